Source: an optimization exercise on an open RTL-to-GDS flow (aim: small area and few clock cycles). Production flows keep margins and buffers that such runs may drop.
In this exercise RTL edits were held to simulation tests only and were not proved equivalent to the original.
Order is by start time. A run may have started before the one above it ended, and the first run may already hold edits.
Not every run is shown, and edits may drop behaviour that the tests do not exercise.
Power and IR drop assume default switching activity.

### design.v
module rl_t6 (
    input  wire [3:0] n,
    output reg  [5:0] p
);
    always @(*) begin
        case (n)
            4'h0: p = 6'h24; 4'h1: p = 6'h25; 4'h2: p = 6'h26; 4'h3: p = 6'h27;
            4'h4: p = 6'h2C; 4'h5: p = 6'h2D; 4'h6: p = 6'h2E; 4'h7: p = 6'h2F;
            4'h8: p = 6'h34; 4'h9: p = 6'h35; 4'hA: p = 6'h36; 4'hB: p = 6'h37;
            4'hC: p = 6'h3C; 4'hD: p = 6'h3D; 4'hE: p = 6'h3A; default: p = 6'h3B;
        endcase
    end
endmodule
module rl_hdr_synth (
    input  wire [7:0]  track,
    input  wire [7:0]  sector,
    output wire [55:0] hdr
);
    wire [7:0] c = track ^ sector ^ 8'h96;
    wire [5:0] p_sh, p_sl, p_th, p_tl, p_ch, p_cl;
    rl_t6 u_sh (.n(sector[7:4]), .p(p_sh));
    rl_t6 u_sl (.n(sector[3:0]), .p(p_sl));
    rl_t6 u_th (.n(track[7:4]),  .p(p_th));
    rl_t6 u_tl (.n(track[3:0]),  .p(p_tl));
    rl_t6 u_ch (.n(c[7:4]),      .p(p_ch));
    rl_t6 u_cl (.n(c[3:0]),      .p(p_cl));
    assign hdr = {8'h75, p_sh, p_sl, p_th, p_tl, 6'h35, 6'h2E, p_ch, p_cl};
endmodule
module rapidlok_track_decoder (
    input  wire        clk,
    input  wire        rst,
    input  wire        in_valid,
    output wire        in_ready,
    input  wire [7:0]  in_data,
    input  wire        in_last,
    input  wire [7:0]  trk,
    output reg         hdr_valid,
    output reg  [4:0]  hdr_sec,
    output reg  [15:0] hdr_pos,
    output reg         pay_valid,
    output reg  [15:0] pay_data,
    output reg         span_valid,
    output reg         span_mark,
    output reg         trk_done,
    output reg  [4:0]  trk_nfound
);
    localparam NSLOT = 21;
    localparam PH_MARK = 2'd0;    
    localparam PH_DATA = 2'd1;    
    localparam PH_IDLE = 2'd2;    
    reg [7:0]  win [0:6];
    reg [2:0]  wcnt;
    reg [15:0] qpos;
    reg        flushing;         
    reg [7:0]  trk_l;            
    reg        trk_started;
    wire full = (wcnt == 3'd7);
    wire proc = full || (flushing && wcnt != 3'd0);
    assign in_ready = !flushing && (!full || proc);
    wire take = in_valid && in_ready;
    wire trk_end = flushing && (wcnt == 3'd0);
    wire [55:0] window = {win[0], win[1], win[2], win[3], win[4], win[5], win[6]};
    wire [4:0] total = (trk_l >= 8'd31) ? 5'd16 :
                       (trk_l <= 8'd17) ? 5'd20 :
                       (trk_l <= 8'd24) ? 5'd18 : 5'd17;
    reg  [NSLOT-1:0] found;
    wire [NSLOT-1:0] match;
    genvar gs;
    generate
        for (gs = 0; gs < NSLOT; gs = gs + 1) begin : g_slot
            wire [55:0] h;
            rl_hdr_synth u_syn (.track(trk_l), .sector(gs[7:0]), .hdr(h));
            assign match[gs] = full && (window == h) && (gs <= total) && !found[gs];
        end
    endgenerate
    reg [4:0] match_sec;
    integer k;
    always @(*) begin
        match_sec = 5'd0;
        for (k = 0; k < NSLOT; k = k + 1)
            if (match[k]) match_sec = k[4:0];
    end
    wire new_hdr = proc && (match != {NSLOT{1'b0}});
    reg        span_open;
    reg [1:0]  phase;
    reg [5:0]  off;              
    reg        prev_ff;          
    reg [9:0]  dcnt;             
    reg [1:0]  tcnt;             
    reg [15:0] tri_buf;              
    reg [15:0] pend0, pend1;     
    reg [1:0]  npend;
    reg [4:0]  nfound;
    wire [7:0] x = win[0];
    wire [23:0] v = {tri_buf, x};
    wire [15:0] w = ~{v[22:21], v[19:18], v[16:15], v[13:12],
                      v[10:9],  v[7:6],   v[4:3],   v[1:0]};
    always @(posedge clk) begin
        if (rst) begin
            wcnt        <= 3'd0;
            qpos        <= 16'd0;
            flushing    <= 1'b0;
            trk_l       <= 8'd0;
            trk_started <= 1'b0;
            found       <= {NSLOT{1'b0}};
            span_open   <= 1'b0;
            phase       <= PH_IDLE;
            off         <= 6'd0;
            prev_ff     <= 1'b0;
            dcnt        <= 10'd0;
            tcnt        <= 2'd0;
            tri_buf         <= 16'd0;
            pend0       <= 16'd0;
            pend1       <= 16'd0;
            npend       <= 2'd0;
            nfound      <= 5'd0;
            hdr_valid   <= 1'b0;
            hdr_sec     <= 5'd0;
            hdr_pos     <= 16'd0;
            pay_valid   <= 1'b0;
            pay_data    <= 16'd0;
            span_valid  <= 1'b0;
            span_mark   <= 1'b0;
            trk_done    <= 1'b0;
            trk_nfound  <= 5'd0;
        end else begin
            hdr_valid  <= 1'b0;
            pay_valid  <= 1'b0;
            span_valid <= 1'b0;
            trk_done   <= 1'b0;
            if (proc) begin
                win[0] <= win[1];
                win[1] <= win[2];
                win[2] <= win[3];
                win[3] <= win[4];
                win[4] <= win[5];
                win[5] <= win[6];
                qpos   <= qpos + 16'd1;
            end
            if (take) begin
                win[proc ? wcnt - 3'd1 : wcnt] <= in_data;
                if (!trk_started) begin
                    trk_l       <= trk;
                    trk_started <= 1'b1;
                end
                if (in_last) flushing <= 1'b1;
            end
            wcnt <= wcnt + {2'd0, take} - {2'd0, proc};
            if (proc) begin
                if (new_hdr) begin
                    if (span_open) begin
                        span_valid <= 1'b1;
                        span_mark  <= (phase == PH_DATA);
                    end
                    hdr_valid <= 1'b1;
                    hdr_sec   <= match_sec;
                    hdr_pos   <= qpos;
                    found     <= found | match;
                    nfound    <= nfound + 5'd1;
                    span_open <= 1'b1;
                    phase     <= PH_MARK;
                    off       <= 6'd1;
                    prev_ff   <= 1'b0;
                    dcnt      <= 10'd0;
                    tcnt      <= 2'd0;
                    npend     <= 2'd0;
                end else if (span_open) begin
                    if (off != 6'd63) off <= off + 6'd1;
                    case (phase)
                        PH_MARK: begin
                            if (off >= 6'd7) begin
                                if (prev_ff && x == 8'h6B) begin
                                    phase <= PH_DATA;
                                end else if (off == 6'd38) begin
                                    phase <= PH_IDLE;
                                end
                                prev_ff <= (x == 8'hFF);
                            end
                        end
                        PH_DATA: begin
                            if (dcnt != 10'd582) begin
                                dcnt <= dcnt + 10'd1;
                                if (tcnt == 2'd2) begin
                                    tcnt <= 2'd0;
                                    if (npend == 2'd2) begin
                                        pay_valid <= 1'b1;
                                        pay_data  <= pend0;
                                        pend0     <= pend1;
                                        pend1     <= w;
                                    end else if (npend == 2'd1) begin
                                        pend1 <= w;
                                        npend <= 2'd2;
                                    end else begin
                                        pend0 <= w;
                                        npend <= 2'd1;
                                    end
                                end else begin
                                    tri_buf  <= {tri_buf[7:0], x};
                                    tcnt <= tcnt + 2'd1;
                                end
                            end
                        end
                        default: ;
                    endcase
                end
            end
            if (trk_end) begin
                if (span_open) begin
                    span_valid <= 1'b1;
                    span_mark  <= (phase == PH_DATA);
                end
                trk_done    <= 1'b1;
                trk_nfound  <= nfound;
                flushing    <= 1'b0;
                trk_started <= 1'b0;
                qpos        <= 16'd0;
                found       <= {NSLOT{1'b0}};
                span_open   <= 1'b0;
                phase       <= PH_IDLE;
                nfound      <= 5'd0;
            end
        end
    end
endmodule
### run.sh
#!/bin/bash
# synth_recipe.tcl (not shown) runs the flow's synth.tcl, then flattens the netlist and writes it again
# the make line also repeats each setting of config.mk as NAME=value (left out here)
make -C /OpenROAD-flow-scripts/flow DESIGN_CONFIG=/design/flow/config.mk WORK_HOME=/design/flow/orfs CLKGATE_MAP_FILE= SYNTH_SCRIPT=/design/flow/synth_recipe.tcl finish
### config.mk
export PLATFORM = sky130hd
export DESIGN_NAME = rapidlok_track_decoder
export DESIGN_NICKNAME = rapidlok_track_decoder
export VERILOG_FILES = /design/flow/design.v
export SDC_FILE = /design/flow/constraint.sdc
export NUM_CORES = 4
export LEC_CHECK = 0
export CAP_MARGIN = 20
export CORE_MARGIN = 2
export CORE_UTILIZATION = 40
export SLEW_MARGIN = 20
### constraint.sdc
create_clock -name core_clock -period 10.0 [get_ports {clk}]
set_input_delay 2.0000 -clock core_clock [delete_from_list [all_inputs] [get_ports {clk}]]
set_output_delay 2.0000 -clock core_clock [all_outputs]
set_load 0.01 [all_outputs]
==> results of run 1 <==
## power by group
part           internal (mW)  total [mW]  leakage, nW  switching (mW)
Combinational         0.0850       0.228         1.84           0.143
Sequential              1.03        1.08         1.97          0.0470
Clock                  0.657        1.04        0.476           0.382
## worst min path at each step
stage	startpoint	end	slack [ns]	cells past startpoint
detailed placement	trk_nfound[3]	trk_nfound[3]	0.46	2
CTS	trk_nfound[4]	trk_nfound[4]	0.46	2
global route	hdr_sec[1]	hdr_sec[1]	0.48	2
finish	trk_nfound[3]	trk_nfound[3]	0.46	2
global placement	found[18]	found[18]	0.44	2
floorplan	found[18]	found[18]	0.43	2
## flip-flops by register name, summed over array words and instances, names as in the netlist, 8 cells and up
signal	flops
win	56
found	21
hdr_pos	16
pay_data	16
pend0	16
pend1	16
qpos	16
tri_buf	13
dcnt	10
trk_l	8
## through the flow
step,std cells,utilization (%),setup slack (ns)
floorplan,1104,-,6.456
global placement,1477,44.00,5.536
detailed placement,1477,44.00,5.474
CTS,1525,47.56,6.009
global route,1525,47.57,5.856
finish,1525,47.57,6.024
## cell families after synthesis
group	after synthesis	synth area share, %
compound gates	189	11.96
xor+xnor	54	4.512
fa+ha+maj	14	1.689
buf+inv	71	2.881
flops	237	49.05
mux	100	9.799
simple gates	439	20.11
## cells in the final DEF (no fill, tap or decap), types with 31 or more instances in the layout
cell             instances
dfxtp_1                181
nor2_1                 177
nand2_1                 74
clkdlybuf4s50_1         66
a21oi_1                 59
edfxtp_1                56
mux2i_1                 53
mux2_2                  47
o21ai_0                 33
xor2_1                  32
nor3_1                  31
## per-layer routing
metal | global-route usage (%) | routed length, um | vias up | share of wire, %
met5 | 0 | 16 | - | 0.061
met2 | 28.86 | 11790 | 178 | 45
met1 | 25.66 | 12670 | 3852 | 48
met4 | 5.622 | 658 | 2 | 2.5
li1 | - | - | 4099 | -
met3 | 3.150 | 1189 | 46 | 4.5
## critical path, delay by kind of cell
kind	cells	cell delay, ns
AND/OR/NAND/NOR	3	0.74
buffers and inverters	1	0.49
AO/OA/AOI/OAI	1	0.88
## layout make-up
| cell class | count | area [um2] |
|---|---|---|
| Fill cell | 2520 | 14010 |
| Clock buffer | 39 | 804.5 |
| Multi-Input combinational cell | 796 | 5201 |
| Tap cell | 341 | 426.7 |
| Inverter | 29 | 108.9 |
| Timing Repair Buffer | 74 | 720.7 |
| Clock inverter | 9 | 145.1 |
| Sequential cell | 237 | 5305 |
==> impl_metrics.py, run 1 <==
metrics = {
    "worst_setup_path": {
        "r2r_start": "win[5][4]",
        "setup.worst_path.class": "primary input to register",
        "cp_common_cell": "nand2_1",
        "cp-start-kind": "primary input",
        "cp_data_arrival_time_ns": 4.12,
        "crit_chain": "clkdlybuf4s50_1 > nand2_1 > nor2_1 > nand2_1 > o21ai_0",
        "r2r_end": "dcnt[6]",
        "critPathRequiredTime_ns": 10.14,
        "worst_setup_path_end_kind": "register",
        "slowest_delay_ns": 0.88,
        "r2r_slack_ns": 6.26,
        "endpoint": "win[1][5]",
        "reg2reg_depth": 8,
        "slowest_stage": "o21ai_0",
        "cp_max_fo": 12,
        "startpoint": "in_valid",
    },
    "sta": {
        "final-setup-viol-count": 0,
        "fin_worst_skew_ns": 0.01464,
        "hold_violations": 0,
        "fmax_mhz": 251.5,
        "setup_tns_ns": 0,
        "holdWs_ns": 0.4581,
        "period_share_pct": 39.76,
        "rsz0062_at_grt": "false",
        "max-slew-margin-rel_pct": 26.93,
        "slew_viol_final": 0,
        "worst_slew_pin_slew_ns": 1.085,
        "fin_crit_ns": 3.976,
    },
    "yosys": {
        "synthCells": 1104,
        "syn_area_per_cell_um2": 9.797,
        "synth_edf_count": 56,
        "yosys.cell_types.count": 83,
        "yosysTopAreaCell": "dfxtp_1",
        "yosysMostFrequentCell": "dfxtp_1",
        "synthTopCellsByCount": "dfxtp_1, nor2_1, nand2_1",
        "synth_warnings": 2,
        "synth.cell_area_mm2": 0.01082,
        "syn_nets": 1138,
        "ys_seq_area_share_pct": 49.05,
        "ys.flop_type": "dfxtp_1",
        "yosysTopAreaCellShare_pct": 33.50,
        "synth.area.top_cells": "dfxtp_1, edfxtp_1, nor2_1",
        "ys_seq_elements": 237,
        "async_flop_share_pct": 0,
    },
    "floorplanning": {
        "rows": 60,
        "die_area_mm2": 0.02837,
        "io_pins": 68,
        "initial_core_util_pct": 40.47,
        "fp.dieH_um": 168.4,
        "core_area_mm2": 0.02673,
        "fp.dieW_um": 168.4,
    },
    "cells_and_area": {
        "stdcell_area_mm2": 0.01271,
        "nets": 1198,
        "drive_gt1_share_pct": 11.99,
        "diodes": 0,
        "syn_to_final_growth_pct": 17.54,
    },
    "global_routing": {
        "grt_use_total_pct": 18.29,
        "antenna_found_initial": 1,
        "grt_max_degree": 84,
        "grt_pass1_vias": 7693,
        "grt_pass1_wl_mm": 41.90,
        "overflow": 0,
    },
    "clock_tree": {
        "path_clk_slew_ns": 0.06,
        "cts_root_buf": "clkbuf_16",
        "cts_sinks": 237,
        "clk_latency_ns": 0.53,
        "clockBufferDepth": 3,
        "numCtsBuffers": 26,
        "hold_buffers": 0,
        "cts_tree": "done",
        "cts_setup_buffers": 0,
        "htreeDepth": 1,
        "cts_resized": 0,
    },
    "worst_hold_path": {
        "min_path_type": "register to register",
    },
    "power_and_ir_drop": {
        "p_total_mw": 2.343,
        "ir_worst_vdd_v": 0.0001611,
        "p_leak_nw": 4.285,
        "power.density_mw_per_mm2": 184.3,
    },
    "flow_run": {
        "drv_cap": 0,
    },
    "placement": {
        "hpwl_mm": 18.57,
        "port_buffers": 67,
        "routabilityCongestion": 0.9260,
        "dpl-instance-area_mm2": 0.01176,
    },
    "route": {
        "dr.pass1.iters": 5,
        "ant_nets": 0,
        "dr_total_vias": 8177,
        "totalWireLength_mm": 26.32,
        "wl_per_cell_um": 17.26,
        "drt_iter0_drc": 697,
        "viasPerCell": 5.362,
        "drcViolationCount": 0,
    },
    "outcome": {
        "status": "finished clean",
    },
}
Testbench counts, summed over its fixed seeds: cycles 191,654.
==> run 2, diff against run 1 <==
==> design.v (replaced) <==
module rapidlok_track_decoder (
    input  wire        clk,
    input  wire        rst,
    input  wire        in_valid,
    output wire        in_ready,
    input  wire [7:0]  in_data,
    input  wire        in_last,
    input  wire [7:0]  trk,
    output wire        hdr_valid,
    output wire [4:0]  hdr_sec,
    output wire [15:0] hdr_pos,
    output wire        pay_valid,
    output wire [15:0] pay_data,
    output wire        span_valid,
    output wire        span_mark,
    output wire        trk_done,
    output wire [4:0]  trk_nfound
);
    localparam PH_NONE = 2'd0;    
    localparam PH_MARK = 2'd1;    
    localparam PH_DATA = 2'd2;    
    localparam PH_IDLE = 2'd3;    
    reg  [2:0]  k;        
    reg         alt;      
    reg  [4:0]  s;        
    reg  [2:0]  r;        
    reg  [15:0] qpos;     
    reg  [20:0] found;
    reg  [4:0]  nfound;
    reg         fin;      
    wire [7:0] b = in_data;
    wire [3:0] thi = trk[7:4];
    wire [3:0] tlo = trk[3:0];
    wire [3:0] chi = {~thi[3], thi[2], thi[1], ~(thi[0] ^ s[4])};
    wire [3:0] clo = tlo ^ s[3:0] ^ 4'h6;
    wire [5:0] p_thi = {1'b1, thi[3], thi[2], ~(thi[3] & thi[2] & thi[1]), thi[1], thi[0]};
    wire [5:0] p_tlo = {1'b1, tlo[3], tlo[2], ~(tlo[3] & tlo[2] & tlo[1]), tlo[1], tlo[0]};
    wire [5:0] p_chi = {1'b1, chi[3], chi[2], ~(chi[3] & chi[2] & chi[1]), chi[1], chi[0]};
    wire [5:0] p_clo = {1'b1, clo[3], clo[2], ~(clo[3] & clo[2] & clo[1]), clo[1], clo[0]};
    wire [3:0] p_slo = {s[2], ~(s[3] & s[2] & s[1]), s[1], s[0]};    
    wire [7:0] h1 = {5'b10010, s[4], 1'b1, s[3]};
    wire [7:0] h2 = {p_slo, p_thi[5:2]};
    wire [7:0] h3 = {p_thi[1:0], p_tlo};
    wire [7:0] h5 = {4'b1110, p_chi[5:2]};
    wire [7:0] h6 = {p_chi[1:0], p_clo};
    reg ok;
    always @(*) begin
        case (k)
            3'd1: ok = (b[7:3] == 5'b10010) && b[1];
            3'd2: ok = (b[6] == ~(s[3] & b[7] & b[5])) && (b[3:0] == h2[3:0]);
            3'd3: ok = (b == h3);
            3'd4: ok = (b == 8'hD6);
            3'd5: ok = (b == h5);
            default: ok = (b == h6);
        endcase
    end
    wire [4:0] total = (trk >= 8'd31) ? 5'd16 :
                       (trk <= 8'd17) ? 5'd20 :
                       (trk <= 8'd24) ? 5'd18 : 5'd17;
    wire found_s = found[s];
    wire held = (k != 3'd0);
    wire adv  = held && ok && (k != 3'd6) && !in_last;
    wire det  = (k == 3'd6) && ok && (s <= total) && !found_s;
    wire die  = held && !adv && !det;
    assign in_ready = !die;
    wire take   = in_valid && !die;
    wire replay = in_valid && die;
    wire start  = (b == 8'h75) && !in_last;
    wire [2:0] nfree = k - {2'd0, alt};
    reg [7:0] hb;         
    always @(*) begin
        case (r)
            3'd0: hb = 8'h75;
            3'd1: hb = h1;
            3'd2: hb = h2;
            3'd3: hb = h3;
            3'd4: hb = 8'hD6;
            default: hb = h5;
        endcase
    end
    wire       proc = replay || (take && !held && !start);
    wire [7:0] x    = replay ? hb : b;
    reg  [1:0]  phase;
    reg  [7:0]  cnt;      
    reg  [1:0]  tcnt;     
    reg  [9:0]  tri_buf;  
    reg  [15:0] q0, q1;   
    wire hdr_go  = take && det;
    wire dstep   = proc && !fin && (phase == PH_DATA) && (cnt < 8'd194);
    wire pair_go = dstep && (tcnt == 2'd2);
    assign hdr_valid  = hdr_go;
    assign hdr_sec    = s;
    assign hdr_pos    = qpos;
    assign pay_valid  = pair_go && (cnt >= 8'd2);
    assign pay_data   = q0;
    assign span_valid = (hdr_go || fin) && (phase != PH_NONE);
    assign span_mark  = (phase == PH_DATA);
    assign trk_done   = fin;
    assign trk_nfound = nfound;
    wire [15:0] w = ~{tri_buf, x[7], x[6], x[4], x[3], x[1], x[0]};
    always @(posedge clk) begin
        if (rst) begin
            k      <= 3'd0;
            alt    <= 1'b0;
            r      <= 3'd0;
            qpos   <= 16'hFFFA;
            found  <= 21'd0;
            nfound <= 5'd0;
            fin    <= 1'b0;
            phase  <= PH_NONE;
        end else begin
            if (replay) begin
                if (r == nfree - 3'd1) begin
                    r   <= 3'd0;
                    k   <= {2'd0, alt};
                    alt <= 1'b0;
                end else begin
                    r <= r + 3'd1;
                end
            end else if (take) begin
                qpos <= in_last ? 16'hFFFA : qpos + 16'd1;
                if (adv) begin
                    k   <= k + 3'd1;
                    alt <= (k == 3'd3) && (b == 8'h75);
                    if (k == 3'd1) s[4:3] <= {b[2], b[0]};
                    if (k == 3'd2) s[2:0] <= {b[7], b[5], b[4]};
                end else begin
                    k   <= {2'd0, start};
                    alt <= 1'b0;
                end
            end
            fin <= take && in_last;
            if (fin) begin
                phase  <= PH_NONE;
                found  <= 21'd0;
                nfound <= 5'd0;
            end else if (hdr_go) begin
                phase  <= PH_MARK;
                cnt    <= 8'd7;
                tcnt   <= 2'd0;
                found  <= found | (21'd1 << s);
                nfound <= nfound + 5'd1;
            end else if (proc) begin
                case (phase)
                    PH_MARK: begin
                        if (tcnt[0] && x == 8'h6B) begin
                            phase <= PH_DATA;
                            cnt   <= 8'd0;
                            tcnt  <= 2'd0;
                        end else begin
                            if (cnt == 8'd38) phase <= PH_IDLE;
                            tcnt[0] <= (x == 8'hFF);
                            cnt     <= cnt + 8'd1;
                        end
                    end
                    PH_DATA: begin
                        if (cnt < 8'd194) begin
                            case (tcnt)
                                2'd0: begin
                                    tri_buf[9:5] <= {x[6], x[5], x[3], x[2], x[0]};
                                    tcnt <= 2'd1;
                                end
                                2'd1: begin
                                    tri_buf[4:0] <= {x[7], x[5], x[4], x[2], x[1]};
                                    tcnt <= 2'd2;
                                end
                                default: begin
                                    q0   <= q1;
                                    q1   <= w;
                                    cnt  <= cnt + 8'd1;
                                    tcnt <= 2'd0;
                                end
                            endcase
                        end
                    end
                    default: ;
                endcase
            end
        end
    end
endmodule
==> impl_metrics.py, run 2 <==
metrics = {
    "cells_and_area": {
        "nets": 697,
        "largest_reg_flops": 21,
        "drive_gt1_share_pct": 7.089,
        "diodes": 0,
        "syn_to_final_growth_pct": 17.45,
        "top_register": "found",
        "final_common_cell": "clkdlybuf4s50_1",
        "most-common-layout-cells": "clkdlybuf4s50_1, edfxtp_1, dfxtp_1",
    },
    "yosys": {
        "synthCells": 611,
        "synthTopCellsByCount": "edfxtp_1, dfxtp_1, nand2_1",
        "ys_seq_area_share_pct": 45.91,
        "syn_area_per_cell_um2": 9.813,
        "ys_seq_elements": 109,
        "synth_edf_count": 57,
        "synth.cell_area_mm2": 0.005996,
        "yosysTopAreaCellShare_pct": 28.55,
        "yosys.cell_types.count": 71,
        "synth_warnings": 1,
        "yosysTopAreaCell": "edfxtp_1",
        "syn_nets": 650,
        "ys.flop_type": "edfxtp_1",
        "synth.area.top_cells": "edfxtp_1, dfxtp_1, ha_1",
        "async_flop_share_pct": 0,
        "yosysMostFrequentCell": "edfxtp_1",
    },
    "power_and_ir_drop": {
        "p_leak_nw": 2.518,
        "ir_worst_vdd_v": 0.0001009,
        "internal_power_mw": 0.6836,
        "p_total_mw": 0.8696,
        "switching_share_pct": 21.39,
        "p_seq_share_pct": 54.0,
        "clkPwrFrac_pct": 40.8,
        "switchingPower_mw": 0.1860,
        "power.density_mw_per_mm2": 123.5,
        "p_comb_share_pct": 5.2,
    },
    "floorplanning": {
        "fp.dieH_um": 126.4,
        "core_area_mm2": 0.01459,
        "die_area_mm2": 0.01598,
        "io_pins": 68,
        "initial_core_util_pct": 41.10,
        "fp.dieW_um": 126.4,
        "rows": 44,
    },
    "flow_run": {
        "drv_cap": 0,
    },
    "clock_tree": {
        "hold_buffers": 0,
        "cts_tree": "done",
        "path_clk_slew_ns": 0.07,
        "cts_setup_buffers": 0,
        "htreeDepth": 3,
        "clockBufferDepth": 2,
        "cts_root_buf": "clkbuf_16",
        "cts_sinks": 109,
        "numCtsBuffers": 9,
        "clk_latency_ns": 0.35,
        "cts_resized": 0,
    },
    "global_routing": {
        "grt_max_degree": 33,
        "grt_pass1_wl_mm": 24.79,
        "overflow": 0,
        "grt_pass1_vias": 4843,
        "antenna_found_initial": 0,
        "grt_use_total_pct": 19.44,
    },
    "route": {
        "totalWireLength_mm": 15.19,
        "dr.pass1.iters": 5,
        "ant_nets": 0,
        "drt_iter0_drc": 341,
        "wl_per_cell_um": 17.93,
        "viasPerCell": 5.732,
        "drcViolationCount": 0,
        "dr_total_vias": 4855,
    },
    "sta": {
        "setup_tns_ns": 0,
        "fin_worst_skew_ns": 0.009054,
        "holdWs_ns": 0.4194,
        "slew_viol_final": 0,
        "period_share_pct": 80.49,
        "hold_violations": 0,
        "max-slew-margin-rel_pct": 41.94,
        "final-setup-viol-count": 0,
        "fmax_mhz": 124.2,
        "setup_slack_ns": 1.951,
        "worst_slew_pin_slew_ns": 0.8677,
        "fin_crit_ns": 8.049,
        "rsz0062_at_grt": "false",
    },
    "worst_setup_path": {
        "setup.worst_path.class": "primary input to output port",
        "crit_chain": "clkdlybuf4s50_1 > nor2_1 > nand3b_1 > o21ai_0 > nand3_1 > ha_1 > nor2b_1 > o21ai_0 > a21oi_1 > nor4_4 > nand2_1 > or2_1 > inv_2 > o22a_1 > clkdlybuf4s50_1",
        "cp-start-kind": "primary input",
        "cp_data_arrival_time_ns": 6.05,
        "slowest_stage": "clkdlybuf4s50_1",
        "worst_setup_path_end_kind": "output port",
        "critPathRequiredTime_ns": 8.00,
        "cp_max_fo": 31,
        "slowest_delay_ns": 0.61,
    },
    "outcome": {
        "status": "finished clean",
    },
    "placement": {
        "hpwl_mm": 10.77,
        "port_buffers": 67,
        "dp_slack_ns": 2.004,
        "routabilityCongestion": 0.9332,
    },
    "worst_hold_path": {
        "min_path_type": "register to register",
    },
}
==> run 2: cell types whose count changed after synthesis, sizes merged, moves of 15 or more <==
cell	previous run	this run
mux2i	53	10
nand4	24	7
a21oi	62	35
nor2	180	41
xor2	33	12
dfxtp	181	52
nand2	75	48
mux2	47	8
or3	21	6
==> run 2: final timing paths <==
check	endpoint	startpoint	slack, ns	depth (start not counted)
worst max-delay path	span_valid	trk[1]	1.95	15
worst min-delay path	q0[5]	q1[5]	0.42	0
worst max register to register	tri_buf[9]	k[2]	4.74	11
worst min register to register	q0[5]	q1[5]	0.42	0
==> run 2: metrics by stage <==
stage | area, um2 | utilization, % | instances
global route | 7042 | 48.27 | 847
floorplan | 5996 | - | 611
detailed placement | 6744 | 46.23 | 831
global placement | 6744 | 46.23 | 831
finish | 7042 | 48.27 | 847
CTS | 7038 | 48.24 | 847
==> run 2: power groups by stage <==
| stage | logic (mW) | clock network [mW] | registers (mW) |
|---|---|---|---|
| 3_5_place_dp | 0.0449 | 0 | 0.480 |
| 3_3_place_gp | 0.0441 | 0 | 0.480 |
| 4_1_cts | 0.0452 | 0.366 | 0.469 |
| 5_1_grt | 0.0496 | 0.381 | 0.470 |
| 6_report | 0.0456 | 0.354 | 0.470 |
| 2_1_floorplan | 0.0249 | 0 | 0.480 |
==> run 2: cell families (layout without fill, tap and decap cells) <==
family / Yosys count / count (layout) / share of synthesized area (%)
simple gates: 225 / 225 / 20.31
compound gates: 132 / 132 / 14.90
flops: 109 / 109 / 45.91
buf+inv: 70 / 122 / 5.279
xor+xnor: 34 / 34 / 4.967
mux: 22 / 22 / 4.675
fa+ha+maj: 19 / 19 / 3.965
==> run 2: critical path, delay by kind of cell <==
kind                       cells  cell delay (ns)
buffers and inverters          3             1.63
and+or+nand+nor                7             1.54
AOI/OAI and AO/OA              4             0.56
adders and majority gates      1             0.31
==> run 2: area by class of cell <==
type,count,area [um2]
Fill cell,1327,7547
Multi-Input combinational cell,432,2933
Sequential cell,109,2753
Timing Repair Buffer,71,700.7
Clock buffer,12,257.7
Tap cell,184,230.2
Inverter,35,131.4
Clock inverter,4,36.28
==> run 2: routing by layer <==
metal / track usage, % / part of all wire [%] / vias to the layer above
met4: 6.529 / 1.4 / 0
li1: - / - / 2333
met5: 0 / 0 / -
met3: 4.682 / 7.1 / 19
met2: 31.74 / 47 / 178
met1: 25.39 / 44 / 2325
Testbench counts for the RTL of run 2, summed over its fixed seeds: cycles 192,272.
==> run 3, diff against run 2 <==
--- a/config.mk
+++ b/config.mk
@@ -7,2 +7,3 @@
 export LEC_CHECK = 0
+export ABC_AREA = 1
 export CAP_MARGIN = 20
==> impl_metrics.py, run 3 <==
metrics = {
    "worst_setup_path": {
        "cp_max_fo": 14,
        "r2r_slack_ns": 5.89,
        "critPathRequiredTime_ns": 8.00,
        "worst_setup_path_end_kind": "output port",
        "cp-start-kind": "primary input",
        "setup.worst_path.class": "primary input to output port",
        "cp_data_arrival_time_ns": 5.88,
    },
    "flow_run": {
        "drv_cap": 0,
    },
    "clock_tree": {
        "path_clk_slew_ns": 0.07,
        "hold_buffers": 0,
        "cts_tree": "done",
        "cts_resized": 0,
        "cts_setup_buffers": 0,
        "cts_root_buf": "clkbuf_16",
        "clockBufferDepth": 2,
        "cts_sinks": 109,
        "htreeDepth": 3,
        "clk_latency_ns": 0.35,
        "numCtsBuffers": 9,
    },
    "yosys": {
        "synthAdderAreaFrac_pct": 4.048,
        "synth_edf_count": 57,
        "synthTopCellsByCount": "nand2_1, inv_1, nor2_1",
        "synthSimpleGateAreaFrac_pct": 28.06,
        "yosysTopAreaCellShare_pct": 29.14,
        "syn_area_per_cell_um2": 7.969,
        "synth.cell_area_mm2": 0.005873,
        "synth_comb_area_leader": "simple AND/OR/NAND/NOR gates",
        "ys_seq_elements": 109,
        "yosysMostFrequentCell": "nand2_1",
        "yosys.cell_types.count": 47,
        "synthCells": 737,
        "synth_warnings": 1,
        "synth_mux_area_share_pct": 0,
        "synth.area.top_cells": "edfxtp_1, dfxtp_1, nand2_1",
        "yosysTopAreaCell": "edfxtp_1",
        "ys.flop_type": "edfxtp_1",
        "synth_compound_area_share_pct": 10.48,
        "ys_seq_area_share_pct": 46.87,
        "syn_nets": 776,
        "async_flop_share_pct": 0,
        "synthXorXnorAreaFrac_pct": 1.491,
    },
    "cells_and_area": {
        "final_common_cell": "nand2_1",
        "largest_reg_flops": 21,
        "final_cell_count_no_fill": 987,
        "most-common-layout-cells": "nand2_1, inv_1, nor2_1",
        "top_register": "found",
        "syn_to_final_growth_pct": 18.60,
        "stdcell_area_mm2": 0.006965,
        "diodes": 0,
        "drive_gt1_share_pct": 6.725,
        "nets": 837,
    },
    "placement": {
        "place_inst": 971,
        "routabilityCongestion": 0.8898,
        "dpl-instance-area_mm2": 0.006681,
        "port_buffers": 67,
        "dp_slack_ns": 2.207,
        "hpwl_mm": 11.13,
    },
    "sta": {
        "worst_slew_pin_slew_ns": 0.9593,
        "final-setup-viol-count": 0,
        "hold_violations": 0,
        "slew_viol_final": 0,
        "fin_crit_ns": 7.876,
        "setup_tns_ns": 0,
        "fmax_mhz": 127.0,
        "rsz0062_at_grt": "false",
        "period_share_pct": 78.76,
        "max-slew-margin-rel_pct": 35.52,
        "setup_slack_ns": 2.124,
        "fin_worst_skew_ns": 0.007943,
    },
    "floorplanning": {
        "fp.dieW_um": 125.2,
        "initial_core_util_pct": 40.72,
        "core_area_mm2": 0.01442,
        "rows": 44,
        "die_area_mm2": 0.01567,
        "io_pins": 68,
        "fp.dieH_um": 125.2,
    },
    "route": {
        "drt_iter0_drc": 471,
        "viasPerCell": 5.301,
        "wl_per_cell_um": 15.05,
        "dr.pass1.iters": 5,
        "ant_nets": 0,
        "drcViolationCount": 0,
        "totalWireLength_mm": 14.86,
        "dr_total_vias": 5232,
    },
    "worst_hold_path": {
        "min_path_type": "register to register",
    },
    "outcome": {
        "status": "finished clean",
    },
    "global_routing": {
        "grt_pass1_vias": 4797,
        "grt_pass1_wl_mm": 24.05,
        "grt_use_total_pct": 18.95,
        "grt_max_degree": 33,
        "antenna_found_initial": 0,
        "overflow": 0,
    },
    "power_and_ir_drop": {
        "power.density_mw_per_mm2": 122.8,
        "p_leak_nw": 2.853,
        "ir_worst_vdd_v": 0.00008147,
        "p_total_mw": 0.8557,
    },
}
==> run 3: cell types whose count changed after synthesis, sizes merged, moves of 16 or more <==
cell,previous run,this run
nand2,48,160
inv,35,109
nand3,14,60
nor2,41,78
xnor2,22,3
and3,16,0
==> run 3: cell type report <==
class,instances,area (um2)
Fill cell,1445,7458
Sequential cell,109,2753
Multi-Input combinational cell,499,2597
Timing Repair Buffer,69,685.7
Inverter,110,415.4
Clock buffer,10,239.0
Tap cell,184,230.2
Clock inverter,6,45.04
==> run 3: layer usage <==
layer | track usage (%) | vias to the layer above | routed length (um)
li1 | - | 2591 | -
met5 | 0 | - | 0
met2 | 30.85 | 164 | 6931
met4 | 5.556 | 0 | 253
met3 | 3.808 | 20 | 857
met1 | 25.67 | 2457 | 6815
==> run 3: final timing paths <==
check,to,depth (start not counted),start
max,pay_valid,19,trk[7]
min,q0[5],0,q1[5]
max reg2reg,cnt[2],15,s[2]
min reg2reg,q0[5],0,q1[5]
==> run 3: critical path, stage by stage <==
cell and delay (ns):
clkdlybuf4s50_1 0.51, inv_1 0.17, nand3_1 0.17, nor3_1 0.17
o31ai_1 0.12, nor4_1 0.23, ha_1 0.30, nand4_1 0.11
a21oi_1 0.08, nand2_1 0.08, a21oi_2 0.06, o21ai_4 0.30
nand3_4 0.21, nand2_1 0.15, inv_1 0.05, nor2_1 0.18
nand3_1 0.15, nor4_1 0.24, clkdlybuf4s50_1 0.60
==> run 3: stage by stage <==
stage	utilization, %	hold WS, ns
after floorplan	-	0.4003
after global placement	46.32	0.4017
after detailed placement	46.32	0.4045
after CTS	48.29	0.4220
after global routing	48.29	0.4341
final	48.29	0.4213
==> run 3: where the power goes <==
group | switching (mW) | internal, mW
sequential | 0.00115 | 0.468
combinational | 0.0298 | 0.0164
clock | 0.163 | 0.177
total | 0.194 | 0.661
==> run 3: logic make-up (layout without fill, tap and decap cells) <==
logic type	count (synthesis)	after routing
xor+xnor	10	10
compound gates	108	108
simple gates	362	362
buf+inv	129	195
flops	109	109
fa+ha+maj	19	19
==> run 4, diff against run 3 <==
==> flow/run.sh (new file) <==
#!/bin/bash
set -euo pipefail
export BUFFER_PORTS_ARGS="-buffer_cell sky130_fd_sc_hd__buf_1"
bash standard.sh finish > flow_make.log 2>&1
==> standard.sh (new file) <==
#!/bin/bash
# synth_recipe.tcl (not shown) runs the flow's synth.tcl, then flattens the netlist and writes it again
# the make line also repeats each setting of config.mk as NAME=value (left out here)
make -C /OpenROAD-flow-scripts/flow DESIGN_CONFIG=/design/flow/config.mk WORK_HOME=/design/flow/orfs CLKGATE_MAP_FILE= SYNTH_SCRIPT=/design/flow/synth_recipe.tcl "${@:-finish}"
removed: run.sh
==> impl_metrics.py, run 4 <==
metrics = {
    "outcome": {
        "status": "finished clean",
    },
    "worst_setup_path": {
        "slowest_delay_ns": 0.31,
        "critical-path-top-delay-family": "simple AND/OR/NAND/NOR gates",
        "cp_data_arrival_time_ns": 5.13,
        "cp_common_cell": "inv_1",
        "cp_max_fo": 14,
        "critPathRequiredTime_ns": 8.00,
        "cp-start-kind": "primary input",
        "crit_chain": "buf_1 > inv_1 > a31oi_1 > inv_1 > nor4_1 > ha_1 > nand4_1 > a21oi_1 > nand2_1 > a21oi_2 > o21ai_4 > nand3_4 > nand2_1 > inv_1 > nor2_1 > nand3_1 > nor4_1 > buf_1",
        "slowest_stage": "nor4_1",
        "setup.worst_path.class": "primary input to output port",
        "cp_num_buf_inv": 5,
        "worst_setup_path_end_kind": "output port",
    },
    "route": {
        "totalWireLength_mm": 14.06,
        "dr.pass1.iters": 5,
        "ant_nets": 0,
        "drt_iter0_drc": 392,
        "m1WireLength_mm": 6.857,
        "dr.max_layer_used": "met4",
        "dr_wl_met3_um": 537,
        "wl_per_cell_um": 14.23,
        "drcViolationCount": 0,
        "wl_met2_mm": 6.450,
        "dr_total_vias": 5096,
        "viasPerCell": 5.158,
    },
    "sta": {
        "rsz0062_at_grt": "false",
        "fmax_mhz": 140.3,
        "hold_violations": 0,
        "period_share_pct": 71.28,
        "fin_worst_skew_ns": 0.01054,
        "setup_tns_ns": 0,
        "final-setup-viol-count": 0,
        "fin_crit_ns": 7.128,
        "slew_viol_final": 0,
        "max-slew-margin-rel_pct": 50.32,
        "worst_slew_pin_slew_ns": 0.7394,
        "holdWs_ns": 0.4214,
    },
    "floorplanning": {
        "initial_core_util_pct": 40.72,
        "die_area_mm2": 0.01567,
        "fp.dieH_um": 125.2,
        "fp.dieW_um": 125.2,
        "io_pins": 68,
        "rows": 44,
        "core_area_mm2": 0.01442,
    },
    "yosys": {
        "async_flop_share_pct": 0,
        "ys.flop_type": "edfxtp_1",
        "yosys.cell_types.count": 47,
        "synth.area.top_cells": "edfxtp_1, dfxtp_1, nand2_1",
        "synth_edf_count": 57,
        "synthCells": 737,
        "synth_warnings": 1,
        "synth_comb_area_leader": "simple AND/OR/NAND/NOR gates",
        "syn_nets": 776,
        "ys_seq_elements": 109,
        "synthAdderAreaFrac_pct": 4.048,
        "synthSimpleGateAreaFrac_pct": 28.06,
        "synth_compound_area_share_pct": 10.48,
        "yosysMostFrequentCell": "nand2_1",
        "yosysTopAreaCellShare_pct": 29.14,
        "synthTopCellsByCount": "nand2_1, inv_1, nor2_1",
        "syn_area_per_cell_um2": 7.969,
        "synth.cell_area_mm2": 0.005873,
        "yosysTopAreaCell": "edfxtp_1",
        "synth_mux_area_share_pct": 0,
        "synthXorXnorAreaFrac_pct": 1.491,
        "ys_seq_area_share_pct": 46.87,
    },
    "global_routing": {
        "grt_pass1_vias": 4662,
        "grt_max_degree": 33,
        "grt_pass1_wl_mm": 23.16,
        "grt_use_total_pct": 18.14,
        "antenna_found_initial": 0,
        "overflow": 0,
    },
    "cells_and_area": {
        "syn_to_final_growth_pct": 11.31,
        "top_register": "found",
        "diodes": 0,
        "final_cell_count_no_fill": 988,
        "most-common-layout-cells": "nand2_1, inv_1, nor2_1",
        "fillerInstances": 1476,
        "drive_gt1_share_pct": 6.841,
        "largest_reg_flops": 21,
        "final_common_cell": "nand2_1",
        "nets": 838,
    },
    "clock_tree": {
        "hold_buffers": 0,
        "cts_sinks": 109,
        "cts_tree": "done",
        "path_clk_slew_ns": 0.06,
        "cts_resized": 0,
        "clk_latency_ns": 0.35,
        "cts_setup_buffers": 0,
        "cts_root_buf": "clkbuf_16",
        "clockBufferDepth": 2,
        "htreeDepth": 3,
        "numCtsBuffers": 9,
    },
    "placement": {
        "place_inst": 972,
        "hpwl_mm": 10.46,
        "routabilityCongestion": 0.9748,
        "port_buffers": 67,
    },
    "power_and_ir_drop": {
        "ir_worst_vdd_v": 0.00008552,
        "switchingPower_mw": 0.1852,
        "switching_share_pct": 22.09,
        "p_leak_nw": 2.682,
        "p_seq_share_pct": 56.0,
        "clkPwrFrac_pct": 39.4,
        "power.density_mw_per_mm2": 128.2,
        "p_comb_share_pct": 4.6,
        "internal_power_mw": 0.6531,
    },
    "flow_run": {
        "drv_cap": 0,
    },
    "worst_hold_path": {
        "min_path_type": "register to register",
    },
}
-- run 4: cell types whose count changed in the layout (fill, tap and decap cells not counted), sizes merged --
| cell | before | now |
|---|---|---|
| clkdlybuf4s50 | 67 | 0 |
| buf | 2 | 70 |
| clkinv | 3 | 5 |
| clkinvlp | 2 | 0 |
-- run 4: worst reg2reg max path: stages, from the launching register on --
cell	delay, ns
dfxtp_1	0.48
inv_2	0.11
ha_1	0.33
inv_1	0.18
nand2_2	0.09
nor2_2	0.15
nand2_1	0.10
nand2_1	0.07
nand2_1	0.05
nand3_1	0.08
nor2_1	0.06
nand3_1	0.09
nand2_2	0.12
o21ai_4	0.15
nand2_1	0.17
nand2_1	0.39
or2_1	0.28
nand4_1	0.15
nor3_1	0.60
-- run 4: path summary, 6_finish.rpt --
| kind | slack (ns) | startpoint | to | depth (start not counted) |
|---|---|---|---|---|
| max | 2.87 | trk[1] | pay_valid | 18 |
| min | 0.42 | q1[7] | q0[7] | 0 |
| max reg2reg | 5.97 | k[2] | tri_buf[6] | 18 |
| min reg2reg | 0.42 | q1[7] | q0[7] | 0 |
-- run 4: final cells by class --
class                   count  area [um2]  share of cell area (%)
clock buffers              10       239.0                   3.655
flip-flops and latches    109        2753                   42.11
repair buffers             70       274.0                   4.191
inverters                 110       415.4                   6.354
multi-input cells         499        2591                   39.64
well taps                 184       230.2                   3.522
clock inverters             6       35.03                  0.5359
-- run 4: cell families (layout without fill, tap and decap cells) --
group / count (synthesis) / after routing
AOI/OAI and AO/OA: 108 / 108
DFF: 109 / 109
buffers and inverters: 129 / 196
xor gates and xnor gates: 10 / 10
adders and majority gates: 19 / 19
and+or+nand+nor: 362 / 362
-- run 4: metrics by stage --
| step | setup WS (ns) | utilization, % | total power [mW] | instance area [um2] |
|---|---|---|---|---|
| finish | 2.872 | 45.32 | 0.8383 | 6538 |
| global route | 2.589 | 45.32 | 0.8725 | 6538 |
| CTS | 2.918 | 45.32 | 0.8495 | 6538 |
| detailed placement | 2.934 | 43.42 | 0.5175 | 6264 |
| global placement | 3.015 | 43.42 | 0.5175 | 6264 |
| floorplan | 3.619 | - | 0.5031 | 5873 |
-- run 4: power groups by stage --
stage	combinational [mW]	clock (mW)	sequential, mW
after floorplan	0.0236	0	0.479
after global placement	0.0382	0	0.479
after detailed placement	0.0382	0	0.479
after CTS	0.0385	0.342	0.469
after global routing	0.0436	0.360	0.469
final	0.0388	0.330	0.469
-- run 4: per-layer routing --
layer | up-vias | GRT usage, %
met1 | 2352 | 25.27
met3 | 16 | 2.353
li1 | 2593 | -
met5 | - | 0
met4 | 0 | 6.667
met2 | 135 | 29.03
==> run 5, diff against run 4 <==
==> flow/run.sh (replaced) <==
#!/bin/bash
# The standard layout (standard.sh) with three changes:
#  - synthesis maps the logic with an area-oriented ABC script and no adder
#    extraction (flow/synth.tcl, flow/area.abc); flip-flops are mapped as before
#  - the port buffers are the smallest buffer, sky130_fd_sc_hd__buf_1
#  - clock tree synthesis uses small clock buffers
set -euo pipefail
here=$(pwd)
sed "s#SYNTH_SCRIPT=[^ ]*#SYNTH_SCRIPT=$here/flow/synth.tcl#" standard.sh > flow_standard.sh
export FLOW_ABC_SCRIPT=$here/flow/area.abc
export BUFFER_PORTS_ARGS="-buffer_cell sky130_fd_sc_hd__buf_1"
if [[ -f flow/cts_args ]]; then export CTS_ARGS="$(cat flow/cts_args)"; fi
bash flow_standard.sh ADDER_MAP_FILE= finish > flow_make.log 2>&1
==> flow/area.abc (new file) <==
strash
&get -n
&fraig -x
&put
scorr
dc2
strash
dch -f
amap
topo
==> flow/synth.tcl (new file) <==
# The standard flow's synthesis script (synth_recipe.tcl), with ABC run on an area-oriented
# script of our own. Flip-flop mapping and naming are unchanged.
proc synth {args} { yosys synth -nofsm -noshare {*}$args }
proc abc {args} {
  set i [lsearch -exact $args -script]
  if {$i >= 0} { set args [lreplace $args [expr {$i + 1}] [expr {$i + 1}] $::env(FLOW_ABC_SCRIPT)] }
  yosys abc {*}$args
}
source $::env(SCRIPTS_DIR)/synth.tcl
# left out here: clear keep_hierarchy, flatten, clean up, hide names made inside functions, write 1_2_yosys.v
==> impl_metrics.py, run 5 <==
metrics = {
    "outcome": {
        "status": "finished clean",
    },
    "sta": {
        "rsz0062_at_grt": "false",
        "max-slew-margin-rel_pct": 37.07,
        "fin_crit_ns": 8.268,
        "worst_slew_pin_slew_ns": 0.9353,
        "hold_violations": 0,
        "fin_worst_skew_ns": 0.008660,
        "slew_viol_final": 0,
        "holdWs_ns": 0.4235,
        "final-setup-viol-count": 0,
        "setup_tns_ns": 0,
        "period_share_pct": 82.68,
        "fmax_mhz": 121.0,
    },
    "yosys": {
        "yosysMostFrequentCell": "nor2_1",
        "syn_area_per_cell_um2": 8.979,
        "synth_edf_count": 57,
        "synth.area.top_cells": "edfxtp_1, dfxtp_1, nor2_1",
        "syn_nets": 570,
        "yosys.cell_types.count": 40,
        "synthTopCellsByCount": "nor2_1, clkinv_1, edfxtp_1",
        "ys_seq_area_share_pct": 55.74,
        "yosysTopAreaCellShare_pct": 34.66,
        "ys.flop_type": "edfxtp_1",
        "synth.cell_area_mm2": 0.004938,
        "ys_seq_elements": 109,
        "synthCells": 550,
        "async_flop_share_pct": 0,
        "yosysTopAreaCell": "edfxtp_1",
        "synth_warnings": 1,
    },
    "worst_setup_path": {
        "cp.depth": 16,
        "critPathRequiredTime_ns": 8.00,
        "cp-start-kind": "primary input",
        "cp_data_arrival_time_ns": 6.27,
        "cp_max_fo": 26,
        "slowest_stage": "nor4_1",
        "r2r_end": "cnt[5]",
        "slowest_delay_ns": 0.73,
        "crit_chain": "buf_1 > clkinv_1 > a211oi_1 > a211oi_1 > a221oi_1 > o2111ai_1 > a2111oi_0 > a31oi_1 > nor4_1 > nor3_1 > nor2_1 > nand2_1 > clkinv_1 > nor2_1 > a21oi_1 > buf_1",
        "setup.worst_path.class": "primary input to output port",
        "worst_setup_path_end_kind": "output port",
        "critical-path-top-delay-family": "simple AND/OR/NAND/NOR gates",
        "cp_num_buf_inv": 4,
        "reg2reg_depth": 14,
        "endpoint": "span_valid",
        "startpoint": "trk[6]",
        "r2r_slack_ns": 3.75,
        "r2r_start": "k[2]",
    },
    "route": {
        "viasPerCell": 5.511,
        "wl_met2_mm": 5.232,
        "m1WireLength_mm": 5.664,
        "dr_total_vias": 4304,
        "drcViolationCount": 0,
        "totalWireLength_mm": 11.73,
        "wl_per_cell_um": 15.02,
        "dr.pass1.iters": 5,
        "dr_wl_met3_um": 570,
        "ant_nets": 0,
        "drt_iter0_drc": 404,
        "dr.max_layer_used": "met4",
    },
    "clock_tree": {
        "numCtsBuffers": 9,
        "cts_resized": 0,
        "cts_root_buf": "clkbuf_16",
        "clockBufferDepth": 2,
        "hold_buffers": 0,
        "clk_latency_ns": 0.36,
        "htreeDepth": 3,
        "path_clk_slew_ns": 0.08,
        "cts_sinks": 109,
        "cts_setup_buffers": 0,
        "cts_tree": "done",
    },
    "worst_hold_path": {
        "holdPathStages": 0,
        "min_path_type": "register to register",
    },
    "global_routing": {
        "overflow": 0,
        "antenna_found_initial": 0,
        "grt_pass1_vias": 3859,
        "grt_use_total_pct": 18.43,
        "grt_max_degree": 33,
        "grt_pass1_wl_mm": 18.97,
    },
    "cells_and_area": {
        "most-common-layout-cells": "nor2_1, clkinv_1, buf_1",
        "drive_gt1_share_pct": 2.839,
        "diodes": 0,
        "syn_to_final_growth_pct": 15.13,
        "nets": 649,
        "top_register": "found",
        "final_core_util_pct": 47.33,
        "final_common_cell": "nor2_1",
        "largest_reg_flops": 21,
        "final_cell_count_no_fill": 781,
    },
    "placement": {
        "place_inst": 765,
        "port_buffers": 67,
        "routabilityCongestion": 0.8848,
        "hpwl_mm": 8.648,
    },
    "power_and_ir_drop": {
        "power.density_mw_per_mm2": 158.3,
        "ir_worst_vdd_v": 0.00008336,
        "clkPwrFrac_pct": 39.7,
        "internal_power_mw": 0.6710,
        "p_leak_nw": 1.853,
        "p_seq_share_pct": 52.9,
        "p_comb_share_pct": 7.4,
        "switchingPower_mw": 0.2288,
        "switching_share_pct": 25.43,
    },
    "floorplanning": {
        "fp.dieW_um": 115.1,
        "fp.dieH_um": 115.1,
        "initial_core_util_pct": 41.11,
        "rows": 40,
        "io_pins": 68,
        "die_area_mm2": 0.01325,
        "core_area_mm2": 0.01201,
    },
    "flow_run": {
        "drv_cap": 0,
    },
}
run 5: cell count changes after synthesis, moves of 16 or more:
cell      previous run  this run
nand2_1            150        31
inv_1              100         0
clkinv_1             1        72
nand3_1             56        12
nor2_1              75       118
ha_1                19         0
nand4_1             21         3
and3_1               0        16
run 5: per-stage QoR:
stage | worst slack [ns] | area (um2) | power (mW)
finish | 1.732 | 5685 | 0.8998
global placement | 2.171 | 5384 | 0.5520
global route | 1.479 | 5685 | 0.9377
detailed placement | 1.907 | 5384 | 0.5516
CTS | 1.865 | 5685 | 0.9114
floorplan | 3.052 | 4938 | 0.5284
run 5: cell families after synthesis:
kind of cell | after synthesis | share of synthesized area (%)
buffers and inverters | 72 | 5.473
AND/OR/NAND/NOR | 234 | 21.16
AO/OA/AOI/OAI | 135 | 17.63
flip-flops | 109 | 55.74
run 5: area by class of cell:
class                           count  area [um2]
Clock buffer                        9       225.2
Sequential cell                   109        2753
Tap cell                          147       183.9
Multi-Input combinational cell    369        1918
Clock inverter                      7       76.32
Inverter                           72       270.3
Fill cell                        1192        6326
Timing Repair Buffer               68       259.0
run 5: per-layer routing:
| layer | up-vias | track usage [%] |
|---|---|---|
| met4 | 0 | 7.631 |
| met1 | 1995 | 25.46 |
| met3 | 19 | 4.639 |
| li1 | 2170 | - |
| met2 | 120 | 27.73 |
| met5 | - | 0 |
run 5: power groups by stage:
stage / logic (mW) / registers, mW / clock network, mW
2_1_floorplan: 0.0432 / 0.485 / 0
3_3_place_gp: 0.0661 / 0.486 / 0
3_5_place_dp: 0.0657 / 0.486 / 0
4_1_cts: 0.0659 / 0.476 / 0.370
5_1_grt: 0.0748 / 0.476 / 0.387
6_report: 0.0666 / 0.476 / 0.358
run 5: worst min path at each step:
stage	from	to	slack, ns
after floorplan	q1[0]	q0[0]	0.40
after global placement	q1[13]	q0[13]	0.40
after detailed placement	q1[8]	q0[8]	0.40
after CTS	q1[1]	q0[1]	0.42
after global routing	q1[1]	q0[1]	0.43
final	q1[15]	q0[15]	0.42
==> run 6, diff against run 5 <==
--- a/design.v
+++ b/design.v
@@ -23,3 +23,2 @@
     reg  [2:0]  k;        
-    reg         alt;      
     reg  [4:0]  s;        
@@ -45,2 +44,3 @@
     wire [7:0] h6 = {p_chi[1:0], p_clo};
+    wire alt = (k == 3'd4) && (h3 == 8'h75);
     reg ok;
@@ -103,3 +103,2 @@
             k      <= 3'd0;
-            alt    <= 1'b0;
             r      <= 3'd0;
@@ -115,3 +114,2 @@
                     k   <= {2'd0, alt};
-                    alt <= 1'b0;
                 end else begin
@@ -123,3 +121,2 @@
                     k   <= k + 3'd1;
-                    alt <= (k == 3'd3) && (b == 8'h75);
                     if (k == 3'd1) s[4:3] <= {b[2], b[0]};
@@ -128,3 +125,2 @@
                     k   <= {2'd0, start};
-                    alt <= 1'b0;
                 end
==> flow/cts_args (new file) <==
-sink_clustering_enable -repair_clock_nets -buf_list sky130_fd_sc_hd__clkbuf_8 -root_buf sky130_fd_sc_hd__clkbuf_16 -dont_use_dummy_load
==> impl_metrics.py, run 6 <==
metrics = {
    "worst_setup_path": {
        "cp-start-kind": "primary input",
        "slowest_delay_ns": 0.41,
        "slowest_stage": "a2111oi_0",
        "crit_chain": "buf_1 > clkinv_1 > nor3_1 > nor4_1 > o32ai_1 > nor2_1 > a2111oi_0 > a31oi_1 > or2_0 > nor3_1 > nor3b_1 > nor2_1 > clkinv_1 > nor2_1 > buf_4 > o22a_1 > buf_1",
        "critPathRequiredTime_ns": 8.00,
        "setup.worst_path.class": "primary input to output port",
        "cp_max_fo": 26,
        "startpoint": "trk[6]",
        "cp_data_arrival_time_ns": 5.66,
        "r2r_start": "k[0]",
        "worst_setup_path_end_kind": "output port",
        "cp_common_cell": "nor2_1",
    },
    "placement": {
        "dp_slack_ns": 2.414,
        "hpwl_mm": 8.694,
        "routabilityCongestion": 0.8912,
        "port_buffers": 67,
    },
    "yosys": {
        "synth_edf_count": 57,
        "async_flop_share_pct": 0,
        "synth_warnings": 1,
        "synthCells": 545,
        "ys_seq_elements": 108,
        "yosys.cell_types.count": 39,
        "yosysTopAreaCellShare_pct": 34.73,
        "yosysTopAreaCell": "edfxtp_1",
        "syn_nets": 565,
        "synthTopCellsByCount": "nor2_1, clkinv_1, edfxtp_1",
        "synth.cell_area_mm2": 0.004928,
        "yosysMostFrequentCell": "nor2_1",
        "synth.area.top_cells": "edfxtp_1, dfxtp_1, nor2_1",
        "syn_area_per_cell_um2": 9.043,
        "ys_seq_area_share_pct": 55.45,
        "ys.flop_type": "edfxtp_1",
    },
    "floorplanning": {
        "rows": 40,
        "fp.dieH_um": 115,
        "io_pins": 68,
        "initial_core_util_pct": 41.03,
        "die_area_mm2": 0.01323,
        "fp.dieW_um": 115,
        "core_area_mm2": 0.01201,
    },
    "global_routing": {
        "overflow": 0,
        "grt_pass1_wl_mm": 18.89,
        "grt_pass1_vias": 3866,
        "antenna_found_initial": 0,
        "grt_use_total_pct": 18.14,
        "grt_max_degree": 33,
    },
    "clock_tree": {
        "hold_buffers": 0,
        "cts_root_buf": "clkbuf_16",
        "cts_sinks": 108,
        "cts_resized": 0,
        "htreeDepth": 3,
        "numCtsBuffers": 9,
        "cts_tree": "done",
        "clockBufferDepth": 2,
        "path_clk_slew_ns": 0.07,
        "clk_latency_ns": 0.35,
        "cts_setup_buffers": 0,
    },
    "cells_and_area": {
        "syn_to_final_growth_pct": 14.06,
        "drive_gt1_share_pct": 2.240,
        "final_common_cell": "nor2_1",
        "seqCellArea_mm2": 0.002733,
        "multi_input_area_mm2": 0.001921,
        "final_core_util_pct": 46.80,
        "nets": 647,
        "top_register": "found",
        "most-common-layout-cells": "nor2_1, clkinv_1, buf_1",
        "largest_reg_flops": 21,
        "fillerInstances": 1186,
        "diodes": 0,
    },
    "route": {
        "drcViolationCount": 0,
        "wl_per_cell_um": 15.29,
        "drt_iter0_drc": 326,
        "totalWireLength_mm": 11.80,
        "viasPerCell": 5.560,
        "ant_nets": 0,
        "dr_total_vias": 4292,
        "dr.pass1.iters": 5,
    },
    "power_and_ir_drop": {
        "ir_worst_vdd_v": 0.00008819,
        "p_leak_nw": 1.821,
        "power.density_mw_per_mm2": 160.6,
    },
    "sta": {
        "rsz0062_at_grt": "false",
        "setup_tns_ns": 0,
        "fin_crit_ns": 7.659,
        "slew_viol_final": 0,
        "fin_worst_skew_ns": 0.02308,
        "fmax_mhz": 130.6,
        "hold_violations": 0,
        "period_share_pct": 76.59,
        "max-slew-margin-rel_pct": 41.42,
        "setup_slack_ns": 2.341,
        "final-setup-viol-count": 0,
        "worst_slew_pin_slew_ns": 0.8747,
    },
    "worst_hold_path": {
        "min_path_type": "register to register",
        "min_from": "q1[8]",
    },
    "flow_run": {
        "drv_cap": 0,
    },
    "outcome": {
        "status": "finished clean",
    },
}
==> run 6: per-layer routing <==
metal / up-vias / GRT usage, % / share of wire, %
met3: 22 / 4.481 / 7.1
met2: 140 / 28.59 / 46
li1: 2153 / - / -
met5: - / 0 / 0
met4: 0 / 6.024 / 1.8
met1: 1977 / 24.62 / 45
==> run 6: cell families after synthesis <==
group,synth area share [%]
AO/OA/AOI/OAI,18.36
AND/OR/NAND/NOR,20.56
flip-flops,55.45
buffers and inverters,5.636
==> run 6: critical path: cells and delay by family <==
family	cells	cell delay [ns]
compound gates	4	1.03
buf+inv	5	1.02
simple gates	8	1.58
==> run 6: final timing paths <==
| kind | end | slack [ns] | cells after the start |
|---|---|---|---|
| max | span_valid | 2.34 | 17 |
| min | q0[8] | 0.41 | 0 |
| max reg2reg | cnt[3] | 3.70 | 22 |
| min reg2reg | q0[8] | 0.41 | 0 |
==> run 6: power by group <==
group / total [mW] / internal [mW] / switching [mW] / leakage, nW
registers: 0.481 / 0.473 / 0.00799 / 0.925
logic: 0.129 / 0.0390 / 0.0897 / 0.785
clock network: 0.293 / 0.159 / 0.134 / 0.111
total: 0.903 / 0.671 / 0.231 / 1.82
==> run 6: metrics by stage <==
stage                     power (mW)  hold slack [ns]  cells  area (um2)
final                         0.9027           0.4092    772        5622
after global routing          0.9436           0.4131    772        5622
after CTS                     0.9117           0.4107    772        5622
after detailed placement      0.6171           0.4045    763        5396
after global placement        0.6179           0.4036    763        5396
after floorplan               0.5750           0.4003    545        4928
==> run 6: cell type report <==
| class | instances | share of cell area, % |
|---|---|---|
| repair buffers | 71 | 5.008 |
| flip-flops and latches | 108 | 48.61 |
| multi-input cells | 363 | 34.16 |
| inverters | 74 | 4.941 |
| clock buffers | 9 | 4.006 |
| well taps | 147 | 3.272 |
Testbench counts for the RTL of run 6, summed over its fixed seeds: cycles 192,272.
==> run 7, diff against run 6 <==
==> flow/cts_args (replaced) <==
-sink_clustering_enable -repair_clock_nets -buf_list {sky130_fd_sc_hd__clkbuf_4 sky130_fd_sc_hd__clkbuf_8} -root_buf sky130_fd_sc_hd__clkbuf_8 -sink_clustering_size 10 -dont_use_dummy_load
--- a/config.mk
+++ b/config.mk
@@ -10,3 +10,3 @@
 export CORE_MARGIN = 2
-export CORE_UTILIZATION = 40
+export CORE_UTILIZATION = 55
 export SLEW_MARGIN = 20
==> impl_metrics.py, run 7 <==
metrics = {
    "floorplanning": {
        "rows": 34,
        "initial_core_util_pct": 56.51,
        "fp.dieH_um": 98.66,
        "fp.dieW_um": 98.66,
        "die_area_mm2": 0.009734,
        "core_area_mm2": 0.008721,
        "io_pins": 68,
    },
    "cells_and_area": {
        "stdcell_area_mm2": 0.005472,
        "nets": 647,
        "most-common-layout-cells": "nor2_1, clkinv_1, buf_1",
        "fillerInstances": 788,
        "top_register": "found",
        "final_common_cell": "nor2_1",
        "syn_to_final_growth_pct": 11.02,
        "diodes": 0,
        "drive_gt1_share_pct": 2.240,
        "largest_reg_flops": 21,
    },
    "yosys": {
        "syn_nets": 565,
        "synth_edf_count": 57,
        "ys_seq_area_share_pct": 55.45,
        "yosysTopAreaCellShare_pct": 34.73,
        "syn_area_per_cell_um2": 9.043,
        "async_flop_share_pct": 0,
        "synthCells": 545,
        "yosys.cell_types.count": 39,
        "synth.cell_area_mm2": 0.004928,
        "synthTopCellsByCount": "nor2_1, clkinv_1, edfxtp_1",
        "ys.flop_type": "edfxtp_1",
        "ys_seq_elements": 108,
        "yosysMostFrequentCell": "nor2_1",
        "yosysTopAreaCell": "edfxtp_1",
        "synth_warnings": 1,
        "synth.area.top_cells": "edfxtp_1, dfxtp_1, nor2_1",
    },
    "sta": {
        "final-setup-viol-count": 0,
        "fin_crit_ns": 7.792,
        "rsz0062_at_grt": "false",
        "fmax_mhz": 128.3,
        "worst_slew_pin_slew_ns": 0.8944,
        "max-slew-margin-rel_pct": 40.10,
        "holdWs_ns": 0.3990,
        "setup_slack_ns": 2.208,
        "period_share_pct": 77.92,
        "hold_violations": 0,
        "setup_tns_ns": 0,
        "slew_viol_final": 0,
        "fin_worst_skew_ns": 0.03872,
    },
    "clock_tree": {
        "cts_tree": "done",
        "path_clk_slew_ns": 0.11,
        "clockBufferDepth": 2,
        "numCtsBuffers": 9,
        "htreeDepth": 3,
        "cts_root_buf": "clkbuf_8",
        "cts_setup_buffers": 0,
        "clk_latency_ns": 0.37,
        "hold_buffers": 0,
        "cts_sinks": 108,
        "cts_resized": 0,
    },
    "worst_setup_path": {
        "r2r_end": "cnt[1]",
        "cp_common_cell": "nor2_1",
        "slowest_stage": "nor2_1",
        "critPathRequiredTime_ns": 8.00,
        "crit_chain": "buf_1 > clkinv_1 > nor3_1 > nor4_1 > o32ai_1 > nor2_1 > a2111oi_0 > a31oi_1 > or2_0 > nor3_1 > nor3b_1 > nor2_1 > clkinv_1 > nor2_1 > o22a_1 > buf_1",
        "cp_max_fo": 9,
        "r2r_slack_ns": 3.15,
        "r2r_start": "k[0]",
        "worst_setup_path_end_kind": "output port",
        "reg2reg_depth": 22,
        "setup.worst_path.class": "primary input to output port",
        "slowest_delay_ns": 0.60,
        "cp-start-kind": "primary input",
        "cp_data_arrival_time_ns": 5.79,
    },
    "placement": {
        "hpwl_mm": 8.864,
        "dpl-instance-area_mm2": 0.005348,
        "port_buffers": 67,
        "dp_slack_ns": 2.249,
        "routabilityCongestion": 0.9758,
    },
    "route": {
        "dr_total_vias": 4375,
        "viasPerCell": 5.969,
        "ant_nets": 0,
        "totalWireLength_mm": 11.83,
        "wl_per_cell_um": 16.14,
        "drcViolationCount": 0,
        "dr.pass1.iters": 5,
        "drt_iter0_drc": 274,
    },
    "worst_hold_path": {
        "min_path_type": "register to register",
        "holdPathStages": 0,
        "hold_end": "q0[12]",
        "min_from": "q1[12]",
    },
    "flow_run": {
        "drv_cap": 0,
    },
    "outcome": {
        "status": "finished clean",
    },
    "power_and_ir_drop": {
        "p_total_mw": 0.8169,
        "ir_worst_vdd_v": 0.00005959,
        "power.density_mw_per_mm2": 149.3,
        "p_leak_nw": 1.775,
    },
    "global_routing": {
        "overflow": 0,
        "grt_pass1_vias": 3986,
        "antenna_found_initial": 0,
        "grt_pass1_wl_mm": 19.28,
        "grt_max_degree": 33,
        "grt_use_total_pct": 24.91,
    },
}
## run 7: cell types whose count changed in the layout (fill, tap and decap cells not counted)
cell | before | now
clkbuf_8 | 0 | 9
clkbuf_16 | 9 | 0
## run 7: layout make-up
| type | count | area, um2 | area share, % |
|---|---|---|---|
| Sequential cell | 108 | 2733 | 49.94 |
| Multi-Input combinational cell | 363 | 1921 | 35.10 |
| Inverter | 74 | 277.8 | 5.077 |
| Tap cell | 108 | 135.1 | 2.470 |
| Clock buffer | 9 | 123.9 | 2.264 |
| Timing Repair Buffer | 71 | 281.5 | 5.145 |
## run 7: worst max-delay path: cells and delay by family
kind	cells	cell delay [ns]
buffers and inverters	4	0.71
AOI/OAI and AO/OA	4	1.06
and+or+nand+nor	8	2.02
## run 7: kinds of logic after synthesis
family                 after synthesis  share of synthesized area [%]
and+or+nand+nor                    224                          20.56
DFF                                108                          55.45
AOI/OAI and AO/OA                  139                          18.36
buffers and inverters               74                          5.636
## run 7: how the worst max path moves through the flow
stage	from	end	cells past startpoint
6_report	trk[6]	span_valid	16
5_1_grt	trk[6]	span_valid	16
4_1_cts	trk[6]	span_valid	16
3_5_place_dp	trk[6]	span_valid	16
3_3_place_gp	trk[6]	span_valid	16
2_1_floorplan	trk[6]	span_valid	14
## run 7: power by group
group / internal, mW / switching [mW] / total, mW
Clock: 0.0812 / 0.125 / 0.206
Sequential: 0.473 / 0.00832 / 0.481
Combinational: 0.0390 / 0.0905 / 0.129
## run 7: metal layers
layer / vias up / GRT usage (%) / routed length [um]
met5: - / 0 / 0
met4: 0 / 10.33 / 324
met3: 29 / 3.475 / 554
met2: 145 / 41.71 / 5724
met1: 2049 / 32.73 / 5226
li1: 2152 / - / -
## run 7: stage by stage
stage,cells,util [%]
final,733,62.74
after global routing,733,62.74
after CTS,733,62.74
after detailed placement,724,61.32
after global placement,724,61.32
after floorplan,545,-
==> run 8, diff against run 7 <==
==> flow/cts_args (replaced) <==
-sink_clustering_enable -repair_clock_nets -buf_list sky130_fd_sc_hd__clkbuf_8 -root_buf sky130_fd_sc_hd__clkbuf_8 -dont_use_dummy_load
--- a/config.mk
+++ b/config.mk
@@ -10,3 +10,3 @@
 export CORE_MARGIN = 2
-export CORE_UTILIZATION = 55
+export CORE_UTILIZATION = 70
 export SLEW_MARGIN = 20
==> impl_metrics.py, run 8 <==
metrics = {
    "yosys": {
        "syn_nets": 565,
        "syn_area_per_cell_um2": 9.043,
        "async_flop_share_pct": 0,
        "yosys.cell_types.count": 39,
        "yosysTopAreaCellShare_pct": 34.73,
        "ys_seq_area_share_pct": 55.45,
        "ys_seq_elements": 108,
        "synth.area.top_cells": "edfxtp_1, dfxtp_1, nor2_1",
        "synthCells": 545,
        "synth_warnings": 1,
        "synth.cell_area_mm2": 0.004928,
        "yosysTopAreaCell": "edfxtp_1",
        "synth_edf_count": 57,
        "synthTopCellsByCount": "nor2_1, clkinv_1, edfxtp_1",
        "ys.flop_type": "edfxtp_1",
        "yosysMostFrequentCell": "nor2_1",
    },
    "route": {
        "dr_total_vias": 4636,
        "viasPerCell": 6.430,
        "wl_per_cell_um": 18.11,
        "drcViolationCount": 0,
        "dr.pass1.iters": 7,
        "totalWireLength_mm": 13.06,
        "ant_nets": 0,
        "drt_iter0_drc": 532,
    },
    "cells_and_area": {
        "largest_reg_flops": 21,
        "nets": 647,
        "fillerInstances": 444,
        "top_register": "found",
        "final_cell_count_no_fill": 721,
        "most-common-layout-cells": "nor2_1, clkinv_1, buf_1",
        "final_core_util_pct": 80.31,
        "diodes": 0,
        "drive_gt1_share_pct": 2.240,
        "syn_to_final_growth_pct": 10.71,
        "final_common_cell": "nor2_1",
        "stdcell_area_mm2": 0.005456,
    },
    "power_and_ir_drop": {
        "internal_power_mw": 0.5931,
        "p_comb_share_pct": 16.3,
        "p_leak_nw": 1.775,
        "ir_worst_vdd_v": 0.00008724,
        "power.density_mw_per_mm2": 150.5,
        "p_seq_share_pct": 58.7,
        "switchingPower_mw": 0.2282,
        "clkPwrFrac_pct": 25.0,
        "switching_share_pct": 27.79,
    },
    "sta": {
        "fmax_mhz": 124.4,
        "worst_slew_pin_slew_ns": 0.9047,
        "rsz0062_at_grt": "false",
        "fin_crit_ns": 8.041,
        "fin_worst_skew_ns": 0.04561,
        "hold_violations": 0,
        "setup_tns_ns": 0,
        "final-setup-viol-count": 0,
        "period_share_pct": 80.41,
        "holdWs_ns": 0.4038,
        "slew_viol_final": 0,
        "max-slew-margin-rel_pct": 39.41,
    },
    "clock_tree": {
        "clk_latency_ns": 0.38,
        "cts_setup_buffers": 0,
        "cts_root_buf": "clkbuf_8",
        "clockBufferDepth": 2,
        "cts_tree": "done",
        "numCtsBuffers": 9,
        "path_clk_slew_ns": 0.12,
        "cts_resized": 0,
        "htreeDepth": 3,
        "cts_sinks": 108,
        "hold_buffers": 0,
    },
    "global_routing": {
        "grt_use_total_pct": 34.58,
        "grt_max_degree": 33,
        "antenna_found_initial": 0,
        "grt_pass1_wl_mm": 20.31,
        "overflow": 0,
        "grt_pass1_vias": 4241,
    },
    "worst_setup_path": {
        "r2r_slack_ns": 2.97,
        "worst_setup_path_end_kind": "output port",
        "cp_data_arrival_time_ns": 6.04,
        "r2r_start": "k[0]",
        "r2r_end": "cnt[4]",
        "critPathRequiredTime_ns": 8.00,
        "endpoint": "span_valid",
        "reg2reg_depth": 21,
        "cp_max_fo": 10,
        "cp-start-kind": "primary input",
        "startpoint": "trk[6]",
        "setup.worst_path.class": "primary input to output port",
    },
    "placement": {
        "place_inst": 712,
        "routabilityCongestion": 0.9570,
        "dpl-instance-area_mm2": 0.005333,
        "port_buffers": 67,
        "hpwl_mm": 9.712,
    },
    "floorplanning": {
        "core_area_mm2": 0.006794,
        "io_pins": 68,
        "fp.dieW_um": 87.91,
        "fp.dieH_um": 87.91,
        "initial_core_util_pct": 72.54,
        "rows": 30,
        "die_area_mm2": 0.007728,
    },
    "worst_hold_path": {
        "min_path_type": "register to register",
    },
    "flow_run": {
        "drv_cap": 0,
    },
    "outcome": {
        "status": "finished clean",
    },
}
==> run 8: cell counts in the layout (fill, tap and decap cells not counted) <==
Identical to the previous run, type by type.
==> run 8: layer usage <==
metal | vias to the layer above | wire [um] | track usage (%)
met3 | 72 | 1081 | 4.618
met2 | 306 | 6450 | 59.50
li1 | 2143 | - | -
met5 | - | 0 | 0
met4 | 0 | 609 | 16.22
met1 | 2115 | 4918 | 43.34
==> run 8: cell type report <==
cell class | count | area [um2] | area share [%]
flip-flops and latches | 108 | 2733 | 50.08
multi-input cells | 363 | 1921 | 35.20
repair buffers | 71 | 281.5 | 5.159
inverters | 74 | 277.8 | 5.091
clock buffers | 9 | 123.9 | 2.270
well taps | 96 | 120.1 | 2.201
==> run 8: power by group through the flow <==
stage | logic [mW] | registers (mW) | clock network [mW]
final | 0.134 | 0.482 | 0.206
after CTS | 0.128 | 0.481 | 0.206
after floorplan | 0.0852 | 0.490 | 0
after detailed placement | 0.126 | 0.491 | 0
after global placement | 0.123 | 0.491 | 0
after global routing | 0.144 | 0.482 | 0.220
==> run 8: stage by stage <==
step           worst slack [ns]  total power [mW]
2_1_floorplan             2.652            0.5750
3_3_place_gp              2.375            0.6137
3_5_place_dp              2.108            0.6176
4_1_cts                   2.098            0.8146
5_1_grt                   1.554            0.8468
6_report                  1.959            0.8213
==> run 8: logic make-up (layout without fill, tap and decap cells) <==
logic type | count (synthesis) | in the layout | synth area share (%)
flip-flops | 108 | 108 | 55.45
AND/OR/NAND/NOR | 224 | 224 | 20.56
AO/OA/AOI/OAI | 139 | 139 | 18.36
buffers and inverters | 74 | 154 | 5.636
==> run 8: how the worst min path moves through the flow <==
stage,start,endpoint,slack [ns],depth (start not counted)
2_1_floorplan,q1[0],q0[0],0.40,0
3_3_place_gp,q1[8],q0[8],0.40,0
3_5_place_dp,q1[12],q0[12],0.40,0
4_1_cts,q1[2],q0[2],0.41,0
5_1_grt,q1[5],q0[5],0.41,0
6_report,q1[2],q0[2],0.40,0
==> run 8: worst max-delay path, cell delays in order <==
cell and delay (ns):
buf_1 0.22, clkinv_1 0.18, nor3_1 0.30, nor4_1 0.08, o32ai_1 0.32, nor2_1 0.06
a2111oi_0 0.42, a31oi_1 0.15, or2_0 0.27, nor3_1 0.36, nor3b_1 0.14, nor2_1 0.26
clkinv_1 0.19, nor2_1 0.69, o22a_1 0.24, buf_1 0.15
==> run 9, diff against run 8 <==
==> flow/cts_args (replaced) <==
-sink_clustering_enable -repair_clock_nets -buf_list sky130_fd_sc_hd__clkbuf_4 -root_buf sky130_fd_sc_hd__clkbuf_8 -dont_use_dummy_load
--- a/config.mk
+++ b/config.mk
@@ -10,3 +10,3 @@
 export CORE_MARGIN = 2
-export CORE_UTILIZATION = 70
+export CORE_UTILIZATION = 60
 export SLEW_MARGIN = 20
==> impl_metrics.py, run 9 <==
metrics = {
    "flow_run": {
        "drv_cap": 0,
    },
    "power_and_ir_drop": {
        "p_leak_nw": 1.770,
        "switching_share_pct": 28.00,
        "switchingPower_mw": 0.2302,
        "power.density_mw_per_mm2": 150.6,
        "p_seq_share_pct": 58.7,
        "ir_worst_vdd_v": 0.00006943,
        "p_comb_share_pct": 16.0,
        "clkPwrFrac_pct": 25.4,
        "internal_power_mw": 0.5919,
        "p_total_mw": 0.8222,
    },
    "sta": {
        "period_share_pct": 79.37,
        "hold_violations": 0,
        "fin_worst_skew_ns": 0.04766,
        "fmax_mhz": 126.0,
        "setup_tns_ns": 0,
        "slew_viol_final": 0,
        "final-setup-viol-count": 0,
        "rsz0062_at_grt": "false",
        "fin_crit_ns": 7.937,
        "worst_slew_pin_slew_ns": 0.8501,
        "max-slew-margin-rel_pct": 43.06,
    },
    "yosys": {
        "synth.cell_area_mm2": 0.004928,
        "synth_warnings": 1,
        "async_flop_share_pct": 0,
        "ys_seq_area_share_pct": 55.45,
        "synthAdderAreaFrac_pct": 0,
        "yosys.cell_types.count": 39,
        "syn_nets": 565,
        "syn_area_per_cell_um2": 9.043,
        "ys.flop_type": "edfxtp_1",
        "yosysTopAreaCell": "edfxtp_1",
        "synth_comb_area_leader": "simple AND/OR/NAND/NOR gates",
        "synthCells": 545,
        "synthSimpleGateAreaFrac_pct": 20.56,
        "synthTopCellsByCount": "nor2_1, clkinv_1, edfxtp_1",
        "ys_seq_elements": 108,
        "synth_compound_area_share_pct": 18.35,
        "yosysTopAreaCellShare_pct": 34.73,
        "yosysMostFrequentCell": "nor2_1",
        "synthXorXnorAreaFrac_pct": 0,
        "synth_mux_area_share_pct": 0,
        "synth_edf_count": 57,
        "synth.area.top_cells": "edfxtp_1, dfxtp_1, nor2_1",
    },
    "global_routing": {
        "grt_pass1_wl_mm": 19.83,
        "grt_use_total_pct": 28.95,
        "antenna_found_initial": 0,
        "grt_max_degree": 33,
        "overflow": 0,
        "grt_pass1_vias": 4136,
    },
    "worst_setup_path": {
        "cp_common_cell": "nor2_1",
        "cp_max_fo": 10,
        "cp_data_arrival_time_ns": 5.94,
        "slowest_stage": "nor2_1",
        "critPathRequiredTime_ns": 8.00,
        "crit_chain": "buf_1 > clkinv_1 > nor3_1 > nor4_1 > o32ai_1 > nor2_1 > a2111oi_0 > a31oi_1 > or2_0 > nor3_1 > nor3b_1 > nor2_1 > clkinv_1 > nor2_1 > o22a_1 > buf_1",
        "slowest_delay_ns": 0.65,
        "cp-start-kind": "primary input",
        "setup.worst_path.class": "primary input to output port",
        "worst_setup_path_end_kind": "output port",
    },
    "floorplanning": {
        "initial_core_util_pct": 60.90,
        "rows": 33,
        "core_area_mm2": 0.008093,
        "fp.dieH_um": 94.63,
        "io_pins": 68,
        "die_area_mm2": 0.008955,
        "fp.dieW_um": 94.63,
    },
    "clock_tree": {
        "path_clk_slew_ns": 0.12,
        "cts_root_buf": "clkbuf_8",
        "cts_tree": "done",
        "numCtsBuffers": 9,
        "cts_resized": 0,
        "htreeDepth": 3,
        "clk_latency_ns": 0.39,
        "clockBufferDepth": 2,
        "hold_buffers": 0,
        "cts_setup_buffers": 0,
        "cts_sinks": 108,
    },
    "route": {
        "drt_iter0_drc": 305,
        "viasPerCell": 6.066,
        "wl_per_cell_um": 17.00,
        "dr.pass1.iters": 8,
        "ant_nets": 0,
        "drcViolationCount": 0,
        "dr_total_vias": 4422,
        "totalWireLength_mm": 12.39,
    },
    "cells_and_area": {
        "largest_reg_flops": 21,
        "drive_gt1_share_pct": 2.083,
        "final_common_cell": "nor2_1",
        "diodes": 0,
        "fillerInstances": 688,
        "multi_input_area_mm2": 0.001921,
        "top_register": "found",
        "final_cell_count_no_fill": 729,
        "nets": 646,
        "seqCellArea_mm2": 0.002733,
        "syn_to_final_growth_pct": 10.79,
        "most-common-layout-cells": "nor2_1, clkinv_1, buf_1",
    },
    "placement": {
        "place_inst": 720,
        "hpwl_mm": 9.186,
        "port_buffers": 67,
        "routabilityCongestion": 1.013,
    },
    "worst_hold_path": {
        "min_path_type": "register to register",
    },
    "outcome": {
        "status": "finished clean",
    },
}
[run 9: cell counts after synthesis]
Identical to the previous run, type by type.
[run 9: area by class of cell]
cell class | instances | share of cell area [%]
timing repair buffer | 70 | 5.018
clock buffer | 9 | 2.269
inverter | 74 | 5.087
multi-input combinational | 363 | 35.17
sequential | 108 | 50.05
tap | 105 | 2.406
[run 9: logic make-up (layout without fill, tap and decap cells)]
kind of cell / Yosys count / count (layout)
DFF: 108 / 108
and+or+nand+nor: 224 / 224
buffers and inverters: 74 / 153
AOI/OAI and AO/OA: 139 / 139
[run 9: per-stage QoR]
stage	cell area (um2)	hold slack [ns]	setup WS, ns	utilization [%]
after global placement	5336	0.4003	2.339	65.94
after global routing	5460	0.4262	1.657	67.47
after detailed placement	5336	0.4062	2.119	65.94
after CTS	5460	0.4089	2.123	67.47
final	5460	0.4051	2.063	67.47
after floorplan	4928	0.4003	2.652	-
[run 9: power by group through the flow]
stage	logic (mW)	clock network, mW	registers, mW
CTS	0.126	0.210	0.482
detailed placement	0.125	0	0.492
finish	0.131	0.208	0.482
floorplan	0.0852	0	0.490
global placement	0.125	0	0.492
global route	0.143	0.226	0.483
[run 9: worst paths after layout]
| check | to | slack [ns] | startpoint | cells after the start |
|---|---|---|---|---|
| max reg2reg | cnt[5] | 3.16 | k[0] | 21 |
| max | span_valid | 2.06 | trk[6] | 16 |
| min | q0[2] | 0.41 | q1[2] | 0 |
| min reg2reg | q0[2] | 0.41 | q1[2] | 0 |
[run 9: critical path, delay by kind of cell]
family	cells	cell delay (ns)
and+or+nand+nor	8	2.09
buffers and inverters	4	0.78
AOI/OAI and AO/OA	4	1.08
[run 9: metal layers]
| metal | global-route usage [%] | part of all wire [%] |
|---|---|---|
| met5 | 0 | 0 |
| met4 | 11.35 | 2.7 |
| met3 | 6.225 | 6.3 |
| met2 | 48.58 | 48 |
| met1 | 36.65 | 43 |
==> run 10, diff against run 9 <==
==> flow/area.abc (replaced) <==
strash
&get -n
&fraig -x
&put
scorr
dc2
strash
&get -n
&deepsyn -T 20
&put
dch -f
amap
topo
==> flow/cts_args (replaced) <==
-sink_clustering_enable -repair_clock_nets -buf_list sky130_fd_sc_hd__clkbuf_8 -root_buf sky130_fd_sc_hd__clkbuf_8 -dont_use_dummy_load
--- a/config.mk
+++ b/config.mk
@@ -10,3 +10,3 @@
 export CORE_MARGIN = 2
-export CORE_UTILIZATION = 60
+export CORE_UTILIZATION = 55
 export SLEW_MARGIN = 20
==> impl_metrics.py, run 10 <==
metrics = {
    "outcome": {
        "status": "finished clean",
    },
    "clock_tree": {
        "clk_latency_ns": 0.36,
        "clockBufferDepth": 2,
        "path_clk_slew_ns": 0.11,
        "numCtsBuffers": 9,
        "cts_sinks": 108,
        "htreeDepth": 3,
        "cts_resized": 0,
        "cts_setup_buffers": 0,
        "cts_tree": "done",
        "hold_buffers": 0,
        "cts_root_buf": "clkbuf_8",
    },
    "sta": {
        "rsz0062_at_grt": "false",
        "slew_viol_final": 0,
        "period_share_pct": 72.49,
        "max-slew-margin-rel_pct": 48.86,
        "fin_worst_skew_ns": 0.03628,
        "setup_slack_ns": 2.751,
        "holdWs_ns": 0.4033,
        "hold_violations": 0,
        "final-setup-viol-count": 0,
        "worst_slew_pin_slew_ns": 0.7643,
        "setup_tns_ns": 0,
        "fin_crit_ns": 7.249,
        "fmax_mhz": 138.0,
    },
    "cells_and_area": {
        "nets": 609,
        "diodes": 0,
        "most-common-layout-cells": "nor2_1, clkinv_1, buf_1",
        "fillerInstances": 689,
        "final_common_cell": "nor2_1",
        "multi_input_area_mm2": 0.001707,
        "largest_reg_flops": 21,
        "drive_gt1_share_pct": 2.044,
        "final_core_util_pct": 63.35,
        "syn_to_final_growth_pct": 11.02,
        "top_register": "found",
        "seqCellArea_mm2": 0.002733,
    },
    "worst_setup_path": {
        "slowest_stage": "nor2_1",
        "cp_data_arrival_time_ns": 5.25,
        "cp_max_fo": 9,
        "setup.worst_path.class": "primary input to output port",
        "critPathRequiredTime_ns": 8.00,
        "slowest_delay_ns": 0.45,
        "cp_num_buf_inv": 4,
        "critical-path-top-delay-family": "compound AO/OA/AOI/OAI gates",
        "cp-start-kind": "primary input",
        "worst_setup_path_end_kind": "output port",
        "crit_chain": "buf_1 > clkinv_1 > o21ai_0 > a32oi_1 > nor2_1 > a2111oi_0 > a311oi_1 > a211oi_1 > nor3_1 > clkinv_1 > nor2_1 > a31oi_1 > a311o_1 > nor4_1 > buf_1",
    },
    "power_and_ir_drop": {
        "p_seq_share_pct": 62.7,
        "p_total_mw": 0.7534,
        "switching_share_pct": 24.24,
        "p_leak_nw": 1.708,
        "clkPwrFrac_pct": 27.5,
        "p_comb_share_pct": 9.7,
        "internal_power_mw": 0.5708,
        "switchingPower_mw": 0.1826,
        "ir_worst_vdd_v": 0.00006127,
        "power.density_mw_per_mm2": 144.0,
    },
    "yosys": {
        "ys_seq_area_share_pct": 57.99,
        "syn_area_per_cell_um2": 9.239,
        "synthCells": 510,
        "ys.flop_type": "edfxtp_1",
        "synthTopCellsByCount": "nor2_1, clkinv_1, edfxtp_1",
        "yosysTopAreaCell": "edfxtp_1",
        "synth_edf_count": 57,
        "synth_warnings": 1,
        "syn_nets": 530,
        "synth.cell_area_mm2": 0.004712,
        "ys_seq_elements": 108,
        "yosys.cell_types.count": 35,
        "yosysMostFrequentCell": "nor2_1",
        "yosysTopAreaCellShare_pct": 36.33,
        "async_flop_share_pct": 0,
        "synth.area.top_cells": "edfxtp_1, dfxtp_1, nor2_1",
    },
    "route": {
        "ant_nets": 0,
        "drcViolationCount": 0,
        "viasPerCell": 5.971,
        "totalWireLength_mm": 11.41,
        "dr.pass1.iters": 7,
        "drt_iter0_drc": 280,
        "wl_per_cell_um": 16.49,
        "dr_total_vias": 4132,
    },
    "placement": {
        "routabilityCongestion": 1.018,
        "dp_slack_ns": 2.773,
        "hpwl_mm": 8.645,
        "port_buffers": 67,
    },
    "floorplanning": {
        "initial_core_util_pct": 57.06,
        "rows": 33,
        "io_pins": 68,
        "core_area_mm2": 0.008258,
        "die_area_mm2": 0.009324,
        "fp.dieW_um": 96.56,
        "fp.dieH_um": 96.56,
    },
    "global_routing": {
        "overflow": 0,
        "grt_pass1_wl_mm": 18.12,
        "grt_pass1_vias": 3725,
        "grt_use_total_pct": 25.83,
        "antenna_found_initial": 0,
        "grt_max_degree": 33,
    },
    "flow_run": {
        "drv_cap": 0,
    },
    "worst_hold_path": {
        "min_path_type": "register to register",
    },
}
run 10: changes by cell type in the layout (fill, tap and decap cells not counted), sizes merged, moves of 3 or more:
cell / previous run / this run
a21oi: 30 / 18
a311oi: 0 / 3
and2: 2 / 5
and3: 18 / 15
nand2: 24 / 39
nand3: 14 / 9
nor2: 108 / 86
nor2b: 5 / 2
nor3: 37 / 20
o211ai: 3 / 0
o21ai: 35 / 56
o32ai: 6 / 2
run 10: logic make-up (layout without fill, tap and decap cells):
family	Yosys count	count (layout)	synth area share (%)
flip-flops	108	108	57.99
AND/OR/NAND/NOR	194	194	18.35
buffers and inverters	74	151	5.895
XOR/XNOR	1	1	0.1859
AO/OA/AOI/OAI	133	133	17.58
run 10: power by group through the flow:
stage / combinational (mW) / clock [mW] / sequential [mW]
after floorplan: 0.0450 / 0 / 0.483
after detailed placement: 0.0717 / 0 / 0.483
final: 0.0734 / 0.207 / 0.473
after global routing: 0.0818 / 0.227 / 0.473
after CTS: 0.0721 / 0.212 / 0.472
after global placement: 0.0711 / 0 / 0.483
run 10: cell type report:
class	count	share of cell area [%]
clock buffers	9	2.368
inverters	74	5.310
multi-input cells	328	32.62
flip-flops and latches	108	52.24
well taps	105	2.511
repair buffers	68	4.951
run 10: per-layer routing:
metal	share of wire (%)	GRT usage (%)
met5	0	0
met1	44	35.25
met4	3.2	10.56
met3	8.1	5.896
met2	45	39.93
run 10: path summary, 6_finish.rpt:
kind,cells past startpoint,slack (ns),start,endpoint
max,15,2.75,trk[2],pay_valid
max reg2reg,20,3.93,k[2],cnt[3]
min,0,0.40,q1[12],q0[12]
min reg2reg,0,0.40,q1[12],q0[12]
run 10: per-stage QoR:
step / cell area, um2 / std cells
4_1_cts: 5229 / 692
3_5_place_dp: 5105 / 683
6_report: 5231 / 692
5_1_grt: 5231 / 692
2_1_floorplan: 4712 / 510
3_3_place_gp: 5105 / 683
==> run 11, diff against run 10 <==
--- a/design.v
+++ b/design.v
@@ -134,3 +134,3 @@
                 phase  <= PH_MARK;
-                cnt    <= 8'd7;
+                cnt    <= start ? 8'd6 : 8'd7;
                 tcnt   <= 2'd0;
==> impl_metrics.py, run 11 <==
metrics = {
    "route": {
        "dr.pass1.iters": 5,
        "viasPerCell": 5.990,
        "totalWireLength_mm": 11.71,
        "drcViolationCount": 0,
        "dr_total_vias": 4145,
        "wl_per_cell_um": 16.93,
        "ant_nets": 0,
        "drt_iter0_drc": 318,
    },
    "worst_hold_path": {
        "min_path_type": "register to register",
    },
    "cells_and_area": {
        "top_register": "found",
        "final_cell_count_no_fill": 692,
        "final_common_cell": "nor2_1",
        "syn_to_final_growth_pct": 11.10,
        "nets": 609,
        "largest_reg_flops": 21,
        "drive_gt1_share_pct": 2.044,
        "most-common-layout-cells": "nor2_1, clkinv_1, buf_1",
        "stdcell_area_mm2": 0.005273,
        "final_core_util_pct": 63.53,
        "diodes": 0,
    },
    "worst_setup_path": {
        "worst_setup_path_end_kind": "output port",
        "crit_chain": "buf_1 > clkinv_1 > nor3_1 > o21ai_0 > or4_1 > o311ai_0 > a31oi_1 > nor4_1 > nor3_1 > nor2_1 > clkinv_1 > nor2_1 > o22a_1 > buf_1",
        "critical-path-top-delay-family": "simple AND/OR/NAND/NOR gates",
        "setup.worst_path.class": "primary input to output port",
        "cp_num_buf_inv": 4,
        "cp_data_arrival_time_ns": 5.50,
        "critPathRequiredTime_ns": 8.00,
        "cp-start-kind": "primary input",
        "cp_max_fo": 8,
        "slowest_stage": "nor2_1",
        "slowest_delay_ns": 0.50,
    },
    "yosys": {
        "yosysMostFrequentCell": "nor2_1",
        "async_flop_share_pct": 0,
        "ys_seq_area_share_pct": 57.58,
        "yosys.cell_types.count": 39,
        "synth.cell_area_mm2": 0.004746,
        "synth_warnings": 1,
        "yosysTopAreaCellShare_pct": 36.07,
        "yosysTopAreaCell": "edfxtp_1",
        "synth_edf_count": 57,
        "synthTopCellsByCount": "nor2_1, clkinv_1, edfxtp_1",
        "syn_area_per_cell_um2": 9.324,
        "synth.area.top_cells": "edfxtp_1, dfxtp_1, nor2_1",
        "ys_seq_elements": 108,
        "syn_nets": 529,
        "ys.flop_type": "edfxtp_1",
        "synthCells": 509,
    },
    "global_routing": {
        "overflow": 0,
        "grt_pass1_wl_mm": 19.35,
        "antenna_found_initial": 0,
        "grt_max_degree": 33,
        "grt_use_total_pct": 25.81,
        "grt_pass1_vias": 3924,
    },
    "sta": {
        "max-slew-margin-rel_pct": 30.11,
        "holdWs_ns": 0.4191,
        "final-setup-viol-count": 0,
        "fin_crit_ns": 7.496,
        "setup_slack_ns": 2.504,
        "hold_violations": 0,
        "period_share_pct": 74.96,
        "slew_viol_final": 0,
        "worst_slew_pin_slew_ns": 1.035,
        "fin_worst_skew_ns": 0.02420,
        "rsz0062_at_grt": "false",
        "setup_tns_ns": 0,
        "fmax_mhz": 133.4,
    },
    "clock_tree": {
        "cts_setup_buffers": 0,
        "clockBufferDepth": 2,
        "clk_latency_ns": 0.37,
        "path_clk_slew_ns": 0.10,
        "hold_buffers": 0,
        "cts_tree": "done",
        "cts_root_buf": "clkbuf_8",
        "cts_resized": 0,
        "htreeDepth": 3,
        "numCtsBuffers": 9,
        "cts_sinks": 108,
    },
    "floorplanning": {
        "die_area_mm2": 0.009388,
        "initial_core_util_pct": 57.18,
        "fp.dieH_um": 96.89,
        "io_pins": 68,
        "fp.dieW_um": 96.89,
        "rows": 33,
        "core_area_mm2": 0.008299,
    },
    "power_and_ir_drop": {
        "p_total_mw": 0.7204,
        "p_leak_nw": 1.713,
        "ir_worst_vdd_v": 0.00007409,
        "power.density_mw_per_mm2": 136.6,
    },
    "placement": {
        "hpwl_mm": 8.885,
        "port_buffers": 67,
        "place_inst": 683,
        "routabilityCongestion": 1.004,
        "dp_slack_ns": 2.604,
        "dpl-instance-area_mm2": 0.005149,
    },
    "flow_run": {
        "drv_cap": 0,
    },
    "outcome": {
        "status": "finished clean",
    },
}
-- run 11: cell count changes in the layout (fill, tap and decap cells not counted), sizes merged, moves of 4 or more --
cell / previous run / this run
nor2: 86 / 82
o32ai: 2 / 7
nand3: 9 / 5
o21ai: 56 / 45
or3: 1 / 9
o22ai: 15 / 20
-- run 11: worst paths after layout --
| kind | cells past startpoint | slack, ns | startpoint | to |
|---|---|---|---|---|
| worst max-delay path | 14 | 2.50 | trk[5] | span_valid |
| worst min-delay path | 0 | 0.42 | q1[2] | q0[2] |
| worst max register to register | 17 | 4.42 | k[1] | cnt[0] |
| worst min register to register | 0 | 0.42 | q1[2] | q0[2] |
-- run 11: logic make-up (layout without fill, tap and decap cells) --
| family | Yosys count | after routing | synth area share (%) |
|---|---|---|---|
| xor gates and xnor gates | 2 | 2 | 0.3692 |
| buffers and inverters | 76 | 154 | 6.011 |
| and+or+nand+nor | 193 | 193 | 18.38 |
| AOI/OAI and AO/OA | 130 | 130 | 17.66 |
| DFF | 108 | 108 | 57.58 |
-- run 11: worst register-to-register path, delay by kind of cell, from the launching register on --
kind / cells / cell delay [ns]
AOI/OAI and AO/OA: 7 / 2.70
buffers and inverters: 6 / 1.38
and+or+nand+nor: 4 / 0.73
DFF: 1 / 0.51
-- run 11: report_power, final --
group          switching, mW  internal, mW  total, mW
Sequential           0.00233         0.465      0.467
Combinational         0.0325        0.0123     0.0448
Clock                  0.127        0.0812      0.208
-- run 11: layout make-up --
class	count	area [um2]
Clock buffer	9	123.9
Fill cell	705	3027
Inverter	76	285.3
Multi-Input combinational cell	325	1733
Sequential cell	108	2733
Tap cell	105	131.4
Timing Repair Buffer	69	266.5
-- run 11: per-layer routing --
metal	GRT usage, %	vias up	part of all wire, %
li1	-	2000	-
met4	12.03	0	3.6
met2	39.42	186	45
met5	0	-	0
met1	35.46	1924	44
met3	5.347	35	7.7
Testbench counts for the RTL of run 11, summed over its fixed seeds: cycles 192,272.
==> run 12, diff against run 11 <==
--- a/design.v
+++ b/design.v
@@ -64,3 +64,3 @@
     wire die  = held && !adv && !det;
-    assign in_ready = !die;
+    assign in_ready = !(in_valid && die);
     wire take   = in_valid && !die;
==> impl_metrics.py, run 12 <==
metrics = {
    "sta": {
        "period_share_pct": 73.96,
        "hold_violations": 0,
        "rsz0062_at_grt": "false",
        "slew_viol_final": 0,
        "fin_crit_ns": 7.396,
        "max-slew-margin-rel_pct": 50.26,
        "setup_slack_ns": 2.604,
        "fin_worst_skew_ns": 0.02670,
        "final-setup-viol-count": 0,
        "fmax_mhz": 135.2,
        "worst_slew_pin_slew_ns": 0.7404,
        "setup_tns_ns": 0,
    },
    "worst_setup_path": {
        "slowest_delay_ns": 0.41,
        "cp_common_cell": "nor2_1",
        "slowest_stage": "a2111oi_0",
        "worst_setup_path_end_kind": "output port",
        "setup.worst_path.class": "primary input to output port",
        "r2r_start": "k[2]",
        "crit_chain": "buf_1 > clkinv_1 > nor2_1 > nor2_1 > a2111oi_0 > a311oi_1 > a2111oi_0 > o211ai_1 > nor2_1 > a311oi_1 > nor3_1 > nor3_1 > nand2_1 > clkinv_1 > o221ai_1 > nor4_1 > buf_1",
        "critPathRequiredTime_ns": 8.00,
        "critical-path-top-delay-family": "compound AO/OA/AOI/OAI gates",
        "cp-start-kind": "primary input",
        "cp_num_buf_inv": 4,
        "cp_max_fo": 12,
        "startpoint": "in_data[5]",
        "cp_data_arrival_time_ns": 5.40,
    },
    "clock_tree": {
        "cts_resized": 0,
        "numCtsBuffers": 9,
        "clockBufferDepth": 2,
        "cts_sinks": 108,
        "clk_latency_ns": 0.36,
        "hold_buffers": 0,
        "path_clk_slew_ns": 0.10,
        "htreeDepth": 3,
        "cts_setup_buffers": 0,
        "cts_root_buf": "clkbuf_8",
        "cts_tree": "done",
    },
    "global_routing": {
        "grt_use_total_pct": 24.32,
        "antenna_found_initial": 0,
        "grt_pass1_wl_mm": 18.55,
        "grt_pass1_vias": 3755,
        "grt_max_degree": 34,
        "overflow": 0,
    },
    "route": {
        "ant_nets": 0,
        "dr.pass1.iters": 5,
        "dr_total_vias": 4058,
        "wl_per_cell_um": 15.91,
        "drt_iter0_drc": 241,
        "totalWireLength_mm": 11.11,
        "viasPerCell": 5.814,
        "drcViolationCount": 0,
    },
    "yosys": {
        "synth_warnings": 1,
        "yosys.cell_types.count": 36,
        "yosysTopAreaCell": "edfxtp_1",
        "syn_nets": 535,
        "syn_area_per_cell_um2": 9.171,
        "async_flop_share_pct": 0,
        "synthTopCellsByCount": "nor2_1, clkinv_1, o21ai_0",
        "yosysMostFrequentCell": "nor2_1",
        "ys_seq_area_share_pct": 57.85,
        "yosysTopAreaCellShare_pct": 36.24,
        "synth.area.top_cells": "edfxtp_1, dfxtp_1, nor2_1",
        "synthCells": 515,
        "ys_seq_elements": 108,
        "synth.cell_area_mm2": 0.004723,
        "ys.flop_type": "edfxtp_1",
        "synth_edf_count": 57,
    },
    "power_and_ir_drop": {
        "p_leak_nw": 1.708,
        "switchingPower_mw": 0.1588,
        "power.density_mw_per_mm2": 136.7,
        "p_comb_share_pct": 6.0,
        "internal_power_mw": 0.5584,
        "switching_share_pct": 22.14,
        "ir_worst_vdd_v": 0.00008032,
        "p_seq_share_pct": 65.1,
        "clkPwrFrac_pct": 29.0,
    },
    "cells_and_area": {
        "nets": 615,
        "final_common_cell": "nor2_1",
        "syn_to_final_growth_pct": 11.10,
        "most-common-layout-cells": "nor2_1, clkinv_1, buf_1",
        "largest_reg_flops": 21,
        "drive_gt1_share_pct": 2.024,
        "top_register": "found",
        "diodes": 0,
    },
    "worst_hold_path": {
        "min_path_type": "register to register",
        "min_from": "q1[0]",
    },
    "placement": {
        "port_buffers": 67,
        "dp_slack_ns": 2.666,
        "hpwl_mm": 8.405,
        "routabilityCongestion": 0.9862,
    },
    "floorplanning": {
        "io_pins": 68,
        "fp.dieH_um": 96.67,
        "fp.dieW_um": 96.67,
        "rows": 33,
        "initial_core_util_pct": 57.20,
        "die_area_mm2": 0.009345,
        "core_area_mm2": 0.008258,
    },
    "flow_run": {
        "drv_cap": 0,
    },
    "outcome": {
        "status": "finished clean",
    },
}
run 12: changes by cell type in the layout (fill, tap and decap cells not counted), sizes merged, moves of 3 or more:
cell / delta
o22ai: -7
a31oi: -4
o32ai: -3
o21ai: +14
clkinv: -8
o211ai: +3
or3: -8
a22oi: +4
nand2: +11
nor3: +7
run 12: through the flow:
| step | util (%) | instance area (um2) | hold slack (ns) | std cells | total power [mW] |
|---|---|---|---|---|---|
| floorplan | - | 4723 | 0.4003 | 515 | 0.5022 |
| global placement | 62.05 | 5124 | 0.4010 | 689 | 0.5191 |
| detailed placement | 62.05 | 5124 | 0.4045 | 689 | 0.5190 |
| CTS | 63.55 | 5248 | 0.4055 | 698 | 0.7223 |
| global route | 63.55 | 5248 | 0.4072 | 698 | 0.7421 |
| finish | 63.55 | 5248 | 0.4001 | 698 | 0.7172 |
run 12: power by group through the flow:
stage          sequential, mW  clock [mW]  combinational [mW]
6_report                0.467       0.208              0.0428
5_1_grt                 0.467       0.228              0.0474
4_1_cts                 0.467       0.213              0.0422
3_5_place_dp            0.477           0              0.0420
3_3_place_gp            0.477           0              0.0422
2_1_floorplan           0.477           0              0.0251
run 12: cell type report:
class                   count  area, um2
clock buffers               9      123.9
fillers                   729       3010
inverters                  68      255.2
multi-input cells         339       1738
flip-flops and latches    108       2733
well taps                 105      131.4
repair buffers             69      266.5
run 12: logic make-up (layout without fill, tap and decap cells):
family | after synthesis | count (layout) | synth area share [%]
DFF | 108 | 108 | 57.85
and+or+nand+nor | 208 | 208 | 19.55
buffers and inverters | 68 | 146 | 5.404
AOI/OAI and AO/OA | 131 | 131 | 17.19
run 12: final timing paths:
| kind | end | slack (ns) | cells past startpoint |
|---|---|---|---|
| setup / recovery | pay_valid | 2.60 | 17 |
| hold / removal | q0[0] | 0.40 | 0 |
| setup reg to reg | tcnt[1] | 4.59 | 19 |
| hold reg to reg | q0[0] | 0.40 | 0 |
run 12: worst register-to-register path, cell delays in order, from the launching register on:
cell and delay [ns]:
dfxtp_1 0.57, clkinv_1 0.35, nor2_1 0.21, a21oi_1 0.12, o32ai_1 0.42, nand2_1 0.10
o211ai_1 0.10, nor2_1 0.06, a311oi_1 0.27, nor3_1 0.12, nor3_1 0.26, nand2_1 0.30
nor2_1 0.26, clkinv_1 0.15, o22ai_1 0.25, clkinv_1 0.16, or4_1 0.53, nor3_1 0.31
or2_0 0.41, o21a_1 0.19
run 12: per-layer routing:
metal  vias up  share of wire [%]  GRT usage (%)  routed length (um)
li1       2010                  -              -                   -
met1      1882                 45          32.32                4999
met2       149                 47          39.16                5191
met3        17                6.7          6.214                 746
met4         0                1.5          7.909                 170
met5         -                  0              0                   0
Testbench counts for the RTL of run 12, summed over its fixed seeds: cycles 192,272.
==> run 13, diff against run 12 <==
--- a/config.mk
+++ b/config.mk
@@ -8,5 +8,5 @@
 export ABC_AREA = 1
-export CAP_MARGIN = 20
+export CAP_MARGIN = 0
 export CORE_MARGIN = 2
 export CORE_UTILIZATION = 55
-export SLEW_MARGIN = 20
+export SLEW_MARGIN = 0
==> impl_metrics.py, run 13 <==
metrics = {
    "outcome": {
        "status": "finished clean",
    },
    "clock_tree": {
        "cts_root_buf": "clkbuf_8",
        "cts_resized": 0,
        "cts_tree": "done",
        "hold_buffers": 0,
        "path_clk_slew_ns": 0.10,
        "numCtsBuffers": 9,
        "clockBufferDepth": 2,
        "htreeDepth": 3,
        "cts_sinks": 108,
        "cts_setup_buffers": 0,
        "clk_latency_ns": 0.37,
    },
    "yosys": {
        "syn_area_per_cell_um2": 9.324,
        "synthTopCellsByCount": "clkinv_1, nor2_1, edfxtp_1",
        "yosys.cell_types.count": 37,
        "synth.cell_area_mm2": 0.004746,
        "yosysTopAreaCellShare_pct": 36.07,
        "async_flop_share_pct": 0,
        "synth.area.top_cells": "edfxtp_1, dfxtp_1, clkinv_1",
        "ys.flop_type": "edfxtp_1",
        "syn_nets": 529,
        "synth_warnings": 1,
        "yosysMostFrequentCell": "clkinv_1",
        "yosysTopAreaCell": "edfxtp_1",
        "ys_seq_area_share_pct": 57.58,
        "synth_edf_count": 57,
        "ys_seq_elements": 108,
        "synthCells": 509,
    },
    "sta": {
        "fin_crit_ns": 7.063,
        "rsz0062_at_grt": "false",
        "max-slew-margin-rel_pct": 42.75,
        "fin_worst_skew_ns": 0.03235,
        "hold_violations": 0,
        "setup_tns_ns": 0,
        "slew_viol_final": 0,
        "fmax_mhz": 141.6,
        "final-setup-viol-count": 0,
        "worst_slew_pin_slew_ns": 0.8508,
        "period_share_pct": 70.63,
    },
    "cells_and_area": {
        "most-common-layout-cells": "clkinv_1, nor2_1, buf_1",
        "syn_to_final_growth_pct": 11.05,
        "fillerInstances": 728,
        "nets": 609,
        "diodes": 0,
        "drive_gt1_share_pct": 2.044,
        "largest_reg_flops": 21,
        "multi_input_area_mm2": 0.001678,
        "final_core_util_pct": 63.50,
        "seqCellArea_mm2": 0.002733,
        "final_common_cell": "clkinv_1",
        "top_register": "found",
    },
    "route": {
        "viasPerCell": 5.777,
        "dr_total_vias": 3998,
        "drt_iter0_drc": 283,
        "drcViolationCount": 0,
        "wl_per_cell_um": 16.21,
        "dr.pass1.iters": 5,
        "wl_met2_mm": 5.417,
        "dr_wl_met3_um": 563,
        "dr.max_layer_used": "met4",
        "totalWireLength_mm": 11.22,
        "m1WireLength_mm": 4.962,
        "ant_nets": 0,
    },
    "floorplanning": {
        "core_area_mm2": 0.008299,
        "rows": 33,
        "initial_core_util_pct": 57.18,
        "fp.dieH_um": 96.89,
        "fp.dieW_um": 96.89,
        "die_area_mm2": 0.009388,
        "io_pins": 68,
    },
    "global_routing": {
        "antenna_found_initial": 0,
        "grt_pass1_vias": 3807,
        "grt_use_total_pct": 24.64,
        "grt_pass1_wl_mm": 18.59,
        "overflow": 0,
        "grt_max_degree": 33,
    },
    "worst_setup_path": {
        "cp_data_arrival_time_ns": 5.06,
        "critPathRequiredTime_ns": 8.00,
        "setup.worst_path.class": "primary input to output port",
        "worst_setup_path_end_kind": "output port",
        "cp_max_fo": 14,
        "r2r_start": "s[1]",
        "startpoint": "trk[5]",
        "cp-start-kind": "primary input",
    },
    "power_and_ir_drop": {
        "power.density_mw_per_mm2": 133.5,
        "internal_power_mw": 0.5543,
        "p_seq_share_pct": 66.1,
        "clkPwrFrac_pct": 29.4,
        "p_comb_share_pct": 4.5,
        "switchingPower_mw": 0.1491,
        "p_leak_nw": 1.681,
        "switching_share_pct": 21.20,
        "ir_worst_vdd_v": 0.00007833,
    },
    "placement": {
        "hpwl_mm": 8.492,
        "port_buffers": 67,
        "routabilityCongestion": 0.9427,
    },
    "flow_run": {
        "drv_cap": 0,
    },
    "worst_hold_path": {
        "min_from": "q1[2]",
        "min_path_type": "register to register",
    },
}
-- run 13: critical path, cell delays in order --
cell and delay, ns:
buf_1 0.18, clkinv_1 0.17, nor3_1 0.31, nand2_1 0.08
o21ai_0 0.08, or4_1 0.12, o311ai_0 0.12, a31oi_1 0.33
nor3_1 0.11, nor3_1 0.26, nand2_1 0.35, o31ai_1 0.27
o311ai_0 0.28, nor4_1 0.21, buf_1 0.18
-- run 13: area by class of cell --
type	instances	share of cell area [%]
clock buffer	9	2.350
inverter	90	6.410
multi-input combinational	311	31.84
sequential	108	51.85
tap	105	2.493
timing repair buffer	69	5.057
-- run 13: power by group through the flow --
| stage | Clock, mW | Combinational, mW | Sequential [mW] |
|---|---|---|---|
| after floorplan | 0 | 0.0167 | 0.475 |
| after global placement | 0 | 0.0307 | 0.475 |
| after detailed placement | 0 | 0.0310 | 0.475 |
| after CTS | 0.212 | 0.0312 | 0.465 |
| after global routing | 0.230 | 0.0347 | 0.465 |
| final | 0.207 | 0.0315 | 0.465 |
-- run 13: cell families (layout without fill, tap and decap cells) --
family / after synthesis / after routing / synth area share [%]
simple gates: 176 / 176 / 16.87
flops: 108 / 108 / 57.58
buf+inv: 90 / 168 / 7.118
xor+xnor: 2 / 2 / 0.3692
compound gates: 133 / 133 / 18.06
-- run 13: worst paths after layout --
kind | end | slack (ns) | cells past startpoint
setup / recovery | pay_valid | 2.94 | 15
setup reg to reg | cnt[0] | 4.50 | 18
hold / removal | q0[2] | 0.42 | 0
hold reg to reg | q0[2] | 0.42 | 0
-- run 13: stage by stage --
| stage | instance area (um2) | total power, mW | hold slack (ns) | instances | setup WS (ns) |
|---|---|---|---|---|---|
| 3_5_place_dp | 5146 | 0.5060 | 0.4045 | 683 | 2.987 |
| 2_1_floorplan | 4746 | 0.4920 | 0.4003 | 509 | 3.668 |
| 4_1_cts | 5270 | 0.7084 | 0.4195 | 692 | 2.971 |
| 3_3_place_gp | 5146 | 0.5057 | 0.4007 | 683 | 3.055 |
| 6_report | 5270 | 0.7035 | 0.4207 | 692 | 2.937 |
| 5_1_grt | 5270 | 0.7296 | 0.4191 | 692 | 2.608 |
-- run 13: routing by layer --
metal  track usage [%]  up-vias
met5                 0        -
met3             4.480       27
met4             9.967        0
met2             39.53      128
met1             33.27     1852
li1                  -     1991

-- re-timing with driven ports --
The results above use ideal ports. As a check the final layouts listed here were re-extracted and re-timed, cells and wires unchanged.
Step 1, drivers: a clkbuf_16 drives clk and a buf_2 each remaining input, both assumed.
Step 2 moves the port delays by t, midway between the first and last clock arrival at a register: inputs arrive t later, outputs are due t later. That takes back most of the time a late clock gives input paths.
a / b / c = ideal / step 1 / step 2; a / b = the first two.
run | t, ns | slack for setup (ns) | hold WS [ns] | worst data-port slew with drivers (ns) | pins driven straight from the clock port
run 1 | 0.569 | 6.024 / 6.048 / 5.480 | 0.458 / 0.458 / 0.458 | 0.04 | 1
run 2 | 0.391 | 1.951 / 1.924 / 1.924 | 0.419 / 0.419 / 0.419 | 0.04 | 1
run 3 | 0.390 | 2.124 / 2.104 / 2.104 | 0.421 / 0.421 / 0.421 | 0.04 | 1
run 4 | 0.385 | 2.872 / 2.848 / 2.848 | 0.421 / 0.421 / 0.421 | 0.03 | 1
run 5 | 0.394 | 1.732 / 1.711 / 1.711 | 0.423 / 0.423 / 0.423 | 0.04 | 1
run 6 | 0.374 | 2.341 / 2.308 / 2.308 | 0.409 / 0.409 / 0.409 | 0.03 | 1
run 7 | 0.383 | 2.208 / 2.180 / 2.180 | 0.399 / 0.399 / 0.399 | 0.04 | 1
run 8 | 0.390 | 1.959 / 1.927 / 1.927 | 0.404 / 0.404 / 0.404 | 0.05 | 1
run 9 | 0.401 | 2.063 / 2.018 / 2.018 | 0.405 / 0.405 / 0.405 | 0.04 | 1
run 10 | 0.372 | 2.751 / 2.727 / 2.727 | 0.403 / 0.403 / 0.403 | 0.03 | 1
run 11 | 0.386 | 2.504 / 2.479 / 2.479 | 0.419 / 0.419 / 0.419 | 0.05 | 1
run 12 | 0.386 | 2.604 / 2.578 / 2.578 | 0.400 / 0.400 / 0.400 | 0.05 | 1
run 13 | 0.387 | 2.937 / 2.915 / 2.915 | 0.421 / 0.421 / 0.421 | 0.04 | 1
After both steps every run listed still meets setup and hold. The setup slack of run 1, which loses most, moves by +0.024 ns with the drivers and by -0.544 ns with both steps.
